This design comes from an exercise in tuning for small area, a short achievable clock period and few clock cycles on the open sky130 flow, not from production work.
Function was checked by simulation only, so behaviour that the tests miss may differ from the original.
Runs are listed by start time; runs that overlapped did not see each other's results, and the first one shown may already differ from the original design.
Not every run is shown, and edits may drop behaviour that the tests do not exercise.
Power figures rest on the tool's default switching activity, not on a simulated workload.

==> flow/run.sh <==
#!/bin/bash
# synth_recipe.tcl (not shown) runs the flow's synth.tcl, then flattens the netlist and writes it again
# the make line also repeats each setting of config.mk as NAME=value (left out here)
make -C /OpenROAD-flow-scripts/flow DESIGN_CONFIG=/design/flow/config.mk WORK_HOME=/design/flow/orfs CLKGATE_MAP_FILE= SYNTH_SCRIPT=/design/flow/synth_recipe.tcl finish
==> flow/config.mk <==
export PLATFORM = sky130hd
export DESIGN_NAME = pissoff_det
export DESIGN_NICKNAME = pissoff_det
export VERILOG_FILES = /design/flow/design.v
export SDC_FILE = /design/flow/constraint.sdc
export NUM_CORES = 4
export LEC_CHECK = 0
export CAP_MARGIN = 20
export CORE_MARGIN = 2
export CORE_UTILIZATION = 40
export SLEW_MARGIN = 20
==> flow/constraint.sdc <==
create_clock -name core_clock -period 55.0 [get_ports {clk}]
set_input_delay 11.0000 -clock core_clock [delete_from_list [all_inputs] [get_ports {clk}]]
set_output_delay 11.0000 -clock core_clock [all_outputs]
set_load 0.01 [all_outputs]
==> flow/design.v <==
module pissoff_det (
    input  wire        clk,
    input  wire        rst,           
    input  wire        cmd_valid,
    output wire        cmd_ready,
    input  wire [31:0] cmd_data,
    input  wire        cmd_timer,     
    output reg         rsp_valid,
    output reg  [31:0] rsp_data,
    output reg  [3:0]  rsp_fault,
    output wire        adc_req,
    input  wire        adc_valid,
    input  wire [9:0]  adc_data,
    output reg         emit,
    output reg         ind
);
    localparam [9:0]  SENSOR_MAX = 10'd1023;
    localparam [15:0] CAL_MAX    = 16'd300;
    localparam [15:0] CAL_STEP   = 16'd5;
    localparam [7:0]  DET_TRIGGER = 8'd4;
    localparam [7:0] OP_MEASURE   = 8'h20;
    localparam [7:0] OP_GET_AVG   = 8'h21;
    localparam [7:0] OP_START     = 8'h22;
    localparam [7:0] OP_STOP      = 8'h23;
    localparam [7:0] OP_TICK      = 8'h24;
    localparam [7:0] OP_IS_ALARM  = 8'h25;
    localparam [7:0] OP_CALIBRATE = 8'h26;
    localparam [7:0] OP_ARM_BLINK = 8'h30;
    localparam [7:0] OP_DISARM    = 8'h31;
    localparam [7:0] OP_READ_REG  = 8'h40;
    localparam [3:0] F_NONE        = 4'h0;
    localparam [3:0] F_ILLEGAL     = 4'h1;
    localparam [3:0] F_RESERVED    = 4'h2;
    localparam [3:0] F_WRONG_AGENT = 4'h3;
    localparam [3:0] F_PMODE_BUSY  = 4'h6;
    localparam [3:0] F_BAD_REGNO   = 4'h7;
    localparam [3:0] F_UNWRITTEN   = 4'h9;
    localparam [1:0] PM_OFF = 2'd0, PM_BLINK = 2'd1, PM_DETECT = 2'd2;
    localparam [2:0] S_IDLE  = 3'd0,
                     S_MEAS  = 3'd1,    
                     S_FIN   = 3'd2,    
                     S_CHECK = 3'd3;    
    reg  [1:0]  pmode;
    reg  [15:0] thresh;
    reg         thresh_valid;
    reg  [7:0]  pos;
    reg  [7:0]  neg;
    reg         started;         
    reg  [7:0]  det_err;
    reg  [2:0]  state;
    reg  [7:0]  op;
    reg  [13:0] acc;             
    reg  [3:0]  scnt;            
    reg  [1:0]  phase;           
    reg  [2:0]  ivl;             
    reg  [9:0]  s1, s2;
    reg  [12:0] bsum;
    reg  [13:0] dsum;
    reg  [15:0] cal_t;
    reg  [4:0]  cal_j;
    reg         cal_first;
    assign cmd_ready = (state == S_IDLE);
    assign adc_req   = (state == S_MEAS);
    wire [7:0]  c_op  = cmd_data[31:24];
    wire [15:0] c_rsv = cmd_data[23:8];
    wire [7:0]  c_a8  = cmd_data[7:0];
    wire c_known = (c_op == OP_MEASURE) || (c_op == OP_GET_AVG) ||
                   (c_op == OP_START) || (c_op == OP_STOP) ||
                   (c_op == OP_TICK) || (c_op == OP_IS_ALARM) ||
                   (c_op == OP_CALIBRATE) || (c_op == OP_ARM_BLINK) ||
                   (c_op == OP_DISARM) || (c_op == OP_READ_REG);
    wire regno_ok = (c_a8 == 8'h0C) || (c_a8 >= 8'h10 && c_a8 <= 8'h17);
    wire regno_unwritten = ((c_a8 == 8'h10) && !thresh_valid) ||
                           ((c_a8 == 8'h12 || c_a8 == 8'h13 || c_a8 == 8'h14) && !started);
    reg [3:0] c_fault;
    always @(*) begin
        c_fault = F_NONE;
        if (!c_known)
            c_fault = F_ILLEGAL;
        else if (c_rsv != 16'd0 || (c_op != OP_READ_REG && c_a8 != 8'd0))
            c_fault = F_RESERVED;
        else if (cmd_timer != (c_op == OP_TICK))
            c_fault = F_WRONG_AGENT;
        else begin
            case (c_op)
                OP_MEASURE, OP_GET_AVG:
                    if (pmode == PM_DETECT) c_fault = F_PMODE_BUSY;
                OP_START, OP_CALIBRATE, OP_ARM_BLINK:
                    if (pmode != PM_OFF) c_fault = F_PMODE_BUSY;
                OP_STOP:
                    if (pmode == PM_BLINK) c_fault = F_PMODE_BUSY;
                OP_DISARM:
                    if (pmode == PM_DETECT) c_fault = F_PMODE_BUSY;
                OP_TICK:
                    if (pmode != PM_DETECT) c_fault = F_WRONG_AGENT;
                    else if (!thresh_valid) c_fault = F_UNWRITTEN;
                OP_IS_ALARM:
                    if (!started) c_fault = F_UNWRITTEN;
                OP_READ_REG:
                    if (!regno_ok) c_fault = F_BAD_REGNO;
                    else if (regno_unwritten) c_fault = F_UNWRITTEN;
                default: ;
            endcase
        end
    end
    wire alarm = (pos > DET_TRIGGER);
    reg [31:0] reg_rdata;
    always @(*) begin
        case (c_a8)
            8'h0C:   reg_rdata = {30'd0, pmode};
            8'h10:   reg_rdata = {16'd0, thresh};
            8'h11:   reg_rdata = {31'd0, thresh_valid};
            8'h12:   reg_rdata = {24'd0, pos};
            8'h13:   reg_rdata = {24'd0, neg};
            8'h14:   reg_rdata = {31'd0, alarm};
            8'h15:   reg_rdata = {31'd0, ind};
            8'h16:   reg_rdata = {31'd0, emit};
            8'h17:   reg_rdata = {24'd0, det_err};
            default: reg_rdata = 32'd0;
        endcase
    end
    wire        take    = adc_req && adc_valid;
    wire [13:0] acc_nxt = acc + {4'd0, adc_data};
    wire [9:0]  ovs     = acc_nxt[13:4];                  
    wire [9:0]  d21     = (ovs >= s1) ? (ovs - s1) : (s1 - ovs);
    wire [9:0]  d23     = (s2 >= ovs) ? (s2 - ovs) : (ovs - s2);
    wire [9:0]  davg    = dsum[13:4];                     
    wire [9:0]  bavg    = bsum[12:3];                     
    wire [9:0]  head    = SENSOR_MAX - bavg;
    wire [9:0]  divisor = (head == 10'd0) ? 10'd1 : head;
    wire [19:0] dividend = davg * 10'd1000;
    wire [19:0] quot    = dividend / {10'd0, divisor};
    wire [15:0] nd      = (quot > 20'd65535) ? 16'hFFFF : quot[15:0];
    task start_measure;
        begin
            state <= S_MEAS;
            acc   <= 14'd0;
            scnt  <= 4'd0;
            phase <= 2'd0;
            ivl   <= 3'd0;
            bsum  <= 13'd0;
            dsum  <= 14'd0;
        end
    endtask
    task respond(input [31:0] data);
        begin
            rsp_valid <= 1'b1;
            rsp_data  <= data;
            rsp_fault <= F_NONE;
            state     <= S_IDLE;
        end
    endtask
    always @(posedge clk) begin
        if (rst) begin
            state        <= S_IDLE;
            op           <= 8'd0;
            pmode        <= PM_OFF;
            thresh       <= 16'd0;
            thresh_valid <= 1'b0;
            pos          <= 8'd0;
            neg          <= 8'd0;
            started      <= 1'b0;
            det_err      <= 8'd0;
            emit         <= 1'b0;
            ind          <= 1'b0;
            rsp_valid    <= 1'b0;
            rsp_data     <= 32'd0;
            rsp_fault    <= F_NONE;
            acc          <= 14'd0;
            scnt         <= 4'd0;
            phase        <= 2'd0;
            ivl          <= 3'd0;
            s1           <= 10'd0;
            s2           <= 10'd0;
            bsum         <= 13'd0;
            dsum         <= 14'd0;
            cal_t        <= 16'd0;
            cal_j        <= 5'd0;
            cal_first    <= 1'b0;
        end else begin
            rsp_valid <= 1'b0;
            case (state)
            S_IDLE: begin
                if (cmd_valid) begin
                    op <= c_op;
                    if (c_fault != F_NONE) begin
                        rsp_valid <= 1'b1;
                        rsp_data  <= 32'd0;
                        rsp_fault <= c_fault;
                    end else begin
                        case (c_op)
                            OP_MEASURE, OP_GET_AVG, OP_TICK:
                                start_measure;
                            OP_CALIBRATE: begin
                                cal_first <= 1'b1;
                                start_measure;
                            end
                            OP_START: begin
                                pos     <= 8'd0;
                                neg     <= 8'd0;
                                started <= 1'b1;
                                ind     <= 1'b0;
                                pmode   <= PM_DETECT;
                                respond(32'd0);
                            end
                            OP_STOP: begin
                                pmode <= PM_OFF;
                                ind   <= 1'b0;
                                respond(32'd0);
                            end
                            OP_IS_ALARM:
                                respond({31'd0, alarm});
                            OP_ARM_BLINK: begin
                                pmode <= PM_BLINK;
                                respond(32'd0);
                            end
                            OP_DISARM: begin
                                if (pmode == PM_BLINK) begin
                                    pmode <= PM_OFF;
                                    ind   <= 1'b0;
                                end
                                respond(32'd0);
                            end
                            default:   
                                respond(reg_rdata);
                        endcase
                    end
                end
            end
            S_MEAS: begin
                if (take) begin
                    if (scnt != 4'd15) begin
                        acc  <= acc_nxt;
                        scnt <= scnt + 4'd1;
                    end else begin
                        acc  <= 14'd0;
                        scnt <= 4'd0;
                        if (op == OP_GET_AVG) begin
                            respond({22'd0, ovs});
                        end else begin
                            case (phase)
                                2'd0: begin
                                    s1    <= ovs;
                                    bsum  <= bsum + {3'd0, ovs};
                                    emit  <= 1'b1;
                                    phase <= 2'd1;
                                end
                                2'd1: begin
                                    s2    <= ovs;
                                    dsum  <= dsum + {4'd0, d21};
                                    emit  <= 1'b0;
                                    phase <= 2'd2;
                                end
                                default: begin
                                    dsum  <= dsum + {4'd0, d23};
                                    phase <= 2'd0;
                                    ivl   <= ivl + 3'd1;
                                    if (ivl == 3'd7)
                                        state <= S_FIN;
                                end
                            endcase
                        end
                    end
                end
            end
            S_FIN: begin
                case (op)
                    OP_MEASURE:
                        respond({6'd0, head, nd});
                    OP_TICK: begin
                        if (nd >= thresh) begin
                            pos <= pos + 8'd1;
                            neg <= 8'd0;
                            ind <= 1'b1;
                        end else begin
                            if (neg + 8'd1 == 8'd2) begin
                                pos <= 8'd0;
                                neg <= 8'd0;
                            end else begin
                                neg <= neg + 8'd1;
                            end
                            ind <= 1'b0;
                        end
                        respond(32'd0);
                    end
                    default: begin   
                        if (cal_first) begin
                            cal_first <= 1'b0;
                            cal_t     <= nd;
                            state     <= S_CHECK;
                        end else if (nd >= cal_t) begin
                            cal_t <= cal_t + CAL_STEP;
                            state <= S_CHECK;
                        end else if (cal_j == 5'd31) begin
                            thresh       <= cal_t + CAL_STEP;
                            thresh_valid <= 1'b1;
                            respond(32'd1);
                        end else begin
                            cal_j <= cal_j + 5'd1;
                            start_measure;
                        end
                    end
                endcase
            end
            S_CHECK: begin
                if (cal_t >= CAL_MAX) begin
                    det_err <= 8'd6;
                    respond(32'd0);
                end else begin
                    cal_j <= 5'd0;
                    start_measure;
                end
            end
            default:
                state <= S_IDLE;
            endcase
        end
    end
endmodule
==> summary.txt, run 1 <==
* Status: finished clean
* Final hold vios at 0
* Worst Skew at 0.0137 ns
* Initial antenna violation count at 0
* Fill count at 5,730
* Nets@finish at 3,479
* Worst path max stage delay at 0.61 ns
* Post-synth EDFFs at 0
* Buf/Inv on CP at 9
* Reg power frac at 45.8%
* Vias/cell at 5.88
* Setup violators final at 0
* Starting Density at 40.4%
* Kind of critical path: flop to flop
* Placed insts at 3,801
* Top_reg_cell synth: dfxtp_1
* Largest net degree at the start of global routing at 81
* Synth-to-Final Area Change at 11.3%
* PD cells at 11.0 nW/um^2
* ANT cells at 0
* Vias in the first global route at 21,600
* Vias at 22,700
* Num CTS Buffers at 17
* # IOs at 88
* GPL Wtd Cong at 0.899
* Antenna Violating Nets Remaining at 0
* Post-Layout Cell Count at 3,855
* Achievable frequency at 0.0195 GHz
* Fin area at 25,400 um^2
* Post-route minimum period at 51.34 ns
* Critical Path AT at 51.64 ns
* CTS max path bufs at 2
* Worst hold path class: flop to flop
* Async set-reset flop share out of synthesis at 0%
* CP required at 55.30 ns
* Switching Share at 27.4%
* Drt first pass iters at 7
* H-tree depth at 4
* Fin util at 45.0%
* Relative slew slack at 35.5%
* CP endpoint kind: flop
* Netlist cell types at 108
* CP Launch Type: flop
* Grt total ovfl at 0
* DIE AREA at 58,900 um^2
* Comb pwr share at 11.1%
* Clk pin slew, worst setup/hold paths at 0.07 ns
* First-pass GRT wire length at 113,000 um
* Design Power at 0.280 mW
* Worst Path Max Fanout at 27
* DP Wirelength at 53,600 um
* Final WL at 69,900 um
* Internal power at 0.203 mW
* Max rail drop VDD at 0.0150 mV
* Clock sinks at 172
* #FFs+latches synth at 172
* Yosys warning total at 1
* Top cell family by delay on the critical path: compound AO/OA/AOI/OAI gates
* Clock network power share at 43.1%
* CTS tree: done
* Crit path max-delay cell type: or4_1
* P_sw at 0.0767 mW
* Core ar. at 56,400 um^2
* Worst-Margin Slew at 0.960 ns
* Final period utilization at 93.3%
* DRC Markers at 0
* All-layer global routing usage at 23.0%
* Row count at 87
* # port buffers at 81
* DR iter-0 viols at 1,565
* Area post-placement at 24,400 um^2
* Root Driver: clkbuf_16
* Total of max-cap violations at 0
* Synth Cell Area at 22,800 um^2
* Hold Slack at 0.456 ns
* Routed len/inst at 18.1 um
* Die H at 243 um
* Share of cells above drive strength 1 at 7.78%
* Chip width at 243 um
* Cells after synthesis at 3,044
* P_leak at 11.5 nW
* Skew-Pair Late Insertion Delay at 0.46 ns
* Most used cell, CP: o21a_1
* Syn Area/Cell at 7.49 um^2
* Fin. max-slew vios at 0
* Sequential fraction of the synthesis area at 15.1%
synth_stat cells, drive strengths merged, types with 17 or more instances:
cell type / instances / share of area, %
a211oi: 48 / 1.7
a21o: 84 / 2.8
a21oi: 279 / 6.1
a221oi: 29 / 1.1
a22oi: 29 / 0.98
a31oi: 20 / 0.55
and3: 31 / 0.87
buf: 26 / 0.65
clkbuf: 97 / 1.6
dfxtp: 172 / 15
fa: 37 / 3.2
ha: 309 / 17
inv: 178 / 2.9
mux2: 37 / 1.9
mux2i: 51 / 2.3
nand2: 245 / 4.0
nand2b: 50 / 1.4
nand3: 57 / 1.3
nand4: 22 / 0.67
nor2: 364 / 6.0
nor2b: 42 / 1.2
nor3: 116 / 2.7
o211ai: 28 / 0.92
o21a: 72 / 2.4
o21ai: 150 / 3.3
o21bai: 17 / 0.56
o31ai: 38 / 1.3
or2: 25 / 0.69
or3: 37 / 1.0
xnor2: 104 / 4.0
xor2: 48 / 1.8
sequential cells by signal (all words and copies together), names as in the netlist, 4 cells and up:
signal / count
thresh: 16
cal_j: 5
s2: 10
op: 8
scnt: 4
rsp_fault: 4
dsum: 14
rsp_data: 26
s1: 10
cal_t: 16
pos: 8
bsum: 13
neg: 8
acc: 14
worst paths after layout:
| check | end | slack [ns] | from | cells after the start |
|---|---|---|---|---|
| worst max register to register | rsp_data[13] | 3.66 | dsum[9] | 228 |
| worst min-delay path | op[7] | 0.46 | op[7] | 2 |
| worst max-delay path | rsp_data[13] | 3.66 | dsum[9] | 228 |
| worst min register to register | op[7] | 0.46 | op[7] | 2 |
per-layer routing:
layer | global-route usage [%] | wire, um | up-vias
li1 | - | - | 11200
met5 | 0 | 0 | -
met4 | 6.96 | 1890 | 0
met3 | 1.91 | 3510 | 116
met1 | 31.2 | 32300 | 10700
met2 | 38.8 | 32200 | 688
power by group through the flow:
stage / sequential (mW) / combinational [mW] / clock [mW]
finish: 0.128 / 0.0310 / 0.121
global route: 0.128 / 0.0342 / 0.127
CTS: 0.128 / 0.0307 / 0.123
detailed placement: 0.131 / 0.0305 / 0
global placement: 0.131 / 0.0300 / 0
floorplan: 0.130 / 0.0202 / 0
area by class of cell:
type	instances	area [um^2]	area share, %
inverters	179	672	2.65
flip-flops and latches	172	3450	13.6
well taps	756	946	3.73
multi-input cells	2575	18500	72.8
clock buffers	18	429	1.69
clock inverters	14	133	0.523
repair buffers	141	1270	4.99
cells in the final DEF (no fill, tap or decap), types with 28 or more instances in the layout:
| cell | n |
|---|---|
| nand2b_1 | 50 |
| mux2i_1 | 50 |
| a21oi_1 | 270 |
| buf_4 | 59 |
| and3_1 | 30 |
| a221oi_1 | 28 |
| fa_1 | 37 |
| a21o_1 | 82 |
| mux2_2 | 35 |
| nor2b_1 | 39 |
| a22oi_1 | 28 |
| inv_1 | 178 |
| dfxtp_1 | 167 |
| o21a_1 | 72 |
| xnor2_1 | 104 |
| a211oi_1 | 42 |
| o31ai_1 | 37 |
| o211ai_1 | 28 |
| nand2_1 | 243 |
| nand3_1 | 55 |
| ha_1 | 309 |
| o21ai_0 | 134 |
| xor2_1 | 48 |
| nor3_1 | 108 |
| or3_1 | 36 |
| clkdlybuf4s50_1 | 80 |
| nor2_1 | 358 |
tightest hold or removal path, cell delays in order (launching register included):
cell	delay, ns
dfxtp_1	0.31
nand2_1	0.05
a21oi_1	0.05
through the flow:
stage | TNS [ns] | setup WS, ns
floorplan | 0 | 5.50
global placement | 0 | 1.07
global route | -10.02 | -0.295
finish | 0 | 3.66
detailed placement | -31.59 | -0.777
CTS | 0 | 0.151
timing repair:
action / 4_1_cts / 5_1_grt
resized for setup: 6 / 61
endpoints found under the setup margin: 107 / 159
setup buffers: 3 / 18
hold buffers: 0 / 0
pin swaps: 1 / 4
kinds of logic (layout without fill, tap and decap cells):
| logic type | count (synthesis) | in the layout | synth area share [%] |
|---|---|---|---|
| and+or+nand+nor | 1059 | 1059 | 22.1 |
| AOI/OAI and AO/OA | 923 | 923 | 27.3 |
| adders and majority gates | 346 | 346 | 20.2 |
| buffers and inverters | 302 | 352 | 5.20 |
| DFF | 172 | 172 | 15.1 |
| xor gates and xnor gates | 153 | 153 | 5.94 |
| muxes | 88 | 88 | 4.12 |
| other | 1 | 6 | 0.0165 |
Testbench counts, summed over its fixed seeds: cycles 264,733.
==> run 2, diff against run 1 <==
==> flow/design.v (replaced) <==
module pissoff_det (
    input  wire        clk,
    input  wire        rst,           
    input  wire        cmd_valid,
    output wire        cmd_ready,
    input  wire [31:0] cmd_data,
    input  wire        cmd_timer,     
    output reg         rsp_valid,
    output wire [31:0] rsp_data,
    output wire [3:0]  rsp_fault,
    output reg         adc_req,
    input  wire        adc_valid,
    input  wire [9:0]  adc_data,
    output reg         emit,
    output reg         ind
);
    localparam [7:0] OP_MEASURE   = 8'h20;
    localparam [7:0] OP_GET_AVG   = 8'h21;
    localparam [7:0] OP_START     = 8'h22;
    localparam [7:0] OP_STOP      = 8'h23;
    localparam [7:0] OP_TICK      = 8'h24;
    localparam [7:0] OP_IS_ALARM  = 8'h25;
    localparam [7:0] OP_CALIBRATE = 8'h26;
    localparam [7:0] OP_ARM_BLINK = 8'h30;
    localparam [7:0] OP_DISARM    = 8'h31;
    localparam [7:0] OP_READ_REG  = 8'h40;
    localparam [3:0] F_NONE        = 4'h0;
    localparam [3:0] F_ILLEGAL     = 4'h1;
    localparam [3:0] F_RESERVED    = 4'h2;
    localparam [3:0] F_WRONG_AGENT = 4'h3;
    localparam [3:0] F_PMODE_BUSY  = 4'h6;
    localparam [3:0] F_BAD_REGNO   = 4'h7;
    localparam [3:0] F_UNWRITTEN   = 4'h9;
    localparam [1:0] PM_OFF = 2'd0, PM_BLINK = 2'd1, PM_DETECT = 2'd2;
    localparam [1:0] K_MEAS = 2'd0, K_AVG = 2'd1, K_TICK = 2'd2, K_CAL = 2'd3;
    reg         rdy;             
    reg         dec;             
    reg         run;             
    reg         xd;              
    reg         cfirst;          
    reg  [1:0]  kind;
    reg  [1:0]  pmode;
    reg  [8:0]  thresh;
    reg         thresh_valid;
    reg  [7:0]  pos;
    reg         neg;
    reg         started;         
    reg         derr;            
    reg  [8:0]  ct;              
    reg  [4:0]  cj;              
    reg  [9:0]  sr;              
    reg         sv;              
    reg         og;              
    reg         fin;             
    reg  [3:0]  sc;              
    reg  [1:0]  ph;              
    reg  [2:0]  iv;              
    reg  [13:0] acc;
    reg  [9:0]  sprev;
    reg  [12:0] bsum;
    reg  [13:0] dsum;
    reg  [25:0] rd;              
    reg  [3:0]  rf;              
    wire [29:0] W = {rf, rd};
    assign cmd_ready = rdy;
    assign rsp_data  = {6'd0, rd};
    assign rsp_fault = rf;
    wire [7:0] c_op    = rd[15:8];
    wire [7:0] c_a8    = rd[7:0];
    wire       c_rsvnz = rd[16];
    wire       c_tmr   = rd[17];
    wire c_known = (c_op == OP_MEASURE) || (c_op == OP_GET_AVG) ||
                   (c_op == OP_START) || (c_op == OP_STOP) ||
                   (c_op == OP_TICK) || (c_op == OP_IS_ALARM) ||
                   (c_op == OP_CALIBRATE) || (c_op == OP_ARM_BLINK) ||
                   (c_op == OP_DISARM) || (c_op == OP_READ_REG);
    wire regno_ok = (c_a8 == 8'h0C) || (c_a8[7:3] == 5'b00010);
    wire regno_unwritten = ((c_a8 == 8'h10) && !thresh_valid) ||
                           ((c_a8 == 8'h12 || c_a8 == 8'h13 || c_a8 == 8'h14) && !started);
    reg [3:0] c_fault;
    always @(*) begin
        c_fault = F_NONE;
        if (!c_known)
            c_fault = F_ILLEGAL;
        else if (c_rsvnz || (c_op != OP_READ_REG && c_a8 != 8'd0))
            c_fault = F_RESERVED;
        else if (c_tmr != (c_op == OP_TICK))
            c_fault = F_WRONG_AGENT;
        else begin
            case (c_op)
                OP_MEASURE, OP_GET_AVG:
                    if (pmode == PM_DETECT) c_fault = F_PMODE_BUSY;
                OP_START, OP_CALIBRATE, OP_ARM_BLINK:
                    if (pmode != PM_OFF) c_fault = F_PMODE_BUSY;
                OP_STOP:
                    if (pmode == PM_BLINK) c_fault = F_PMODE_BUSY;
                OP_DISARM:
                    if (pmode == PM_DETECT) c_fault = F_PMODE_BUSY;
                OP_TICK:
                    if (pmode != PM_DETECT) c_fault = F_WRONG_AGENT;
                    else if (!thresh_valid) c_fault = F_UNWRITTEN;
                OP_IS_ALARM:
                    if (!started) c_fault = F_UNWRITTEN;
                OP_READ_REG:
                    if (!regno_ok) c_fault = F_BAD_REGNO;
                    else if (regno_unwritten) c_fault = F_UNWRITTEN;
                default: ;
            endcase
        end
    end
    wire alarm = (pos > 8'd4);
    reg [9:0] reg_rdata;
    always @(*) begin
        case (c_a8[4:0])
            5'h0C:   reg_rdata = {8'd0, pmode};
            5'h10:   reg_rdata = {1'b0, thresh};
            5'h11:   reg_rdata = {9'd0, thresh_valid};
            5'h12:   reg_rdata = {2'd0, pos};
            5'h13:   reg_rdata = {9'd0, neg};
            5'h14:   reg_rdata = {9'd0, alarm};
            5'h15:   reg_rdata = {9'd0, ind};
            5'h17:   reg_rdata = {7'd0, derr, derr, 1'b0};
            default: reg_rdata = 10'd0;
        endcase
    end
    wire c_measuring = (c_op == OP_MEASURE) || (c_op == OP_GET_AVG) ||
                       (c_op == OP_TICK) || (c_op == OP_CALIBRATE);
    wire [1:0] c_kind = (c_op == OP_MEASURE) ? K_MEAS :
                        (c_op == OP_GET_AVG) ? K_AVG :
                        (c_op == OP_TICK)    ? K_TICK : K_CAL;
    wire [9:0] c_rdata = (c_fault != F_NONE) ? 10'd0 :
                         (c_op == OP_IS_ALARM) ? {9'd0, alarm} :
                         (c_op == OP_READ_REG) ? reg_rdata : 10'd0;
    wire take    = adc_req & adc_valid;
    wire adv     = take | xd;
    wire sc_wrap = (sc == 4'd15);
    wire [1:0] ph_n = sc_wrap ? ((ph == 2'd2) ? 2'd0 : ph + 2'd1) : ph;
    wire iv_inc  = sc_wrap && (ph == 2'd2);
    wire [13:0] acc_sum = ((sc == 4'd1) ? 14'd0 : acc) + {4'd0, sr};
    wire [9:0]  ovs     = acc[13:4];
    wire [10:0] df      = {1'b0, ovs} - {1'b0, sprev};
    wire        dneg    = df[10];
    wire [9:0]  ad      = df[9:0] ^ {10{dneg}};
    wire [13:0] dsum_sum = (((ph == 2'd2) && (iv == 3'd0)) ? 14'd0 : dsum) +
                           {4'd0, ad} + {13'd0, dneg};
    wire [12:0] bsum_sum = ((iv == 3'd0) ? 13'd0 : bsum) + {3'd0, ovs};
    wire [9:0]  A    = dsum[13:4];                    
    wire [9:0]  head = ~bsum[12:3];                   
    wire [9:0]  dvs  = {head[9:1], head[0] | (head == 10'd0)};
    wire kwin  = sv && (iv == 3'd7);
    wire kload = kwin && (ph == 2'd1) && (sc == 4'd2);
    wire kmul  = kwin && (ph == 2'd1) && (sc >= 4'd3) && (sc <= 4'd12);
    wire kdiv  = kwin && (ph == 2'd2) && (sc >= 4'd1) && (sc <= 4'd10);
    wire xmul  = xd && ((ph == 2'd0) || ((ph == 2'd1) && (sc < 4'd4)));
    wire xopen = (ph == 2'd0) && (sc < 4'd10);
    wire xdiv  = xd && (((ph == 2'd1) && (sc >= 4'd4)) || ((ph == 2'd2) && (sc < 4'd8)));
    wire xdone = xd && (ph == 2'd2) && (sc == 4'd8);
    wire [9:0]  opnd = xd ? (xopen ? A : 10'd0) : dvs;
    wire [10:0] msum = {1'b0, W[29:20]} + ({11{W[10]}} & {1'b0, opnd});
    wire [9:0]  dv   = xd ? dvs : 10'd1000;
    wire [10:0] rp   = {W[29:20], W[19]};
    wire [11:0] dd   = {1'b0, rp} - {2'b0, dv};
    wire        dge  = !dd[11];
    wire [9:0]  rn   = dge ? dd[9:0] : rp[9:0];
    wire [29:0] W_mul = {msum, W[19:1]};
    wire [29:0] W_div = {rn, W[18:0], dge};
    wire [8:0]  tsel = (kind == K_TICK) ? thresh : ct;
    wire hit = {A, 1'b0} >= {W[9:0], (W[29:20] != 10'd0)};
    wire        qsat  = (W[19:16] != 4'd0);
    wire [15:0] nd    = qsat ? 16'hFFFF : W[15:0];
    wire        q300  = (W[19:0] >= 20'd300);
    wire [8:0]  ct5     = ct + 9'd5;
    wire        ct5_max = (ct5 >= 9'd300);
    wire        stopcal = (cj == 5'd31) || (ct >= 9'd295);
    wire        keep_sampling = (kind == K_CAL) && !cfirst && !stopcal;
    wire accept   = rdy && cmd_valid;
    wire dec_resp = dec && ((c_fault != F_NONE) || !c_measuring);
    wire dec_meas = dec && (c_fault == F_NONE) && c_measuring;
    wire avg_resp = run && og && (kind == K_AVG);
    wire fin_tick = run && fin && (kind == K_TICK);
    wire fin_x    = run && fin && ((kind == K_MEAS) || (kind == K_CAL && cfirst));
    wire fin_cal  = run && fin && (kind == K_CAL) && !cfirst;
    wire cal_done = fin_cal && (hit ? ct5_max : (cj == 5'd31));
    wire cal_more = fin_cal && !cal_done && stopcal;
    wire x_meas   = xdone && (kind == K_MEAS);
    wire x_calerr = xdone && (kind == K_CAL) && q300;
    wire x_calgo  = xdone && (kind == K_CAL) && !q300;
    wire respond  = dec_resp || avg_resp || fin_tick || cal_done || x_meas || x_calerr;
    always @(posedge clk) begin
        sr <= adc_data;
        sv <= take;
        og <= sv && (sc == 4'd0);
        fin <= og && (ph == 2'd0) && (iv == 3'd0) && run && (kind != K_AVG);
        if (dec || xdone) begin
            sc <= 4'd0;
            ph <= 2'd0;
            iv <= 3'd0;
        end else if (adv) begin
            sc <= sc + 4'd1;
            ph <= ph_n;
            if (iv_inc) iv <= iv + 3'd1;
        end
        if (sv) acc <= acc_sum;
        if (og) begin
            case (ph)
                2'd1: begin
                    bsum  <= bsum_sum;
                    sprev <= ovs;
                end
                2'd2: begin
                    dsum  <= dsum_sum;
                    sprev <= ovs;
                end
                default:
                    dsum  <= dsum_sum;
            endcase
        end
        if (accept) begin
            rd <= {8'd0, cmd_timer, (cmd_data[23:8] != 16'd0), cmd_data[31:24], cmd_data[7:0]};
            rf <= 4'd0;
        end else if (dec_resp) begin
            rd <= {16'd0, c_rdata};
            rf <= c_fault;
        end else if (avg_resp) begin
            rd <= {16'd0, ovs};
            rf <= 4'd0;
        end else if (fin_tick || cal_done || x_calerr) begin
            rd <= {25'd0, cal_done && !hit};
            rf <= 4'd0;
        end else if (x_meas) begin
            rd <= {head, nd};
            rf <= 4'd0;
        end else if (fin_x) begin
            {rf, rd[25:10]} <= {10'd0, 10'd1000};
        end else if (kload) begin
            {rf, rd[25:10]} <= {10'd0, 1'b0, tsel};
        end else if (kmul || xmul) begin
            {rf, rd} <= W_mul;
        end else if (kdiv || xdiv) begin
            {rf, rd} <= W_div;
        end
        if (take) begin
            emit <= (ph_n == 2'd1) && (kind != K_AVG);
            if (sc_wrap && ((kind == K_AVG) ||
                            ((ph == 2'd2) && (iv == 3'd7) && !keep_sampling)))
                adc_req <= 1'b0;
        end
        if (dec_meas || cal_more || x_calgo)
            adc_req <= 1'b1;
        if (x_calgo) begin
            ct <= W[8:0];
            cj <= 5'd0;
            cfirst <= 1'b0;
        end
        if (fin_cal) begin
            if (hit) begin
                ct <= ct5;
                cj <= 5'd0;
            end else begin
                cj <= cj + 5'd1;
            end
        end
        if (fin_x) xd <= 1'b1;
        if (xdone) xd <= 1'b0;
        if (dec_meas) begin
            run    <= 1'b1;
            kind   <= c_kind;
            cfirst <= 1'b1;
        end
        if (dec && c_fault == F_NONE) begin
            case (c_op)
                OP_START: begin
                    pos     <= 8'd0;
                    neg     <= 1'b0;
                    started <= 1'b1;
                    ind     <= 1'b0;
                    pmode   <= PM_DETECT;
                end
                OP_STOP: begin
                    pmode <= PM_OFF;
                    ind   <= 1'b0;
                end
                OP_ARM_BLINK:
                    pmode <= PM_BLINK;
                OP_DISARM:
                    if (pmode == PM_BLINK) begin
                        pmode <= PM_OFF;
                        ind   <= 1'b0;
                    end
                default: ;
            endcase
        end
        if (fin_tick) begin
            if (hit) begin
                pos <= pos + 8'd1;
                neg <= 1'b0;
                ind <= 1'b1;
            end else begin
                if (neg) begin
                    pos <= 8'd0;
                    neg <= 1'b0;
                end else begin
                    neg <= 1'b1;
                end
                ind <= 1'b0;
            end
        end
        if (cal_done && !hit) begin
            thresh       <= ct5;
            thresh_valid <= 1'b1;
        end
        if ((cal_done && hit) || x_calerr)
            derr <= 1'b1;
        dec <= accept;
        if (accept) rdy <= 1'b0;
        rsp_valid <= respond;
        if (respond) begin
            rdy <= 1'b1;
            run <= 1'b0;
        end
        if (rst) begin
            rdy          <= 1'b1;
            dec          <= 1'b0;
            run          <= 1'b0;
            xd           <= 1'b0;
            adc_req      <= 1'b0;
            emit         <= 1'b0;
            ind          <= 1'b0;
            rsp_valid    <= 1'b0;
            pmode        <= PM_OFF;
            thresh_valid <= 1'b0;
            started      <= 1'b0;
            derr         <= 1'b0;
        end
    end
endmodule
==> summary.txt, run 2 <==
* Fin Setup TNS at 0 ns (unchanged)
* Synth-to-Final Area Change at 14.8%
* Grt total ovfl at 0 (unchanged)
* Fin util at 46.9% (+1.9 points)
* Worst hold path class: flop to flop
* Synth Cell Area at 11,400 um^2 (-50%)
* Most frequent cell after synthesis: nand2_1
* Fill count at 2,780 (-51%)
* DP Wirelength at 25,600 um (-52%)
* Post-synth EDFFs at 86 (+86)
* First-pass GRT wire length at 53,100 um (-53%)
* Top cell family by delay on the critical path: flip-flops
* Worst path max stage delay at 0.81 ns (+0.20 ns)
* Post CTS Setup Buffer Count at 0 (-3)
* Worst path cell trace: clkdlybuf4s50_1
* Final WL at 33,800 um (-52%)
* Initial antenna violation count at 1 (+1)
* Most frequent cells in the layout: nand2_1, nor2_1, a21oi_1
* Clock network power share at 42.5% (-0.6 points)
* Crit path max-delay cell type: edfxtp_1
* Kind of critical path: flop to output port
* Met2 Track Usage GR at 35.2% (-3.6 points)
* Final hold vios at 0 (unchanged)
* Cells after synthesis at 1,330 (-56%)
* Core ar. at 27,900 um^2 (-51%)
* Internal power at 0.205 mW (+0.91%)
* Largest regs: rd x26, acc x14, dsum x14
* Fin. max-slew vios at 0 (unchanged)
* DRC Markers at 0 (unchanged)
* Top reg by flops: rd
* Clk pin slew, worst setup/hold paths at 0.07 ns (about the same)
* Antenna Violating Nets Remaining at 0 (unchanged)
* Vias at 10,200 (-55%)
* GR Layer Usage met3 at 5.21% (+3.3 points)
* Yosys warning total at 1 (unchanged)
* Setup violators final at 0 (unchanged)
* Routed len/inst at 19.0 um (+5.1%)
* Largest register FFs at 26 (unchanged)
* Syn Area/Cell at 8.55 um^2 (+14%)
* CTS max path bufs at 2 (unchanged)
* Root Driver: clkbuf_16
* Switching Share at 27.5% (+0.063 points)
* Post-Layout Cell Count at 1,773 (-54%)
* Placed insts at 1,741 (-54%)
* # hold bufs at CTS at 0 (unchanged)
* Synth top area share at 22.7% (+5.8 points)
* Final period utilization at 23.5% (-70 points)
* All-layer global routing usage at 22.5% (-0.56 points)
* RSZ-0062 raised after global routing: no
* Reg power frac at 45.2% (-0.6 points)
* Worst-Margin Slew at 1.12 ns (+0.157 ns)
* Max rail drop VDD at 0.0184 mV (+23%)
* Share of cells above drive strength 1 at 4.95% (-2.8 points)
* P_sw at 0.0776 mW (+1.2%)
* Post-cts resize count at 0 (-6)
* CP endpoint kind: output port
* Vias/cell at 5.74 (-2.5%)
* Sequential fraction of the synthesis area at 34.2% (+19 points)
* Post-route minimum period at 12.90 ns (-38.43 ns)
* Commonest cells in the netlist: nand2_1, nor2_1, a21oi_1
* Num CTS Buffers at 17 (unchanged)
* # IOs at 88 (unchanged)
* Starting Density at 40.8% (+0.38 points)
* Die H at 173 um (-29%)
* Achievable frequency at 0.0775 GHz (+300%)
* CP required at 44.00 ns (-11.30 ns)
* # port buffers at 81 (unchanged)
* Row count at 61 (-30%)
* GPL Wtd Cong at 0.946 (+5.2%)
* Relative slew slack at 25.0% (-11 points)
* Commonest non-fill, non-tap cell in the layout: nand2_1
* Buf/Inv on CP at 1 (-8)
* Critical Path AT at 1.90 ns (-49.74 ns)
* Status: finished clean
* PD cells at 21.6 nW/um^2 (+96%)
* Worst Path Max Fanout at 23 (-15%)
* H-tree depth at 4 (unchanged)
* Nets@finish at 1,521 (-56%)
* DR iter-0 viols at 853 (-45%)
* DIE AREA at 29,800 um^2 (-49%)
* M1 GR Usage at 31.3% (+0.094 points)
* Drt first pass iters at 5 (-2)
* Area leader, netlist: edfxtp_1
* CP Launch Type: flop
* Total of max-cap violations at 0 (unchanged)
* Top cells by area, synth: edfxtp_1, dfxtp_1, ha_1
* Worst Skew at 0.0152 ns (+0.00143 ns)
* Largest net degree at the start of global routing at 34 (-58%)
* Design Power at 0.282 mW (+1.0%)
* Comb pwr share at 12.4% (+1.3 points)
* #FFs+latches synth at 151 (-12%)
* ANT cells at 0 (unchanged)
* Netlist cell types at 81 (-25%)
* Async set-reset flop share out of synthesis at 0% (unchanged)
* Busiest layer in global routing: met2
* P_leak at 5.09 nW (-56%)
* CTS tree: done
* Clock sinks at 151 (-12%)
* Vias in the first global route at 9,610 (-56%)
* Top_reg_cell synth: edfxtp_1
* Chip width at 173 um (-29%)
* Skew-Pair Late Insertion Delay at 0.44 ns (-0.02 ns)
[run 2: cell count changes after synthesis, sizes merged, moves of 76 or more]
cell	change
nor3	-76
nor2	-267
a21oi	-186
inv	-102
edfxtp	+86
o21ai	-82
dfxtp	-107
nand2	-100
ha	-223
[run 2: worst paths after layout]
check	slack (ns)	to	cells past startpoint	start
hold / removal	0.48	iv[1]	2	iv[1]
hold reg to reg	0.48	iv[1]	2	iv[1]
setup / recovery	42.10	rsp_data[10]	1	rd[10]
setup reg to reg	50.22	dsum[12]	18	acc[4]
[run 2: through the flow]
step	setup WS, ns	hold WS (ns)	instance area (um^2)
detailed placement	41.61	0.472	12500
CTS	42.07	0.489	13000
finish	42.10	0.484	13100
global route	42.01	0.515	13100
global placement	41.64	0.460	12500
floorplan	42.74	0.441	11400
[run 2: cells by family after synthesis]
group | synth area share, %
AND/OR/NAND/NOR | 21.7
AO/OA/AOI/OAI | 21.2
flip-flops | 34.2
buffers and inverters | 4.95
adder cells (fa/ha/maj) | 10.5
XOR/XNOR | 5.08
multiplexers | 2.34
other | 0.0330
[run 2: per-layer routing]
layer / up-vias / share of wire (%)
li1: 4966 / -
met1: 4833 / 47
met2: 336 / 44
met3: 32 / 7.7
met4: 2 / 1.2
met5: - / 0.033
[run 2: final cells by class]
class / count / area [um^2] / share of cell area (%)
Clock buffer: 18 / 450 / 3.45
Clock inverter: 14 / 136 / 1.04
Inverter: 76 / 285 / 2.19
Multi-Input combinational cell: 1048 / 6960 / 53.3
Sequential cell: 151 / 3880 / 29.7
Tap cell: 378 / 473 / 3.62
Timing Repair Buffer: 88 / 863 / 6.61
[run 2: power groups by stage]
stage	registers (mW)	logic (mW)	clock network, mW
after CTS	0.127	0.0344	0.122
after global placement	0.130	0.0340	0
after floorplan	0.127	0.0226	0
after detailed placement	0.130	0.0342	0
after global routing	0.128	0.0378	0.126
final	0.127	0.0349	0.120
Testbench counts for the RTL of run 2, summed over its fixed seeds: cycles 267,872.
==> run 3, diff against run 2 <==
==> flow/design.v (replaced) <==
module pissoff_det (
    input  wire        clk,
    input  wire        rst,           
    input  wire        cmd_valid,
    output wire        cmd_ready,
    input  wire [31:0] cmd_data,
    input  wire        cmd_timer,     
    output reg         rsp_valid,
    output wire [31:0] rsp_data,
    output wire [3:0]  rsp_fault,
    output reg         adc_req,
    input  wire        adc_valid,
    input  wire [9:0]  adc_data,
    output reg         emit,
    output reg         ind
);
    localparam [7:0] OP_MEASURE   = 8'h20;
    localparam [7:0] OP_GET_AVG   = 8'h21;
    localparam [7:0] OP_START     = 8'h22;
    localparam [7:0] OP_STOP      = 8'h23;
    localparam [7:0] OP_TICK      = 8'h24;
    localparam [7:0] OP_IS_ALARM  = 8'h25;
    localparam [7:0] OP_CALIBRATE = 8'h26;
    localparam [7:0] OP_ARM_BLINK = 8'h30;
    localparam [7:0] OP_DISARM    = 8'h31;
    localparam [7:0] OP_READ_REG  = 8'h40;
    localparam [3:0] F_NONE        = 4'h0;
    localparam [3:0] F_ILLEGAL     = 4'h1;
    localparam [3:0] F_RESERVED    = 4'h2;
    localparam [3:0] F_WRONG_AGENT = 4'h3;
    localparam [3:0] F_PMODE_BUSY  = 4'h6;
    localparam [3:0] F_BAD_REGNO   = 4'h7;
    localparam [3:0] F_UNWRITTEN   = 4'h9;
    localparam [1:0] PM_OFF = 2'd0, PM_BLINK = 2'd1, PM_DETECT = 2'd2;
    localparam [1:0] K_MEAS = 2'd0, K_AVG = 2'd1, K_TICK = 2'd2, K_CAL = 2'd3;
    reg         rdy;             
    reg         dec;             
    reg         run;             
    reg         xd;              
    reg         cfirst;          
    reg  [1:0]  kind;
    reg  [1:0]  pmode;
    reg  [8:0]  thresh;
    reg         thresh_valid;
    reg  [7:0]  pos;
    reg         neg;
    reg         started;         
    reg         derr;            
    reg  [4:0]  cj;              
    reg  [9:0]  sr;              
    reg         sv;              
    reg         og;              
    reg         fin;             
    reg  [3:0]  sc;              
    reg  [1:0]  ph;              
    reg  [2:0]  iv;              
    reg  [13:0] acc;
    reg  [9:0]  sprev;
    reg  [12:0] bsum;
    reg  [13:0] dsum;
    reg  [29:0] W;
    assign cmd_ready = rdy;
    assign rsp_data  = {6'd0, W[25:0]};
    assign rsp_fault = W[29:26];
    wire [7:0] c_op    = W[15:8];
    wire [7:0] c_a8    = W[7:0];
    wire       c_rsvnz = W[16];
    wire       c_tmr   = W[17];
    wire op_meas  = (c_op == OP_MEASURE);
    wire op_avg   = (c_op == OP_GET_AVG);
    wire op_start = (c_op == OP_START);
    wire op_stop  = (c_op == OP_STOP);
    wire op_tick  = (c_op == OP_TICK);
    wire op_alarm = (c_op == OP_IS_ALARM);
    wire op_cal   = (c_op == OP_CALIBRATE);
    wire op_arm   = (c_op == OP_ARM_BLINK);
    wire op_dis   = (c_op == OP_DISARM);
    wire op_rreg  = (c_op == OP_READ_REG);
    wire c_known = op_meas | op_avg | op_start | op_stop | op_tick | op_alarm |
                   op_cal | op_arm | op_dis | op_rreg;
    wire pm_off = (pmode == PM_OFF);
    wire pm_blk = (pmode == PM_BLINK);
    wire pm_det = (pmode == PM_DETECT);
    wire regno_ok = (c_a8 == 8'h0C) || (c_a8[7:3] == 5'b00010);
    wire regno_unwritten = ((c_a8 == 8'h10) && !thresh_valid) ||
                           ((c_a8 == 8'h12 || c_a8 == 8'h13 || c_a8 == 8'h14) && !started);
    reg [3:0] c_fault;
    always @(*) begin
        c_fault = F_NONE;
        if (!c_known)
            c_fault = F_ILLEGAL;
        else if (c_rsvnz || (!op_rreg && c_a8 != 8'd0))
            c_fault = F_RESERVED;
        else if (c_tmr != op_tick)
            c_fault = F_WRONG_AGENT;
        else if (((op_meas || op_avg || op_dis) && pm_det) ||
                 ((op_start || op_cal || op_arm) && !pm_off) ||
                 (op_stop && pm_blk))
            c_fault = F_PMODE_BUSY;
        else if (op_tick && !pm_det)
            c_fault = F_WRONG_AGENT;
        else if (op_rreg && !regno_ok)
            c_fault = F_BAD_REGNO;
        else if ((op_tick && !thresh_valid) || (op_alarm && !started) ||
                 (op_rreg && regno_unwritten))
            c_fault = F_UNWRITTEN;
    end
    wire c_ok = (c_fault == F_NONE);
    wire alarm = (pos[7:3] != 5'd0) || (pos[2] && pos[1:0] != 2'd0);
    reg [9:0] reg_rdata;
    always @(*) begin
        case (c_a8[4:0])
            5'h0C:   reg_rdata = {8'd0, pmode};
            5'h10:   reg_rdata = {1'b0, thresh};
            5'h11:   reg_rdata = {9'd0, thresh_valid};
            5'h12:   reg_rdata = {2'd0, pos};
            5'h13:   reg_rdata = {9'd0, neg};
            5'h14:   reg_rdata = {9'd0, alarm};
            5'h15:   reg_rdata = {9'd0, ind};
            5'h17:   reg_rdata = {7'd0, derr, derr, 1'b0};
            default: reg_rdata = 10'd0;
        endcase
    end
    wire c_measuring = op_meas | op_avg | op_tick | op_cal;
    wire [1:0] c_kind = {op_tick | op_cal, op_avg | op_cal};
    wire [9:0] c_rdata = !c_ok    ? 10'd0 :
                         op_alarm ? {9'd0, alarm} :
                         op_rreg  ? reg_rdata :
                         op_tick  ? {1'b0, thresh} : 10'd0;
    wire take    = adc_req & adc_valid;
    wire adv     = take | xd;
    wire sc_wrap = (sc == 4'd15);
    wire [1:0] ph_n = sc_wrap ? {ph == 2'd1, ph == 2'd0} : ph;
    wire iv_inc  = sc_wrap && (ph == 2'd2);
    wire [13:0] acc_sum;
    wire [9:0]  ovs     = acc[13:4];
    wire [9:0]  df;
    wire        dnb;                                  
    wire        dneg    = !dnb;
    wire [9:0]  ad      = df ^ {10{dneg}};
    wire [13:0] dsum_sum;
    wire [12:0] bsum_sum;
    pd_add #(14) u_acc  (.a((sc == 4'd1) ? 14'd0 : acc), .b({4'd0, sr}), .ci(1'b0),
                         .s(acc_sum), .co());
    pd_add #(10) u_df   (.a(ovs), .b(~sprev), .ci(1'b1), .s(df), .co(dnb));
    pd_add #(14) u_dsum (.a(((ph == 2'd2) && (iv == 3'd0)) ? 14'd0 : dsum), .b({4'd0, ad}),
                         .ci(dneg), .s(dsum_sum), .co());
    pd_add #(13) u_bsum (.a((iv == 3'd0) ? 13'd0 : bsum), .b({3'd0, ovs}), .ci(1'b0),
                         .s(bsum_sum), .co());
    wire [9:0]  A    = dsum[13:4];                    
    wire [9:0]  head = ~bsum[12:3];                   
    wire [9:0]  dvs  = {head[9:1], head[0] | (bsum[12:3] == 10'h3FF)};
    wire kwin  = sv && run && (iv == 3'd7);
    wire kload = kwin && (ph == 2'd1) && (sc == 4'd2);
    wire kmul  = kwin && (ph == 2'd1) && (sc >= 4'd3) && (sc <= 4'd12);
    wire kdiv  = kwin && (ph == 2'd2) && (sc >= 4'd1) && (sc <= 4'd10);
    wire xmul  = xd && ((ph == 2'd0) || ((ph == 2'd1) && (sc < 4'd4)));
    wire xopen = (ph == 2'd0) && (sc < 4'd10);
    wire xdiv  = xd && (((ph == 2'd1) && (sc >= 4'd4)) || ((ph == 2'd2) && (sc < 4'd8)));
    wire xdone = xd && (ph == 2'd2) && (sc == 4'd8);
    wire [9:0]  opnd = xd ? (xopen ? A : 10'd0) : dvs;
    wire [10:0] msum;
    pd_add #(10) u_mul (.a(W[29:20]), .b({10{W[10]}} & opnd), .ci(1'b0),
                        .s(msum[9:0]), .co(msum[10]));
    wire [9:0]  dv   = xd ? dvs : 10'd1000;
    wire [10:0] rp   = {W[29:20], W[19]};
    wire [10:0] dd;
    wire        dge;
    pd_add #(11) u_div (.a(rp), .b(~{1'b0, dv}), .ci(1'b1), .s(dd), .co(dge));
    wire [9:0]  rn   = dge ? dd[9:0] : rp[9:0];
    wire hit;
    pd_add #(11) u_hit (.a({A, 1'b0}), .b(~{W[19:10], (W[29:20] != 10'd0)}), .ci(1'b1),
                        .s(), .co(hit));
    wire        qsat  = (W[19:16] != 4'd0);
    wire        q300  = (W[19:9] != 11'd0) ||
                        (W[8:0] >= 9'd300);
    wire [8:0]  ct5;
    pd_add #(9) u_ct5 (.a(W[8:0]), .b(9'd5), .ci(1'b0), .s(ct5), .co());
    wire        ct_hi   = (W[8:0] >= 9'd295);
    wire        stopcal = (cj == 5'd31) || ct_hi;
    wire        keep_sampling = (kind == K_CAL) && !cfirst && !stopcal;
    wire dec_resp = dec && (!c_ok || !c_measuring);
    wire dec_meas = dec && c_ok && c_measuring;
    wire avg_resp = run && og && (kind == K_AVG);
    wire fin_tick = run && fin && (kind == K_TICK);
    wire fin_x    = run && fin && ((kind == K_MEAS) || (kind == K_CAL && cfirst));
    wire fin_cal  = run && fin && (kind == K_CAL) && !cfirst;
    wire cal_done = fin_cal && (hit ? ct_hi : (cj == 5'd31));
    wire cal_more = fin_cal && !cal_done && stopcal;
    wire ct_step  = fin_cal && hit && !ct_hi;
    wire x_meas   = xdone && (kind == K_MEAS);
    wire x_calerr = xdone && (kind == K_CAL) && q300;
    wire x_calgo  = xdone && (kind == K_CAL) && !q300;
    wire r01      = fin_tick || cal_done || x_calerr;
    wire respond  = dec_resp || avg_resp || r01 || x_meas;
    wire s_cap  = rdy;
    wire s_dec  = dec;
    wire s_avg  = avg_resp;
    wire s_r01  = r01;
    wire s_xm   = x_meas;
    wire s_ct   = ct_step;
    wire s_ld   = kload || fin_x;
    wire s_mul  = kmul || xmul;
    wire s_div  = kdiv || xdiv;
    wire s_none = !(s_cap || s_dec || s_avg || s_r01 || s_xm || s_ct || s_ld || s_mul || s_div);
    wire s_lo   = s_none || ((s_ld || s_mul || s_div) && !xd);    
    wire [29:0] keep_m = {{12{s_none || s_cap || s_ct}}, {9{s_none || s_ct}}, 9'd0} |
                         {20'd0, {10{s_lo}}};
    wire [29:0] w_cap  = {12'd0, cmd_timer, (cmd_data[23:8] != 16'd0), cmd_data[31:24], cmd_data[7:0]};
    wire [29:0] w_resp = s_dec ? {c_fault, 16'd0, c_rdata} :
                         s_avg ? {20'd0, ovs} :
                         {29'd0, cal_done && !hit};
    wire [29:0] w_xm   = {4'd0, head, W[15:0] | {16{qsat}}};
    wire [29:0] w_ld   = {10'd0, fin_x ? 10'd1000 : {1'b0, W[8:0]}, 10'd0};
    wire [29:0] w_mul  = {msum, W[19:11], W[10:1]};
    wire [29:0] w_div  = {rn, W[18:10], xd ? W[9] : dge, W[8:0], dge};
    wire [29:0] w_ct   = {21'd0, ct5};
    wire [29:0] W_next = (keep_m & W) |
                         ({30{s_cap}} & w_cap) |
                         ({30{s_dec || s_avg || s_r01}} & w_resp) |
                         ({30{s_xm}} & w_xm) |
                         ({30{s_ct}} & w_ct) |
                         ({{20{s_ld}}, 10'd0} & w_ld) |
                         ({{20{s_mul}}, {10{s_mul && xd}}} & w_mul) |
                         ({{20{s_div}}, {10{s_div && xd}}} & w_div);
    always @(posedge clk) begin
        sr <= adc_data;
        sv <= take;
        og <= sv && (sc == 4'd0);
        fin <= og && (ph == 2'd0) && (iv == 3'd0) && run && (kind != K_AVG);
        if (dec || xdone) begin
            sc <= 4'd0;
            ph <= 2'd0;
            iv <= 3'd0;
        end else if (adv) begin
            sc <= sc + 4'd1;
            ph <= ph_n;
            if (iv_inc) iv <= iv + 3'd1;
        end
        if (sv) acc <= acc_sum;
        if (og) begin
            if (ph == 2'd1) bsum <= bsum_sum;
            if (ph != 2'd1) dsum <= dsum_sum;
            if (ph != 2'd0) sprev <= ovs;
        end
        W <= W_next;
        if (take) begin
            emit <= (ph_n == 2'd1) && (kind != K_AVG);
            if (sc_wrap && ((kind == K_AVG) ||
                            ((ph == 2'd2) && (iv == 3'd7) && !keep_sampling)))
                adc_req <= 1'b0;
        end
        if (dec_meas || cal_more || x_calgo)
            adc_req <= 1'b1;
        if (x_calgo) begin
            cj     <= 5'd0;
            cfirst <= 1'b0;
        end
        if (fin_cal) begin
            if (hit) cj <= 5'd0;
            else     cj <= cj + 5'd1;
        end
        if (fin_x) xd <= 1'b1;
        if (xdone) xd <= 1'b0;
        if (dec_meas) begin
            run    <= 1'b1;
            kind   <= c_kind;
            cfirst <= 1'b1;
        end
        if (dec && c_ok) begin
            if (op_start) begin
                pos     <= 8'd0;
                neg     <= 1'b0;
                started <= 1'b1;
                pmode   <= PM_DETECT;
            end
            if (op_stop || (op_dis && pm_blk))
                pmode <= PM_OFF;
            if (op_arm)
                pmode <= PM_BLINK;
            if (op_start || op_stop || (op_dis && pm_blk))
                ind <= 1'b0;
        end
        if (fin_tick) begin
            if (hit) begin
                pos <= pos + 8'd1;
                neg <= 1'b0;
            end else begin
                if (neg) pos <= 8'd0;
                neg <= !neg;
            end
            ind <= hit;
        end
        if (cal_done && !hit) begin
            thresh       <= ct5;
            thresh_valid <= 1'b1;
        end
        if ((cal_done && hit) || x_calerr)
            derr <= 1'b1;
        dec <= rdy && cmd_valid;
        if (cmd_valid) rdy <= 1'b0;
        rsp_valid <= respond;
        if (respond) begin
            rdy <= 1'b1;
            run <= 1'b0;
        end
        if (rst) begin
            rdy          <= 1'b1;
            dec          <= 1'b0;
            run          <= 1'b0;
            xd           <= 1'b0;
            adc_req      <= 1'b0;
            emit         <= 1'b0;
            ind          <= 1'b0;
            rsp_valid    <= 1'b0;
            pmode        <= PM_OFF;
            thresh_valid <= 1'b0;
            started      <= 1'b0;
            derr         <= 1'b0;
        end
    end
endmodule
module pd_add #(parameter N = 8) (
    input  wire [N-1:0] a,
    input  wire [N-1:0] b,
    input  wire         ci,
    output wire [N-1:0] s,
    output wire         co
);
    wire [N:0] c;
    assign c[0] = ci;
    genvar i;
    generate
        for (i = 0; i < N; i = i + 1) begin : g
            assign s[i]   = a[i] ^ b[i] ^ c[i];
            assign c[i+1] = (a[i] & b[i]) | (c[i] & (a[i] ^ b[i]));
        end
    endgenerate
    assign co = c[N];
endmodule
==> flow/flow/run.sh (new file) <==
#!/bin/bash
# Layout: the standard flow's own ORFS flow (standard.sh, standard synthesis), with the
# port buffers made plain sky130_fd_sc_hd__buf_1 cells.  Every port still
# gets its own buffer.  make's full output goes to flow_make.log here; the
# ORFS tool logs stay under orfs/logs/.
set -euo pipefail
bash standard.sh BUFFER_PORTS_ARGS="-buffer_cell sky130_fd_sc_hd__buf_1" finish > flow_make.log 2>&1
==> flow/standard.sh (new file) <==
#!/bin/bash
# synth_recipe.tcl (not shown) runs the flow's synth.tcl, then flattens the netlist and writes it again
# the make line also repeats each setting of config.mk as NAME=value (left out here)
make -C /OpenROAD-flow-scripts/flow DESIGN_CONFIG=/design/flow/config.mk WORK_HOME=/design/flow/orfs CLKGATE_MAP_FILE= SYNTH_SCRIPT=/design/flow/synth_recipe.tcl "${@:-finish}"
--- a/flow/config.mk
+++ b/flow/config.mk
@@ -8,4 +8,7 @@
 export CAP_MARGIN = 20
 export CORE_MARGIN = 2
 export CORE_UTILIZATION = 40
+export CTS_BUF_LIST = sky130_fd_sc_hd__clkbuf_8
+export CTS_CLUSTER_DIAMETER = 200
+export CTS_CLUSTER_SIZE = 30
 export SLEW_MARGIN = 20
removed: flow/run.sh
==> summary.txt, run 3 <==
* Relative slew slack at 23.5% (-1.5 points)
* Top cells by area, synth: edfxtp_1, dfxtp_1, fa_1
* Core ar. at 22,800 um^2 (-18%)
* Crit path max-delay cell type: dfxtp_1
* Buf/Inv on CP at 1 (unchanged)
* Internal power at 0.168 mW (-18%)
* Routed len/inst at 20.0 um (+4.9%)
* Pre-CTS setup slack at 42.75 ns (+1.14 ns)
* Syn Area/Cell at 9.59 um^2 (+12%)
* Worst path max stage delay at 0.83 ns (+0.02 ns)
* Worst hold path class: flop to flop
* # IOs at 88 (unchanged)
* CTS max path bufs at 2 (unchanged)
* Post CTS Setup Buffer Count at 0 (unchanged)
* Fin util at 45.0% (-1.8 points)
* Post-synth EDFFs at 68 (-21%)
* Final period utilization at 22.8% (-0.69 points)
* DIE AREA at 24,600 um^2 (-18%)
* Nets@finish at 1,175 (-23%)
* CTS tree: done
* Vias/cell at 5.74 (about the same)
* Most frequent cell after synthesis: inv_1
* Share of cells above drive strength 1 at 6.33% (+1.4 points)
* Cells after synthesis at 973 (-27%)
* Num CTS Buffers at 17 (unchanged)
* Clk pin slew, worst setup/hold paths at 0.09 ns (+0.02 ns)
* Post-cts resize count at 0 (unchanged)
* Row count at 55 (-9.8%)
* GPL Wtd Cong at 0.929 (-1.8%)
* Starting Density at 41.0% (+0.16 points)
* All-layer global routing usage at 22.8% (+0.30 points)
* Largest register FFs at 30 (+15%)
* Top reg by flops: W
* PnR worst setup slack at 42.47 ns (+0.379 ns)
* Post-route minimum period at 12.53 ns (-0.379 ns)
* Yosys warning total at 1 (unchanged)
* Fin Setup TNS at 0 ns (unchanged)
* Grt total ovfl at 0 (unchanged)
* Synth top area share at 21.9% (-0.83 points)
* Status: finished clean
* RSZ-0062 raised after global routing: no
* Top_reg_cell synth: dfxtp_1
* Switching Share at 29.0% (+1.5 points)
* # port buffers at 81 (unchanged)
* Worst path cell trace: buf_1
* Initial antenna violation count at 1 (unchanged)
* CP required at 44.00 ns (about the same)
* Top cell family by delay on the critical path: flip-flops
* Worst Path Max Fanout at 18 (-22%)
* P_sw at 0.0687 mW (-12%)
* Clock network power share at 38.8% (-3.7 points)
* Netlist cell types at 78 (-3.7%)
* Worst-Margin Slew at 1.14 ns (+0.0186 ns)
* #FFs+latches synth at 142 (-6.0%)
* Max rail drop VDD at 0.0164 mV (-11%)
* Largest net degree at the start of global routing at 27 (-21%)
* DR iter-0 viols at 802 (-6.0%)
* Async set-reset flop share out of synthesis at 0% (unchanged)
* Setup violators final at 0 (unchanged)
* Vias in the first global route at 7,411 (-23%)
* Worst Skew at 0.0148 ns (-0.000376 ns)
* Sequential fraction of the synthesis area at 37.8% (+3.6 points)
* First-pass GRT wire length at 42,400 um (-20%)
* H-tree depth at 4 (unchanged)
* CP endpoint kind: output port
* # hold bufs at CTS at 0 (unchanged)
* Comb pwr share at 10.8% (-1.6 points)
* Fin. max-slew vios at 0 (unchanged)
* Clock sinks at 142 (-6.0%)
* Final hold vios at 0 (unchanged)
* Root Driver: clkbuf_8
* Chip width at 157 um (-9.2%)
* Synth Cell Area at 9330 um^2 (-18%)
* CP Launch Type: flop
* Largest regs: W x30, acc x14, dsum x14
* PD cells at 23.1 nW/um^2 (+6.6%)
* Achievable frequency at 0.0798 GHz (+3.0%)
* Drt first pass iters at 5 (unchanged)
* Commonest cells in the netlist: inv_1, nand2_1, dfxtp_1
* Commonest non-fill, non-tap cell in the layout: inv_1
* Reg power frac at 50.4% (+5.2 points)
* Kind of critical path: flop to output port
* Antenna Violating Nets Remaining at 0 (unchanged)
* Area leader, netlist: edfxtp_1
* P_leak at 3.90 nW (-24%)
* Synth-to-Final Area Change at 9.95%
* DRC Markers at 0 (unchanged)
* Total of max-cap violations at 0 (unchanged)
* Most frequent cells in the layout: inv_1, buf_1, nand2_1
* Critical Path AT at 1.53 ns (-0.37 ns)
* Die H at 157 um (-9.2%)
* ANT cells at 0 (unchanged)
* DP Wirelength at 20,400 um (-20%)
* Vias at 7,778 (-24%)
* Skew-Pair Late Insertion Delay at 0.47 ns (+0.03 ns)
* Final WL at 27,100 um (-20%)
-- run 3: cell count changes after synthesis, sizes merged, moves of 23 or more --
cell	before	now
a21oi	93	48
fa	6	54
ha	86	45
nand2	145	78
nand3	46	18
nor2	97	67
nor3	40	17
xnor2	45	17
-- run 3: logic make-up after synthesis --
logic type                 count (synthesis)  share of synthesized area, %
xor gates and xnor gates                  24                          2.25
muxes                                      7                         0.778
buffers and inverters                    146                          6.37
AOI/OAI and AO/OA                        244                          17.7
and+or+nand+nor                          310                          17.5
other                                      1                        0.0402
DFF                                      142                          37.8
adders and majority gates                 99                          17.6
-- run 3: worst paths after layout --
| kind | end | slack, ns | depth (start not counted) | startpoint |
|---|---|---|---|---|
| worst max-delay path | rsp_data[2] | 42.47 | 1 | W[2] |
| worst min register to register | derr | 0.47 | 2 | derr |
| worst max register to register | dsum[13] | 45.82 | 28 | acc[4] |
| worst min-delay path | derr | 0.47 | 2 | derr |
-- run 3: layout make-up --
type                            instances  area, um^2
Tap cell                              313         392
Fill cell                            2181       12500
Clock inverter                         15         184
Sequential cell                       142        3520
Multi-Input combinational cell        690        5230
Clock buffer                           17         234
Inverter                               90         338
Timing Repair Buffer                   88         357
-- run 3: power groups by stage --
stage | registers [mW] | logic (mW) | clock network (mW)
finish | 0.119 | 0.0256 | 0.0918
global route | 0.119 | 0.0284 | 0.0972
CTS | 0.119 | 0.0252 | 0.0929
detailed placement | 0.121 | 0.0250 | 0
global placement | 0.121 | 0.0247 | 0
floorplan | 0.118 | 0.0184 | 0
-- run 3: metal layers --
metal | track usage (%) | part of all wire, % | vias up
met5 | 0 | 0 | -
met4 | 8.04 | 2.5 | 0
met3 | 4.82 | 9.3 | 54
met2 | 33.9 | 43 | 429
met1 | 32.7 | 45 | 3706
li1 | - | - | 3589
-- run 3: stage by stage --
step                total power [mW]  hold slack (ns)  cell area [um^2]  std cells
floorplan                      0.137            0.426              9350        978
global placement               0.146            0.442              9840       1323
detailed placement             0.146            0.449              9840       1323
CTS                            0.237            0.463             10300       1355
global route                   0.245            0.480             10300       1355
finish                         0.237            0.469             10300       1355
Testbench counts for the RTL of run 3, summed over its fixed seeds: cycles 267,872.
==> run 4, diff against run 3 <==
==> flow/flow/run.sh (replaced) <==
#!/bin/bash
set -euo pipefail
here=$PWD
R=$here/orfs/results/sky130hd/pissoff_det/base
LIB=$FLOW_HOME/platforms/sky130hd/lib/sky130_fd_sc_hd__tt_025C_1v80.lib
EXTRA=(
  "BUFFER_PORTS_ARGS=-buffer_cell sky130_fd_sc_hd__buf_1"
  "CTS_ARGS=-sink_clustering_enable -repair_clock_nets -buf_list sky130_fd_sc_hd__clkbuf_8 -dont_use_dummy_load"
)
bash standard.sh "${EXTRA[@]}" synth > flow_synth.log 2>&1

cp "$R/1_2_yosys.v" "$here/std_netlist.v"
sed -e "s#@LIB@#$LIB#g" -e "s#@IN@#$here/std_netlist.v#g" -e "s#@OUT@#$here/reopt_netlist.v#g" \
    -e "s#@ABC@#$here/flow/area.abc#g" flow/reopt.ys > reopt_run.ys
# keep the re-mapped netlist only if Yosys proves it equivalent to the
# standard one (flip-flops paired by instance name)
if yosys -s reopt_run.ys > flow_reopt.log 2>&1 &&
   sed -e "s#@LIB@#$LIB#g" -e "s#@IN@#$here/std_netlist.v#g" -e "s#@OUT@#$here/reopt_netlist.v#g" \
       flow/equiv.ys > equiv_run.ys &&
   yosys -s equiv_run.ys > flow_equiv.log 2>&1; then
  cp "$here/reopt_netlist.v" "$R/1_2_yosys.v"
  rm -f "$R/1_synth.odb" "$R/1_synth.sdc"
fi

bash standard.sh "${EXTRA[@]}" finish > flow_finish.log 2>&1
==> flow/flow/area.abc (new file) <==
strash
dch
map -a
topo
stime -p
==> flow/flow/equiv.ys (new file) <==
# Prove the re-mapped netlist equivalent to the standard synthesis netlist.
read_liberty -ignore_miss_func @LIB@
read_verilog @IN@
rename pissoff_det gold
read_verilog @OUT@
rename pissoff_det gate
flatten gold gate
equiv_make gold gate equiv
hierarchy -top equiv
equiv_simple -seq 2
equiv_induct
equiv_status -assert
==> flow/flow/reopt.ys (new file) <==
# Re-map the combinational logic of the standard synthesis netlist for area.
# Flip-flops, adder cells and tie cells stay black boxes, so every register
# keeps its instance name and its cell type.
read_liberty -ignore_miss_func @LIB@
read_verilog @IN@
hierarchy -top pissoff_det
blackbox sky130_fd_sc_hd__dfxtp_1 sky130_fd_sc_hd__dfxtp_2 sky130_fd_sc_hd__dfxtp_4 sky130_fd_sc_hd__edfxtp_1 sky130_fd_sc_hd__fa_1 sky130_fd_sc_hd__ha_1 sky130_fd_sc_hd__conb_1
flatten -noscopeinfo
rename -hide w:*.*
opt_clean -purge
tee -o reopt_before.txt stat
design -stash top
read_liberty -lib @LIB@
design -copy-from top -as pissoff_det pissoff_det
hierarchy -top pissoff_det
abc -liberty @LIB@ -script @ABC@ -dont_use sky130_fd_sc_hd__probe_p_8 -dont_use sky130_fd_sc_hd__probec_p_8 -dont_use sky130_fd_sc_hd__lpflow_* -dont_use sky130_fd_sc_hd__clkdly* -dont_use sky130_fd_sc_hd__dlygate* -dont_use sky130_fd_sc_hd__dlymetal*
opt_clean -purge
hilomap -singleton -hicell sky130_fd_sc_hd__conb_1 HI -locell sky130_fd_sc_hd__conb_1 LO
splitnets
opt_clean -purge
insbuf -buf sky130_fd_sc_hd__buf_4 A X
check -assert
tee -o reopt_after.txt stat -liberty @LIB@
write_verilog -noattr -noexpr -nohex -nodec @OUT@
--- a/flow/config.mk
+++ b/flow/config.mk
@@ -9,6 +9,4 @@
 export CORE_MARGIN = 2
 export CORE_UTILIZATION = 40
 export CTS_BUF_LIST = sky130_fd_sc_hd__clkbuf_8
-export CTS_CLUSTER_DIAMETER = 200
-export CTS_CLUSTER_SIZE = 30
 export SLEW_MARGIN = 20
==> summary.txt, run 4 <==
* Synth-to-Final Area Change at 9.40%
* Cells after synthesis at 1,028 (+5.7%)
* PD cells at 20.5 nW/um^2 (-11%)
* Vias at 7,770 (-0.10%)
* Final WL at 26,300 um (-2.9%)
* Buf/Inv on CP at 1 (unchanged)
* GPL Wtd Cong at 0.934 (+0.50%)
* DIE AREA at 23,800 um^2 (-3.1%)
* # port buffers at 81 (unchanged)
* Achievable frequency at 0.0807 GHz (+1.1%)
* Fin. max-slew vios at 0 (unchanged)
* RSZ-0062 raised after global routing: no
* H-tree depth at 4 (unchanged)
* Worst Path Max Fanout at 16 (-2)
* ANT cells at 0 (unchanged)
* Critical Path AT at 1.38 ns (-0.15 ns)
* # IOs at 88 (unchanged)
* Worst Skew at 0.0225 ns (+0.00769 ns)
* Chip width at 154 um (-1.6%)
* Commonest non-fill, non-tap cell in the layout: clkinv_1
* # hold bufs at CTS at 0 (unchanged)
* Max rail drop VDD at 0.0129 mV (-21%)
* Core ar. at 22,000 um^2 (-3.3%)
* Setup violators final at 0 (unchanged)
* Starting Density at 41.0% (+0.047 points)
* Total of max-cap violations at 0 (unchanged)
* P_leak at 3.49 nW (-10%)
* Post-route minimum period at 12.38 ns (-0.141 ns)
* Final hold vios at 0 (unchanged)
* DR iter-0 viols at 731 (-8.9%)
* Nets@finish at 1,271 (+8.2%)
* Top cell family by delay on the critical path: flip-flops
* Kind of critical path: flop to output port
* Share of cells above drive strength 1 at 2.58% (-3.8 points)
* Die H at 154 um (-1.6%)
* Clk pin slew, worst setup/hold paths at 0.07 ns (-0.02 ns)
* Synth Cell Area at 9030 um^2 (-3.2%)
* Root Driver: clkbuf_8
* Post-cts resize count at 0 (unchanged)
* Relative slew slack at 21.7% (-1.8 points)
* Syn Area/Cell at 8.79 um^2 (-8.4%)
* First-pass GRT wire length at 41,600 um (-1.9%)
* Fill count at 2,210 (+1.3%)
* R2r setup slk at 45.79 ns (-0.03 ns)
* Post CTS Setup Buffer Count at 0 (unchanged)
* Routed len/inst at 18.7 um (-6.2%)
* Largest net degree at the start of global routing at 24 (-11%)
* Top reg by flops: W
* CP endpoint kind: output port
* Grt total ovfl at 0 (unchanged)
* Worst path max stage delay at 0.71 ns (-0.12 ns)
* Antenna Violating Nets Remaining at 0 (unchanged)
* Status: finished clean
* All-layer global routing usage at 22.7% (-0.064 points)
* Largest regs: W x30, acc x14, dsum x14
* Num CTS Buffers at 17 (unchanged)
* Initial antenna violation count at 0 (-1)
* Clock sinks at 142 (unchanged)
* Worst path cell trace: buf_1
* DP Wirelength at 20,700 um (+1.7%)
* Vias/cell at 5.54 (-3.5%)
* DRC Markers at 0 (unchanged)
* Row count at 54 (-1.8%)
* Most frequent cells in the layout: clkinv_1, nor2_1, nand2_1
* Skew-Pair Late Insertion Delay at 0.45 ns (-0.02 ns)
* Worst hold path class: flop to flop
* Final period utilization at 22.5% (-0.26 points)
* Worst-Margin Slew at 1.14 ns (+0.00961 ns)
* CP Launch Type: flop
* CTS tree: done
* Drt first pass iters at 6 (+1)
* Fin area at 9880 um^2 (-3.7%)
* Crit path max-delay cell type: dfxtp_1
* Fin Setup TNS at 0 ns (unchanged)
* Yosys warning total at 1 (unchanged)
* Area post-placement at 9640 um^2 (-2.1%)
* CTS max path bufs at 2 (unchanged)
* Largest register FFs at 30 (unchanged)
* CP required at 44.00 ns (about the same)
* Vias in the first global route at 7,533 (+1.6%)
==> run 4: final cells by class <==
class                      count  area, um^2  share of cell area, %
clock buffer                  17         234                   2.37
inverter                     198         743                   7.52
tap                          280         350                   3.54
sequential                   142        3520                   35.7
multi-input combinational    675        4650                   47.1
timing repair buffer          91         379                   3.84
==> run 4: metal layers <==
layer  track usage (%)  part of all wire (%)
met5                 0                     0
met4              6.39                   1.9
met3              5.55                   8.9
met2              34.0                    43
met1              32.9                    47
==> run 4: power by group <==
| group | switching [mW] | total (mW) | internal, mW |
|---|---|---|---|
| combinational | 0.0145 | 0.0221 | 0.00753 |
| sequential | 0.00445 | 0.117 | 0.112 |
| clock | 0.0360 | 0.0633 | 0.0273 |
| total | 0.0550 | 0.202 | 0.147 |
==> run 4: metrics by stage <==
step | setup WS (ns) | util, % | total power [mW] | cells | hold slack (ns)
floorplan | 42.72 | - | 0.132 | 1033 | 0.429
global placement | 42.49 | 43.8 | 0.140 | 1385 | 0.459
detailed placement | 42.41 | 43.8 | 0.141 | 1385 | 0.462
CTS | 42.60 | 44.8 | 0.203 | 1402 | 0.474
global route | 42.54 | 44.9 | 0.211 | 1403 | 0.504
finish | 42.62 | 44.9 | 0.202 | 1403 | 0.471
==> run 4: path summary, 6_finish.rpt <==
path	cells after the start	from	to
worst min-delay path	2	iv[2]	iv[2]
worst min register to register	2	iv[2]	iv[2]
worst max register to register	28	acc[4]	dsum[13]
worst max-delay path	1	W[10]	rsp_data[10]
==> run 5, diff against run 4 <==
--- a/flow/design.v
+++ b/flow/design.v
@@ -64,7 +64,7 @@
     assign rsp_fault = W[29:26];
     wire [7:0] c_op    = W[15:8];
     wire [7:0] c_a8    = W[7:0];
-    wire       c_rsvnz = W[16];
+    wire       c_rsvnz = W[16] | W[18];
     wire       c_tmr   = W[17];
     wire op_meas  = (c_op == OP_MEASURE);
     wire op_avg   = (c_op == OP_GET_AVG);
@@ -128,10 +128,13 @@
                          op_rreg  ? reg_rdata :
                          op_tick  ? {1'b0, thresh} : 10'd0;
     wire take    = adc_req & adc_valid;
-    wire adv     = take | xd;
+    wire adv     = sv | xd;
     wire sc_wrap = (sc == 4'd15);
-    wire [1:0] ph_n = sc_wrap ? {ph == 2'd1, ph == 2'd0} : ph;
+    wire [1:0] ph_nx = {ph == 2'd1, ph == 2'd0};      
+    wire [1:0] ph_n  = sc_wrap ? ph_nx : ph;
     wire iv_inc  = sc_wrap && (ph == 2'd2);
+    wire [1:0] ph_k1 = ((sv && sc >= 4'd14) || (!sv && sc_wrap)) ? ph_nx : ph;
+    wire last16  = sv ? (sc == 4'd14) : sc_wrap;
     wire [13:0] acc_sum;
     wire [9:0]  ovs     = acc[13:4];
     wire [9:0]  df;
@@ -140,7 +143,7 @@
     wire [9:0]  ad      = df ^ {10{dneg}};
     wire [13:0] dsum_sum;
     wire [12:0] bsum_sum;
-    pd_add #(14) u_acc  (.a((sc == 4'd1) ? 14'd0 : acc), .b({4'd0, sr}), .ci(1'b0),
+    pd_add #(14) u_acc  (.a((sc == 4'd0) ? 14'd0 : acc), .b({4'd0, sr}), .ci(1'b0),
                          .s(acc_sum), .co());
     pd_add #(10) u_df   (.a(ovs), .b(~sprev), .ci(1'b1), .s(df), .co(dnb));
     pd_add #(14) u_dsum (.a(((ph == 2'd2) && (iv == 3'd0)) ? 14'd0 : dsum), .b({4'd0, ad}),
@@ -151,9 +154,9 @@
     wire [9:0]  head = ~bsum[12:3];                   
     wire [9:0]  dvs  = {head[9:1], head[0] | (bsum[12:3] == 10'h3FF)};
     wire kwin  = sv && run && (iv == 3'd7);
-    wire kload = kwin && (ph == 2'd1) && (sc == 4'd2);
-    wire kmul  = kwin && (ph == 2'd1) && (sc >= 4'd3) && (sc <= 4'd12);
-    wire kdiv  = kwin && (ph == 2'd2) && (sc >= 4'd1) && (sc <= 4'd10);
+    wire kload = kwin && (ph == 2'd1) && (sc == 4'd1);
+    wire kmul  = kwin && (ph == 2'd1) && (sc >= 4'd2) && (sc <= 4'd11);
+    wire kdiv  = kwin && (ph == 2'd2) && (sc <= 4'd9);
     wire xmul  = xd && ((ph == 2'd0) || ((ph == 2'd1) && (sc < 4'd4)));
     wire xopen = (ph == 2'd0) && (sc < 4'd10);
     wire xdiv  = xd && (((ph == 2'd1) && (sc >= 4'd4)) || ((ph == 2'd2) && (sc < 4'd8)));
@@ -169,7 +172,7 @@
     pd_add #(11) u_div (.a(rp), .b(~{1'b0, dv}), .ci(1'b1), .s(dd), .co(dge));
     wire [9:0]  rn   = dge ? dd[9:0] : rp[9:0];
     wire hit;
-    pd_add #(11) u_hit (.a({A, 1'b0}), .b(~{W[19:10], (W[29:20] != 10'd0)}), .ci(1'b1),
+    pd_add #(10) u_hit (.a(A), .b(~W[19:10]), .ci(1'b1),
                         .s(), .co(hit));
     wire        qsat  = (W[19:16] != 4'd0);
     wire        q300  = (W[19:9] != 11'd0) ||
@@ -204,14 +207,16 @@
     wire s_div  = kdiv || xdiv;
     wire s_none = !(s_cap || s_dec || s_avg || s_r01 || s_xm || s_ct || s_ld || s_mul || s_div);
     wire s_lo   = s_none || ((s_ld || s_mul || s_div) && !xd);    
-    wire [29:0] keep_m = {{12{s_none || s_cap || s_ct}}, {9{s_none || s_ct}}, 9'd0} |
+    wire [29:0] keep_m = {{11{s_none || s_cap || s_ct}}, {4{s_none || s_ct}}, {6{s_none || s_ct || s_xm}},
+                          {9{s_xm}}} |
                          {20'd0, {10{s_lo}}};
-    wire [29:0] w_cap  = {12'd0, cmd_timer, (cmd_data[23:8] != 16'd0), cmd_data[31:24], cmd_data[7:0]};
+    wire [29:0] w_cap  = {11'd0, (cmd_data[23:16] != 8'd0), cmd_timer, (cmd_data[15:8] != 8'd0),
+                          cmd_data[31:24], cmd_data[7:0]};
     wire [29:0] w_resp = s_dec ? {c_fault, 16'd0, c_rdata} :
                          s_avg ? {20'd0, ovs} :
                          {29'd0, cal_done && !hit};
-    wire [29:0] w_xm   = {4'd0, head, W[15:0] | {16{qsat}}};
-    wire [29:0] w_ld   = {10'd0, fin_x ? 10'd1000 : {1'b0, W[8:0]}, 10'd0};
+    wire [29:0] w_xm   = {4'd0, head, {16{qsat}}};
+    wire [29:0] w_ld   = fin_x ? {10'd0, 10'd1000, 10'd0} : {10'd999, 1'b0, W[8:0], 10'd0};
     wire [29:0] w_mul  = {msum, W[19:11], W[10:1]};
     wire [29:0] w_div  = {rn, W[18:10], xd ? W[9] : dge, W[8:0], dge};
     wire [29:0] w_ct   = {21'd0, ct5};
@@ -226,7 +231,7 @@
     always @(posedge clk) begin
         sr <= adc_data;
         sv <= take;
-        og <= sv && (sc == 4'd0);
+        og <= sv && sc_wrap;
         fin <= og && (ph == 2'd0) && (iv == 3'd0) && run && (kind != K_AVG);
         if (dec || xdone) begin
             sc <= 4'd0;
@@ -245,9 +250,9 @@
         end
         W <= W_next;
         if (take) begin
-            emit <= (ph_n == 2'd1) && (kind != K_AVG);
-            if (sc_wrap && ((kind == K_AVG) ||
-                            ((ph == 2'd2) && (iv == 3'd7) && !keep_sampling)))
+            emit <= (ph_k1 == 2'd1) && (kind != K_AVG);
+            if (last16 && ((kind == K_AVG) ||
+                           ((ph == 2'd2) && (iv == 3'd7) && !keep_sampling)))
                 adc_req <= 1'b0;
         end
         if (dec_meas || cal_more || x_calgo)
--- a/flow/flow/run.sh
+++ b/flow/flow/run.sh
@@ -5,6 +5,8 @@
 LIB=$FLOW_HOME/platforms/sky130hd/lib/sky130_fd_sc_hd__tt_025C_1v80.lib
 EXTRA=(
   "BUFFER_PORTS_ARGS=-buffer_cell sky130_fd_sc_hd__buf_1"
+  "SETUP_SLACK_MARGIN=42.95"
+  "SETUP_MOVE_SEQUENCE=sizeup"
   "CTS_ARGS=-sink_clustering_enable -repair_clock_nets -buf_list sky130_fd_sc_hd__clkbuf_8 -dont_use_dummy_load"
 )
 bash standard.sh "${EXTRA[@]}" synth > flow_synth.log 2>&1
==> summary.txt, run 5 <==
* Status: finished clean
* Clk pin slew, worst setup/hold paths at 0.07 ns (about the same)
* Worst path cell trace: buf_6
* Final WL at 25,400 um (-3.3%)
* Row count at 54 (unchanged)
* ANT cells at 0 (unchanged)
* CTS tree: done
* Vias/cell at 5.50 (-0.65%)
* Core ar. at 21,800 um^2 (-0.92%)
* Vias at 7,626 (-1.9%)
* GPL Wtd Cong at 0.916 (-1.9%)
* Design Power at 0.203 mW (+0.60%)
* HP Start: iv[2]
* Worst Path Max Fanout at 13 (-3)
* Post-route minimum period at 12.03 ns (-0.355 ns)
* Yosys warning total at 1 (unchanged)
* Largest register FFs at 30 (unchanged)
* Top reg by flops: W
* Buf/Inv on CP at 1 (unchanged)
* Worst hold path class: flop to flop
* R2r setup slk at 45.88 ns (+0.09 ns)
* Post CTS Setup Buffer Count at 0 (unchanged)
* PnR worst setup slack at 42.97 ns (+0.355 ns)
* WHS Endpoint: iv[2]
* All-layer global routing usage at 22.4% (-0.32 points)
* Worst-Margin Slew at 0.957 ns (-0.188 ns)
* Reg-to-Reg End: dsum[13]
* Vias in the first global route at 7,365 (-2.2%)
* Antenna Violating Nets Remaining at 0 (unchanged)
* Critical Path AT at 1.03 ns (-0.35 ns)
* PD cells at 20.7 nW/um^2 (+1.3%)
* Post-cts resize count at 26 (+26)
* Final period utilization at 21.9% (-0.65 points)
* Most frequent cells in the layout: clkinv_1, nor2_1, nand2_1
* Grt total ovfl at 0 (unchanged)
* H-tree depth at 4 (unchanged)
* Num CTS Buffers at 17 (unchanged)
* Initial antenna violation count at 0 (unchanged)
* Post-Layout Cell Count at 1,386 (-1.2%)
* DR iter-0 viols at 566 (-23%)
* Synth-to-Final Area Change at 10.4%
* P_leak at 3.47 nW (-0.44%)
* CTS max path bufs at 2 (unchanged)
* Largest net degree at the start of global routing at 28 (+17%)
* Setup violators final at 0 (unchanged)
* Root Driver: clkbuf_8
* Nets@finish at 1,252 (-1.5%)
* Worst path max stage delay at 0.45 ns (-0.26 ns)
* CP endpoint kind: output port
* DP Wirelength at 19,900 um (-3.8%)
* RR Startpoint: acc[4]
* DIE AREA at 23,500 um^2 (-1.5%)
* Routed len/inst at 18.3 um (-2.1%)
* Total of max-cap violations at 0 (unchanged)
* Achievable frequency at 0.0831 GHz (+3.0%)
* Share of cells above drive strength 1 at 6.06% (+3.5 points)
* CP required at 44.00 ns (about the same)
* Pre-CTS setup slack at 42.72 ns (+0.311 ns)
* Largest regs: W x30, acc x14, dsum x14
* DRC Markers at 0 (unchanged)
* RSZ-0062 raised after global routing: yes
* First-pass GRT wire length at 41,000 um (-1.4%)
* # port buffers at 81 (unchanged)
* Skew-Pair Late Insertion Delay at 0.46 ns (about the same)
* # IOs at 88 (unchanged)
* Crit path max-delay cell type: dfxtp_4
* Hold path depth at 2 (unchanged)
* Chip width at 153 um (-0.74%)
* Kind of critical path: flop to output port
* Die H at 153 um (-0.74%)
* Max rail drop VDD at 0.0138 mV (+6.7%)
* Cells after synthesis at 1,013 (-1.5%)
* Commonest non-fill, non-tap cell in the layout: clkinv_1
* CP Launch Type: flop
* Synth Cell Area at 8900 um^2 (-1.5%)
* Top cell family by delay on the critical path: flip-flops
* Final hold vios at 0 (unchanged)
* Critical path startpoint: W[8]
* Hold Slack at 0.467 ns (-0.00491 ns)
* Relative slew slack at 36.0% (+14 points)
* Reg2Reg Depth at 28 (unchanged)
* Clock sinks at 142 (unchanged)
* Syn Area/Cell at 8.78 um^2 (about the same)
* Drt first pass iters at 5 (-1)
* Fin Setup TNS at 0 ns (unchanged)
* Fin. max-slew vios at 0 (unchanged)
* Placed insts at 1,369 (-1.2%)
* Starting Density at 40.8% (-0.24 points)
* # hold bufs at CTS at 0 (unchanged)
* Worst Skew at 0.0244 ns (+0.00193 ns)
run 5: cell types whose count changed in the layout (fill, tap and decap cells not counted), sizes merged, moves of 3 or more:
cell / before / now
a21oi: 52 / 61
a31oi: 6 / 11
buf: 91 / 78
clkbuf: 17 / 26
clkinv: 198 / 193
nand3: 26 / 23
o2111ai: 6 / 9
o211ai: 20 / 11
o21ai: 59 / 55
o221ai: 14 / 8
o22ai: 12 / 16
run 5: report_power, final:
part / internal (mW) / leakage, nW / total (mW) / switching [mW]
logic: 0.00772 / 2.13 / 0.0219 / 0.0142
registers: 0.113 / 1.22 / 0.118 / 0.00457
clock network: 0.0273 / 0.122 / 0.0640 / 0.0368
run 5: how the worst max path moves through the flow:
stage	cells after the start	slack, ns	end
6_report	1	42.97	rsp_data[8]
5_1_grt	1	42.94	rsp_data[8]
4_1_cts	1	42.86	rsp_data[8]
3_3_place_gp	7	42.77	W[16]
3_5_place_dp	7	42.72	W[18]
2_1_floorplan	6	43.03	W[16]
run 5: layer usage:
metal	part of all wire, %	wire length (um)	track usage [%]	vias to the layer above
met1	45	11500	32.4	3592
met4	2.0	521	6.00	0
li1	-	-	-	3642
met2	44	11100	33.6	356
met3	8.9	2250	5.47	36
met5	0	0	0	-
run 5: cell type report:
| cell class | count | area, um^2 |
|---|---|---|
| tap | 280 | 350 |
| multi-input combinational | 667 | 4550 |
| sequential | 142 | 3580 |
| fill | 2204 | 12000 |
| inverter | 193 | 724 |
| timing repair buffer | 87 | 375 |
| clock buffer | 17 | 234 |
run 5: per-stage QoR:
step | area, um^2 | utilization (%)
after floorplan | 8920 | -
after global placement | 9500 | 43.5
after detailed placement | 9500 | 43.5
after CTS | 9770 | 44.8
after global routing | 9820 | 45.0
final | 9820 | 45.0
run 5: worst reg2reg max path, delay by kind of cell (launching register included):
| kind | cells | cell delay, ns |
|---|---|---|
| flip-flops | 1 | 0.47 |
| buffers and inverters | 4 | 0.30 |
| XOR/XNOR | 1 | 0.07 |
| adder cells (fa/ha/maj) | 22 | 7.83 |
| AO/OA/AOI/OAI | 1 | 0.22 |
Testbench counts for the RTL of run 5, summed over its fixed seeds: cycles 267,872.
==> run 6, diff against run 5 <==
--- a/flow/design.v
+++ b/flow/design.v
@@ -143,13 +143,16 @@
     wire [9:0]  ad      = df ^ {10{dneg}};
     wire [13:0] dsum_sum;
     wire [12:0] bsum_sum;
-    pd_add #(14) u_acc  (.a((sc == 4'd0) ? 14'd0 : acc), .b({4'd0, sr}), .ci(1'b0),
-                         .s(acc_sum), .co());
+    wire        e_b  = og && (ph == 2'd1);            
+    wire        e_d  = og && (ph != 2'd1);            
+    pd_add #(14) u_acc  (.a((sv && sc == 4'd0) ? 14'd0 : acc), .b({4'd0, sv ? sr : 10'd0}),
+                         .ci(1'b0), .s(acc_sum), .co());
     pd_add #(10) u_df   (.a(ovs), .b(~sprev), .ci(1'b1), .s(df), .co(dnb));
-    pd_add #(14) u_dsum (.a(((ph == 2'd2) && (iv == 3'd0)) ? 14'd0 : dsum), .b({4'd0, ad}),
-                         .ci(dneg), .s(dsum_sum), .co());
-    pd_add #(13) u_bsum (.a((iv == 3'd0) ? 13'd0 : bsum), .b({3'd0, ovs}), .ci(1'b0),
-                         .s(bsum_sum), .co());
+    pd_add #(14) u_dsum (.a((e_d && (ph == 2'd2) && (iv == 3'd0)) ? 14'd0 : dsum),
+                         .b({4'd0, e_d ? ad : 10'd0}), .ci(e_d && dneg),
+                         .s(dsum_sum), .co());
+    pd_add #(13) u_bsum (.a((e_b && (iv == 3'd0)) ? 13'd0 : bsum), .b({3'd0, e_b ? ovs : 10'd0}),
+                         .ci(1'b0), .s(bsum_sum), .co());
     wire [9:0]  A    = dsum[13:4];                    
     wire [9:0]  head = ~bsum[12:3];                   
     wire [9:0]  dvs  = {head[9:1], head[0] | (bsum[12:3] == 10'h3FF)};
@@ -242,12 +245,10 @@
             ph <= ph_n;
             if (iv_inc) iv <= iv + 3'd1;
         end
-        if (sv) acc <= acc_sum;
-        if (og) begin
-            if (ph == 2'd1) bsum <= bsum_sum;
-            if (ph != 2'd1) dsum <= dsum_sum;
-            if (ph != 2'd0) sprev <= ovs;
-        end
+        acc  <= acc_sum;
+        bsum <= bsum_sum;
+        dsum <= dsum_sum;
+        if (og && (ph != 2'd0)) sprev <= ovs;
         W <= W_next;
         if (take) begin
             emit <= (ph_k1 == 2'd1) && (kind != K_AVG);
==> summary.txt, run 6 <==
* Status: finished clean
* Nets@finish at 1,296 (+3.5%)
* Fin Setup TNS at 0 ns (unchanged)
* R2r setup slk at 45.50 ns (-0.38 ns)
* Clk pin slew, worst setup/hold paths at 0.09 ns (+0.02 ns)
* RR Startpoint: acc[4]
* Critical Path AT at 1.07 ns (+0.04 ns)
* Final hold vios at 0 (unchanged)
* Worst-Margin Slew at 1.16 ns (+0.199 ns)
* Syn Area/Cell at 8.24 um^2 (-6.1%)
* Largest net degree at the start of global routing at 20 (-29%)
* Synth-to-Final Area Change at 11.4%
* ANT cells at 0 (unchanged)
* Commonest non-fill, non-tap cell in the layout: clkinv_1
* P_leak at 3.43 nW (-1.4%)
* Vias in the first global route at 7,440 (+1.0%)
* GPL Wtd Cong at 0.942 (+2.8%)
* Core ar. at 21,200 um^2 (-2.8%)
* Fin area at 9690 um^2 (-1.3%)
* Reg-to-Reg End: dsum[13]
* Setup violators final at 0 (unchanged)
* # IOs at 88 (unchanged)
* Post-route minimum period at 12.07 ns (+0.0389 ns)
* Post CTS Setup Buffer Count at 0 (unchanged)
* Worst Skew at 0.0274 ns (+0.00296 ns)
* Hold path depth at 0 (-2)
* Fin util at 45.7% (+0.69 points)
* All-layer global routing usage at 23.7% (+1.3 points)
* Cells after synthesis at 1,056 (+4.2%)
* DR iter-0 viols at 740 (+31%)
* Fin. max-slew vios at 0 (unchanged)
* Most frequent cells in the layout: clkinv_1, nor2_1, nand2_1
* Routed len/inst at 18.3 um (-0.40%)
* Drt first pass iters at 5 (unchanged)
* # hold bufs at CTS at 0 (unchanged)
* Relative slew slack at 22.7% (-13 points)
* Final WL at 26,000 um (+2.3%)
* Clock sinks at 142 (unchanged)
* Total of max-cap violations at 0 (unchanged)
* Hold Slack at 0.458 ns (-0.00872 ns)
* Largest regs: W x30, acc x14, dsum x14
* H-tree depth at 4 (unchanged)
* Worst Path Max Fanout at 19 (+6)
* Initial antenna violation count at 0 (unchanged)
* PD cells at 24.0 nW/um^2 (+16%)
* Antenna Violating Nets Remaining at 0 (unchanged)
* HP Start: acc[4]
* Yosys warning total at 1 (unchanged)
* Grt total ovfl at 0 (unchanged)
* CP endpoint kind: output port
* Worst hold path class: flop to flop
* DP Wirelength at 20,300 um (+1.8%)
* CP required at 44.00 ns (about the same)
* Die H at 152 um (-1.1%)
* Largest register FFs at 30 (unchanged)
* Reg2Reg Depth at 31 (+11%)
* CTS tree: done
* Root Driver: clkbuf_8
* Vias at 7,809 (+2.4%)
* WHS Endpoint: sprev[0]
* # port buffers at 81 (unchanged)
* Max rail drop VDD at 0.0143 mV (+4.1%)
* Chip width at 152 um (-1.1%)
* Num CTS Buffers at 17 (unchanged)
* Row count at 53 (-1.9%)
* Share of cells above drive strength 1 at 7.84% (+1.8 points)
* Fill count at 2,172 (-1.5%)
* Starting Density at 41.0% (+0.26 points)
* Critical path startpoint: rdy
* RSZ-0062 raised after global routing: yes
* CTS max path bufs at 2 (unchanged)
* Vias/cell at 5.49 (-0.26%)
* Kind of critical path: flop to output port
* DRC Markers at 0 (unchanged)
* DIE AREA at 23,000 um^2 (-2.1%)
* Area post-placement at 9290 um^2 (-2.2%)
* Skew-Pair Late Insertion Delay at 0.46 ns (about the same)
* Final period utilization at 21.9% (+0.071 points)
* Top reg by flops: W
* First-pass GRT wire length at 41,000 um (about the same)
* CP Launch Type: flop
* Achievable frequency at 0.0829 GHz (-0.32%)
* Synth Cell Area at 8710 um^2 (-2.2%)
run 6: through the flow:
stage / power [mW] / instances / setup slack, ns
after global routing: 0.245 / 1423 / 42.89
after detailed placement: 0.170 / 1406 / 42.71
after CTS: 0.233 / 1423 / 42.90
after global placement: 0.169 / 1406 / 42.79
final: 0.233 / 1423 / 42.93
after floorplan: 0.153 / 1061 / 43.02
run 6: worst max-delay path by stage:
| stage | to | cells after the start | slack [ns] |
|---|---|---|---|
| finish | cmd_ready | 2 | 42.93 |
| global route | cmd_ready | 2 | 42.89 |
| CTS | rsp_data[10] | 1 | 42.90 |
| detailed placement | W[18] | 5 | 42.71 |
| global placement | W[18] | 5 | 42.79 |
| floorplan | W[18] | 4 | 43.02 |
run 6: metal layers:
layer  vias up  GRT usage, %  routed length (um)
met5         -             0                   0
met4         0          7.59                 629
met3        45          4.97                2140
met2       363          34.7               11000
met1      3667          34.8               12200
li1       3734             -                   -
run 6: area by class of cell:
class / instances / area (um^2) / area share (%)
Multi-Input combinational cell: 696 / 4710 / 48.6
Timing Repair Buffer: 86 / 435 / 4.49
Tap cell: 275 / 344 / 3.55
Inverter: 207 / 777 / 8.01
Clock buffer: 17 / 234 / 2.41
Sequential cell: 142 / 3190 / 32.9
run 6: power breakdown:
part	internal, mW	switching [mW]	leakage [nW]
sequential	0.114	0.0121	1.19
clock	0.0273	0.0364	0.122
combinational	0.0174	0.0255	2.12
run 6: repair_timing:
item,CTS,global route
endpoints found under the setup margin,28,26
pin swaps,0,0
gates resized for setup,52,35
run 6: worst max-delay path: stages, from the launching register on:
cell	delay (ns)
dfxtp_2	0.34
buf_12	0.16
buf_6	0.12
Testbench counts for the RTL of run 6, summed over its fixed seeds: cycles 267,872.
==> run 7, diff against run 6 <==
==> flow/flow/area.abc (replaced) <==
strash
&get -n
&deepsyn -T 60
&put
dch -f
map -a
topo
stime -p
==> summary.txt, run 7 <==
* Status: finished clean
* All-layer global routing usage at 23.7% (+0.086 points)
* CTS max path bufs at 2 (unchanged)
* Chip width at 148 um (-2.2%)
* Hold Slack at 0.498 ns (+0.0397 ns)
* Post CTS Setup Buffer Count at 0 (unchanged)
* Core ar. at 20,300 um^2 (-4.3%)
* Largest register FFs at 30 (unchanged)
* Grt total ovfl at 0 (unchanged)
* DR iter-0 viols at 806 (+8.9%)
* Starting Density at 41.0% (about the same)
* Routed len/inst at 18.4 um (+0.99%)
* Yosys warning total at 1 (unchanged)
* Final period utilization at 22.0% (+0.066 points)
* # hold bufs at CTS at 0 (unchanged)
* Fin Setup TNS at 0 ns (unchanged)
* Share of cells above drive strength 1 at 6.92% (-0.92 points)
* Synth-to-Final Area Change at 11.9%
* ANT cells at 0 (unchanged)
* Final WL at 24,700 um (-4.9%)
* Num CTS Buffers at 17 (unchanged)
* Most frequent cells in the layout: clkinv_1, nor2_1, nand2_1
* Post-cts resize count at 51 (-1.9%)
* Synth Cell Area at 8320 um^2 (-4.4%)
* Relative slew slack at 33.6% (+11 points)
* Critical Path AT at 1.10 ns (+0.03 ns)
* Clk pin slew, worst setup/hold paths at 0.08 ns (about the same)
* Initial antenna violation count at 0 (unchanged)
* Kind of critical path: flop to output port
* H-tree depth at 4 (unchanged)
* Post-route minimum period at 12.10 ns (+0.0365 ns)
* # port buffers at 81 (unchanged)
* Vias in the first global route at 6,975 (-6.3%)
* Setup violators final at 0 (unchanged)
* Row count at 52 (-1.9%)
* Largest net degree at the start of global routing at 25 (+25%)
* Final hold vios at 0 (unchanged)
* DIE AREA at 22,000 um^2 (-4.3%)
* Antenna Violating Nets Remaining at 0 (unchanged)
* Root Driver: clkbuf_8
* Vias at 7,267 (-6.9%)
* CTS tree: done
* Worst hold path class: flop to flop
* GPL Wtd Cong at 0.945 (+0.32%)
* Commonest non-fill, non-tap cell in the layout: clkinv_1
* CP required at 44.00 ns (about the same)
* Cells after synthesis at 977 (-7.5%)
* Syn Area/Cell at 8.52 um^2 (+3.3%)
* Die H at 148 um (-2.2%)
* Skew-Pair Late Insertion Delay at 0.46 ns (about the same)
* DP Wirelength at 19,800 um (-2.6%)
* Achievable frequency at 0.0826 GHz (-0.30%)
* Nets@finish at 1,218 (-6.0%)
* Vias/cell at 5.42 (-1.2%)
* P_leak at 3.34 nW (-2.4%)
* CP Launch Type: flop
* DRC Markers at 0 (unchanged)
* Top reg by flops: W
* Largest regs: W x30, acc x14, dsum x14
* Total of max-cap violations at 0 (unchanged)
* CP endpoint kind: output port
* Fin. max-slew vios at 0 (unchanged)
* First-pass GRT wire length at 39,900 um (-2.6%)
* Worst Path Max Fanout at 24 (+5)
* Clock sinks at 142 (unchanged)
* Worst Skew at 0.0264 ns (-0.000918 ns)
* RSZ-0062 raised after global routing: yes
* PD cells at 28.0 nW/um^2 (+17%)
* Drt first pass iters at 7 (+2)
* Worst-Margin Slew at 0.992 ns (-0.164 ns)
* Max rail drop VDD at 0.0139 mV (-2.6%)
* # IOs at 88 (unchanged)
[run 7: path summary, 6_finish.rpt]
check        startpoint  slack (ns)        end  cells past startpoint
max reg2reg      acc[4]       45.71   dsum[12]                     30
min               iv[2]        0.50      iv[2]                      2
min reg2reg       iv[2]        0.50      iv[2]                      2
max                 rdy       42.90  cmd_ready                      2
[run 7: metal layers]
layer | part of all wire [%] | GRT usage (%) | up-vias
li1 | - | - | 3474
met3 | 9.2 | 5.86 | 29
met2 | 43 | 34.8 | 348
met5 | 0 | 0 | -
met1 | 46 | 35.2 | 3416
met4 | 1.5 | 5.76 | 0
[run 7: where the power goes]
| part | internal [mW] | switching [mW] |
|---|---|---|
| combinational | 0.0245 | 0.0373 |
| clock | 0.0272 | 0.0352 |
| sequential | 0.120 | 0.0169 |
| total | 0.172 | 0.0893 |
[run 7: through the flow]
step                      instances  cell area [um^2]  power, mW  setup WS [ns]  utilization (%)
after global routing           1340              9310      0.278          42.86             45.9
after detailed placement       1323              8910      0.200          42.91             43.9
after floorplan                 982              8340      0.177          43.14                -
after CTS                      1340              9250      0.262          42.89             45.5
final                          1340              9310      0.261          42.90             45.9
after global placement         1323              8910      0.198          42.97             43.9
[run 7: layout make-up]
type / count / area [um^2]
clock buffer: 17 / 234
inverter: 201 / 754
sequential: 142 / 3190
timing repair buffer: 87 / 440
fill: 2068 / 11000
tap: 270 / 338
multi-input combinational: 623 / 4350
[run 7: critical path, stage by stage (launching register included)]
cell     delay, ns
dfxtp_2       0.35
buf_12        0.18
buf_6         0.12
==> run 8, diff against run 7 <==
--- a/flow/design.v
+++ b/flow/design.v
@@ -199,7 +199,7 @@
     wire x_calgo  = xdone && (kind == K_CAL) && !q300;
     wire r01      = fin_tick || cal_done || x_calerr;
     wire respond  = dec_resp || avg_resp || r01 || x_meas;
-    wire s_cap  = rdy;
+    wire s_cap  = !run && !dec;                       
     wire s_dec  = dec;
     wire s_avg  = avg_resp;
     wire s_r01  = r01;
==> flow/flow/area.abc (replaced) <==
strash
&get -n
&deepsyn -T 60
&dch -f
&nf -R 1000 -p -F 8 -A 4 -a
&put
topo
stime -p
==> summary.txt, run 8 <==
* Vias at 6,661 (-8.3%)
* Die H at 147 um (-0.62%)
* Worst Path Max Fanout at 16 (-33%)
* Fin util at 45.7% (-0.14 points)
* All-layer global routing usage at 21.2% (-2.5 points)
* Final period utilization at 22.0% (-0.031 points)
* Hold path depth at 2 (unchanged)
* Worst hold path class: flop to flop
* # IOs at 88 (unchanged)
* Max rail drop VDD at 0.0233 mV (+67%)
* Critical path depth at 1 (-1)
* Cells after synthesis at 859 (-12%)
* Post CTS Setup Buffer Count at 0 (unchanged)
* Critical path startpoint: W[8]
* Antenna Violating Nets Remaining at 0 (unchanged)
* Total of max-cap violations at 0 (unchanged)
* Initial antenna violation count at 0 (unchanged)
* Achievable frequency at 0.0827 GHz (+0.14%)
* Post-Layout Cell Count at 1,226 (-8.5%)
* CP Launch Type: flop
* CTS max path bufs at 2 (unchanged)
* RR Startpoint: acc[4]
* GPL Wtd Cong at 0.876 (-7.3%)
* Most frequent cells in the layout: dfxtp_1, clkinv_1, nand2_1
* Skew-Pair Late Insertion Delay at 0.45 ns (about the same)
* Num CTS Buffers at 17 (unchanged)
* Commonest non-fill, non-tap cell in the layout: dfxtp_1
* Worst path cell trace: buf_6
* Pre-CTS setup slack at 42.69 ns (-0.219 ns)
* Fin. max-slew vios at 0 (unchanged)
* Worst-Margin Slew at 0.964 ns (-0.0284 ns)
* R2r setup slk at 45.56 ns (-0.15 ns)
* Worst path max stage delay at 0.50 ns (+0.15 ns)
* Reg-to-Reg End: dsum[12]
* Design Power at 0.242 mW (-7.2%)
* DP Wirelength at 17,200 um (-13%)
* Buf/Inv on CP at 1 (-1)
* Vias in the first global route at 6,469 (-7.3%)
* Grt total ovfl at 0 (unchanged)
* Clock sinks at 142 (unchanged)
* Critical Path AT at 1.09 ns (about the same)
* Hold Slack at 0.446 ns (-0.0517 ns)
* Worst Skew at 0.0379 ns (+0.0115 ns)
* CTS tree: done
* Area post-placement at 8830 um^2 (-0.86%)
* PnR worst setup slack at 42.91 ns (+0.0171 ns)
* Largest register FFs at 30 (unchanged)
* Placed insts at 1,209 (-8.6%)
* Share of cells above drive strength 1 at 7.64% (+0.72 points)
* # port buffers at 81 (unchanged)
* Drt first pass iters at 5 (-2)
* Nets@finish at 1,104 (-9.4%)
* ANT cells at 0 (unchanged)
* Routed len/inst at 18.2 um (-1.6%)
* Reg2Reg Depth at 30 (unchanged)
* Yosys warning total at 1 (unchanged)
* Vias/cell at 5.43 (+0.18%)
* Top reg by flops: W
* DRC Markers at 0 (unchanged)
* Fin area at 9220 um^2 (-0.95%)
* P_leak at 3.48 nW (+4.2%)
* Core ar. at 20,200 um^2 (-0.64%)
* Root Driver: clkbuf_8
* Kind of critical path: flop to output port
* Largest regs: W x30, acc x14, dsum x14
* Syn Area/Cell at 9.56 um^2 (+12%)
* Crit path max-delay cell type: dfxtp_4
* DIE AREA at 21,700 um^2 (-1.2%)
* CP endpoint kind: output port
* Row count at 52 (unchanged)
* Crit path to: rsp_data[8]
* DR iter-0 viols at 434 (-46%)
* CP required at 44.00 ns (about the same)
* Synth-to-Final Area Change at 12.3%
* Post-route minimum period at 12.09 ns (-0.0171 ns)
* Largest net degree at the start of global routing at 25 (unchanged)
* PD cells at 26.3 nW/um^2 (-6.3%)
* Clk pin slew, worst setup/hold paths at 0.07 ns (about the same)
* RSZ-0062 raised after global routing: yes
* Final WL at 22,300 um (-9.9%)
* First-pass GRT wire length at 35,700 um (-11%)
* Chip width at 147 um (-0.62%)
* Relative slew slack at 35.1% (+1.5 points)
* Top cell family by delay on the critical path: flip-flops
* Status: finished clean
* Starting Density at 40.7% (-0.26 points)
* Final hold vios at 0 (unchanged)
* Setup violators final at 0 (unchanged)
* Synth Cell Area at 8210 um^2 (-1.3%)
* H-tree depth at 4 (unchanged)
* Fin Setup TNS at 0 ns (unchanged)
run 8: worst min-delay path by stage:
stage          from  endpoint  slack (ns)
2_1_floorplan  derr      derr        0.41
3_3_place_gp   derr      derr        0.43
3_5_place_dp   derr      derr        0.44
4_1_cts        derr      derr        0.45
5_1_grt        derr      derr        0.46
6_report       derr      derr        0.45
run 8: layout make-up:
class | instances | area [um^2]
timing repair buffer | 90 | 453
fill | 1989 | 10900
tap | 270 | 338
inverter | 77 | 289
multi-input combinational | 630 | 4720
clock buffer | 17 | 234
sequential | 142 | 3190
run 8: metal layers:
layer | global-route usage, % | wire length [um]
met5 | 0 | 0
met4 | 5.96 | 413
met3 | 4.13 | 1380
met2 | 34.6 | 10500
met1 | 28.9 | 9990
run 8: timing repair:
item | 4_1_cts | 5_1_grt
resized for setup | 54 | 21
hold buffers | 0 | 0
endpoints found under the setup margin | 27 | 19
run 8: report_power, final:
part	internal, mW	switching, mW
clock	0.0272	0.0351
combinational	0.0209	0.0258
sequential	0.118	0.0155
total	0.166	0.0764
Testbench counts for the RTL of run 8, summed over its fixed seeds: cycles 267,872.
==> run 9, diff against run 8 <==
--- a/flow/design.v
+++ b/flow/design.v
@@ -210,7 +210,7 @@
     wire s_div  = kdiv || xdiv;
     wire s_none = !(s_cap || s_dec || s_avg || s_r01 || s_xm || s_ct || s_ld || s_mul || s_div);
     wire s_lo   = s_none || ((s_ld || s_mul || s_div) && !xd);    
-    wire [29:0] keep_m = {{11{s_none || s_cap || s_ct}}, {4{s_none || s_ct}}, {6{s_none || s_ct || s_xm}},
+    wire [29:0] keep_m = {{11{s_none || s_cap || s_ct}}, {3{s_none || s_ct}}, {7{s_none || s_ct || s_xm}},
                           {9{s_xm}}} |
                          {20'd0, {10{s_lo}}};
     wire [29:0] w_cap  = {11'd0, (cmd_data[23:16] != 8'd0), cmd_timer, (cmd_data[15:8] != 8'd0),
--- a/flow/flow/run.sh
+++ b/flow/flow/run.sh
@@ -6,7 +6,7 @@
 EXTRA=(
   "BUFFER_PORTS_ARGS=-buffer_cell sky130_fd_sc_hd__buf_1"
   "SETUP_SLACK_MARGIN=42.95"
-  "SETUP_MOVE_SEQUENCE=sizeup"
+  "SETUP_MOVE_SEQUENCE=sizeup,buffer"
   "CTS_ARGS=-sink_clustering_enable -repair_clock_nets -buf_list sky130_fd_sc_hd__clkbuf_8 -dont_use_dummy_load"
 )
 bash standard.sh "${EXTRA[@]}" synth > flow_synth.log 2>&1
==> summary.txt, run 9 <==
* Status: finished clean
* P_leak at 3.52 nW (+1.1%)
* DRC Markers at 0 (unchanged)
* RR Startpoint: acc[4]
* Final WL at 22,800 um (+2.3%)
* Starting Density at 40.6% (-0.15 points)
* Post-route minimum period at 12.01 ns (-0.0814 ns)
* Antenna Violating Nets Remaining at 0 (unchanged)
* Area of the multi-input gates at 4710 um^2 (-0.21%)
* Max rail drop VDD at 0.0135 mV (-42%)
* CTS tree: done
* Vias/cell at 5.50 (+1.2%)
* CTS max path bufs at 2 (unchanged)
* Worst hold path class: flop to flop
* Routed len/inst at 18.4 um (+1.3%)
* CP endpoint kind: output port
* Placed insts at 1,204 (-0.41%)
* Largest regs: W x30, acc x14, dsum x14
* Nets@finish at 1,116 (+1.1%)
* # hold bufs at CTS at 0 (unchanged)
* Buf/Inv on CP at 1 (unchanged)
* Final hold vios at 0 (unchanged)
* Share of cells above drive strength 1 at 9.81% (+2.2 points)
* Fill count at 1,983 (-0.30%)
* Worst path max stage delay at 0.40 ns (-0.10 ns)
* Initial antenna violation count at 0 (unchanged)
* Worst Path Max Fanout at 6 (-10)
* Fin Setup TNS at 0 ns (unchanged)
* Die H at 147 um (-0.18%)
* Setup violators final at 0 (unchanged)
* Relative slew slack at 33.2% (-1.9 points)
* DP Wirelength at 17,100 um (-0.51%)
* All-layer global routing usage at 21.7% (+0.44 points)
* Syn Area/Cell at 9.57 um^2 (+0.10%)
* Fin. max-slew vios at 0 (unchanged)
* DIE AREA at 21,600 um^2 (-0.35%)
* ANT cells at 0 (unchanged)
* Chip width at 147 um (-0.18%)
* Most frequent cells in the layout: dfxtp_1, nand2_1, clkinv_1
* Skew-Pair Late Insertion Delay at 0.45 ns (about the same)
* HP Start: rdy
* CP Launch Type: flop
* Achievable frequency at 0.0833 GHz (+0.68%)
* Critical path startpoint: W[19]
* # IOs at 88 (unchanged)
* Top reg by flops: W
* Drt first pass iters at 6 (+1)
* Core ar. at 20,200 um^2 (unchanged)
* Crit path max-delay cell type: dfxtp_4
* Worst Skew at 0.0292 ns (-0.00876 ns)
* Worst path cell trace: buf_1
* Worst-Margin Slew at 0.992 ns (+0.0286 ns)
* GPL Wtd Cong at 0.920 (+5.0%)
* FF/Latch Area at 3200 um^2 (+0.35%)
* # port buffers at 81 (unchanged)
* Synth-to-Final Area Change at 13.8%
* CP required at 44.00 ns (about the same)
* Num CTS Buffers at 17 (unchanged)
* Synth Cell Area at 8180 um^2 (-0.37%)
* Total of max-cap violations at 0 (unchanged)
* Reg power frac at 57.0% (+1.9 points)
* Top cell family by delay on the critical path: flip-flops
* Cells after synthesis at 855 (-0.47%)
* Vias in the first global route at 6,709 (+3.7%)
* Largest net degree at the start of global routing at 21 (-16%)
* Switching Share at 26.9% (-4.6 points)
* Grt total ovfl at 0 (unchanged)
* Clk pin slew, worst setup/hold paths at 0.07 ns (about the same)
* Internal power at 0.149 mW (-10%)
* RSZ-0062 raised after global routing: no
* Yosys warning total at 1 (unchanged)
* Root Driver: clkbuf_8
* Comb pwr share at 12.7% (-6.6 points)
* Kind of critical path: flop to output port
* DR iter-0 viols at 606 (+40%)
* First-pass GRT wire length at 36,500 um (+2.3%)
* Row count at 52 (unchanged)
* P_sw at 0.0550 mW (-28%)
* Vias at 6,807 (+2.2%)
* Critical Path AT at 1.01 ns (-0.08 ns)
* Largest register FFs at 30 (unchanged)
* Final period utilization at 21.8% (-0.15 points)
* Post-Layout Cell Count at 1,238 (+0.98%)
* PD cells at 21.9 nW/um^2 (-17%)
* Clock network power share at 30.3% (+4.6 points)
* H-tree depth at 4 (unchanged)
* Clock sinks at 142 (unchanged)
==> run 9: path summary, 6_finish.rpt <==
| path | endpoint | slack, ns | cells past startpoint |
|---|---|---|---|
| setup / recovery | rsp_data[19] | 42.99 | 1 |
| hold / removal | dec | 0.47 | 2 |
| setup reg to reg | dsum[12] | 45.70 | 30 |
| hold reg to reg | dec | 0.47 | 2 |
==> run 9: power groups by stage <==
stage / Clock [mW] / Sequential [mW] / Combinational, mW
floorplan: 0 / 0.118 / 0.0170
CTS: 0.0642 / 0.118 / 0.0240
global placement: 0 / 0.121 / 0.0221
global route: 0.0681 / 0.117 / 0.0298
finish: 0.0619 / 0.116 / 0.0259
detailed placement: 0 / 0.121 / 0.0228
==> run 9: routing by layer <==
layer | GRT usage [%] | part of all wire [%] | wire [um] | vias to the layer above
met1 | 30.4 | 47 | 10700 | 3272
met3 | 5.53 | 7.1 | 1610 | 22
met2 | 33.4 | 44 | 10100 | 254
met4 | 6.20 | 1.5 | 350 | 0
li1 | - | - | - | 3259
met5 | 0 | 0 | 0 | -
==> run 9: what timing repair did <==
item,CTS,global route
gates resized for setup,48,19
setup buffers,4,13
setup endpoints to repair,26,22
==> run 9: through the flow <==
step / power (mW) / cell area [um^2] / worst slack [ns] / hold WS, ns / utilization (%)
2_1_floorplan: 0.135 / 8250 / 42.90 / 0.437 / -
3_3_place_gp: 0.143 / 8830 / 42.73 / 0.451 / 43.8
3_5_place_dp: 0.143 / 8830 / 42.72 / 0.458 / 43.8
4_1_cts: 0.206 / 9180 / 42.88 / 0.473 / 45.5
5_1_grt: 0.215 / 9310 / 42.95 / 0.489 / 46.2
6_report: 0.204 / 9310 / 42.99 / 0.466 / 46.2
==> run 9: area by class of cell <==
cell class                      count  share of cell area [%]
Multi-Input combinational cell    619                    50.6
Sequential cell                   142                    34.4
Timing Repair Buffer              107                    5.60
Tap cell                          270                    3.63
Inverter                           83                    3.34
Clock buffer                       17                    2.51
Testbench counts for the RTL of run 9, summed over its fixed seeds: cycles 267,872.

[separate check: timing with driven ports]
In the flow no input, the clock included, has a driving cell. The finished layouts below were timed again as built, in two steps. Step 1 (the two cells are an assumption about what drives the block):
set clk [get_ports {clk}]
set_driving_cell -lib_cell sky130_fd_sc_hd__clkbuf_16 $clk
set_driving_cell -lib_cell sky130_fd_sc_hd__buf_2 [delete_from_list [all_inputs] $clk]
Step 2 times the ports against the registers' clock, not the clock port: input delays grow and output delays shrink by t, the midpoint of the rising clock arrivals with the driver on. a / b / c = ideal ports / drivers / drivers and shift; a / b = the first two.
run	shift t [ns]	slack for setup (ns)	clock arrival spread, ns
run 1	0.502	3.663 / 3.662 / 3.662	0.014 / 0.013
run 2	0.476	42.095 / 42.046 / 41.689	0.017 / 0.017
run 3	0.508	42.475 / 42.431 / 42.755	0.015 / 0.015
run 4	0.480	42.616 / 42.575 / 42.407	0.023 / 0.023
run 5	0.489	42.971 / 42.930 / 42.703	0.026 / 0.026
run 6	0.486	42.932 / 42.890 / 42.688	0.031 / 0.031
run 7	0.485	42.896 / 42.858 / 42.901	0.029 / 0.029
run 8	0.483	42.913 / 42.871 / 42.687	0.050 / 0.050
run 9	0.473	42.994 / 42.956 / 42.726	0.031 / 0.031
After both steps every run listed still meets setup and hold. The setup slack of run 2, which loses most, moves by -0.049 ns with the drivers and by -0.406 ns with both steps.
